This design comes from an exercise in tuning for small area, a short achievable clock period and few clock cycles on the open sky130 flow, not from production work. In this exercise RTL edits were held to simulation tests only and were not proved equivalent to the original. Runs are listed by start time; runs that overlapped did not see each other's results, and the first one shown may already differ from the original design. Not every run is shown, and edits may drop behaviour that the tests do not exercise. Power is estimated from default activity; no workload was simulated.

$ cat constraint.sdc
create_clock -name core_clock -period 12.0 [get_ports {clk}]
set_input_delay 2.4000 -clock core_clock [delete_from_list [all_inputs] [get_ports {clk}]]
set_output_delay 2.4000 -clock core_clock [all_outputs]
set_load 0.01 [all_outputs]
$ cat run.sh
#!/bin/bash
# synth_recipe.tcl (not shown) runs the flow's synth.tcl, then flattens the netlist and writes it again
# the make line also repeats each setting of config.mk as NAME=value (left out here)
make -C /OpenROAD-flow-scripts/flow DESIGN_CONFIG=/design/flow/config.mk WORK_HOME=/design/flow/orfs CLKGATE_MAP_FILE= SYNTH_SCRIPT=/design/flow/synth_recipe.tcl finish
$ cat design.v
module cmux_rx (
    input  wire        clk,
    input  wire        rst,
    input  wire        in_valid,
    input  wire [7:0]  in_data,
    output wire        in_ready,
    output wire        fr_valid,
    input  wire        fr_ready,
    output wire        fr_hdr,
    output wire [7:0]  fr_data,
    output wire [5:0]  fr_dlci,
    output wire        fr_cr,
    output wire [7:0]  fr_ctrl,
    output wire [5:0]  fr_len,
    output wire        idle,
    output reg  [31:0] cnt_rxframes,
    output reg  [31:0] cnt_skipped,
    output reg  [31:0] cnt_oversize,
    output reg  [31:0] cnt_bad_close,
    output reg  [31:0] cnt_bad_fcs
);
    localparam        CAP  = 64;
    localparam [7:0]  FLAG = 8'hF9;
    localparam [2:0] S_WAIT  = 3'd0,   
                     S_PARSE = 3'd1,   
                     S_SCAN  = 3'd2,   
                     S_CRC   = 3'd3,   
                     S_CHK   = 3'd4,   
                     S_HDR   = 3'd5,   
                     S_DATA  = 3'd6;   
    localparam [1:0] C_GARBAGE   = 2'd0,
                     C_OVERSIZE  = 2'd1,
                     C_BAD_CLOSE = 2'd2,
                     C_BAD_FCS   = 2'd3;
    function [7:0] fcstab;
        input [7:0] i;
        integer k;
        reg [7:0] c;
        begin
            c = i;
            for (k = 0; k < 8; k = k + 1)
                c = c[0] ? ((c >> 1) ^ 8'hE0) : (c >> 1);
            fcstab = c;
        end
    endfunction
    reg [7:0]  acc [0:CAP-1];    
    reg [5:0]  head;             
    reg [6:0]  count;            
    reg [2:0]  state;
    reg [6:0]  idx;              
    reg [1:0]  cause;            
    reg [7:0]  crc;
    reg [2:0]  hlen;             
    reg [5:0]  plen;             
    reg [6:0]  tlen;             
    wire [7:0] s0 = acc[head];
    wire [7:0] s1 = acc[head + 6'd1];
    wire [7:0] s2 = acc[head + 6'd2];
    wire [7:0] s3 = acc[head + 6'd3];
    wire [7:0] s4 = acc[head + 6'd4];
    wire [5:0] idx_addr = head + idx[5:0];
    wire [7:0] s_idx = acc[idx_addr];
    wire        one_octet = s3[0];
    wire [14:0] len_dec   = one_octet ? {8'd0, s3[7:1]} : {s4, s3[7:1]};
    wire [2:0]  h_dec     = one_octet ? 3'd4 : 3'd5;
    wire [15:0] t_dec     = {1'b0, len_dec} + {13'd0, h_dec} + 16'd2;
    wire [5:0]  close_addr = head + t_dec[5:0] - 6'd1;
    wire [7:0]  s_close   = acc[close_addr];
    wire accept = in_valid && in_ready;
    wire [5:0] tail = head + count[5:0];
    assign in_ready = (state == S_WAIT);
    assign idle     = (state == S_WAIT);
    assign fr_valid = (state == S_HDR) || (state == S_DATA);
    assign fr_hdr   = (state == S_HDR);
    assign fr_data  = s_idx;
    assign fr_dlci  = s1[7:2];
    assign fr_cr    = s1[1];
    assign fr_ctrl  = s2;
    assign fr_len   = plen;
    always @(posedge clk) begin
        if (accept)
            acc[tail] <= in_data;
    end
    always @(posedge clk) begin
        if (rst) begin
            state         <= S_WAIT;
            head          <= 6'd0;
            count         <= 7'd0;
            idx           <= 7'd0;
            cause         <= C_GARBAGE;
            crc           <= 8'hFF;
            hlen          <= 3'd4;
            plen          <= 6'd0;
            tlen          <= 7'd0;
            cnt_rxframes  <= 32'd0;
            cnt_skipped   <= 32'd0;
            cnt_oversize  <= 32'd0;
            cnt_bad_close <= 32'd0;
            cnt_bad_fcs   <= 32'd0;
        end else begin
            case (state)
                S_WAIT: begin
                    if (accept) begin
                        count <= count + 7'd1;
                        state <= S_PARSE;
                    end
                end
                S_PARSE: begin
                    if (count == 7'd0) begin
                        state <= S_WAIT;
                    end else if (s0 != FLAG) begin
                        cause <= C_GARBAGE;
                        idx   <= 7'd1;
                        state <= S_SCAN;
                    end else if (count < 7'd2) begin
                        state <= S_WAIT;
                    end else if (s1 == FLAG) begin
                        head        <= head + 6'd1;
                        count       <= count - 7'd1;
                        cnt_skipped <= cnt_skipped + 32'd1;
                    end else if (count < 7'd4 || (!one_octet && count < 7'd5)) begin
                        state <= S_WAIT;
                    end else if (t_dec > 16'd64) begin
                        cause <= C_OVERSIZE;
                        idx   <= 7'd1;
                        state <= S_SCAN;
                    end else if ({9'd0, count} < t_dec) begin
                        state <= S_WAIT;
                    end else if (s_close != FLAG) begin
                        cause <= C_BAD_CLOSE;
                        idx   <= 7'd1;
                        state <= S_SCAN;
                    end else begin
                        hlen  <= h_dec;
                        plen  <= len_dec[5:0];
                        tlen  <= t_dec[6:0];
                        crc   <= 8'hFF;
                        idx   <= 7'd1;
                        state <= S_CRC;
                    end
                end
                S_SCAN: begin
                    if (idx == count || s_idx == FLAG) begin
                        head  <= head + idx[5:0];
                        count <= count - idx;
                        case (cause)
                            C_GARBAGE:   cnt_skipped   <= cnt_skipped + {25'd0, idx};
                            C_OVERSIZE:  cnt_oversize  <= cnt_oversize + 32'd1;
                            C_BAD_CLOSE: cnt_bad_close <= cnt_bad_close + 32'd1;
                            default:     cnt_bad_fcs   <= cnt_bad_fcs + 32'd1;
                        endcase
                        state <= S_PARSE;
                    end else begin
                        idx <= idx + 7'd1;
                    end
                end
                S_CRC: begin
                    crc <= fcstab(crc ^ s_idx);
                    idx <= idx + 7'd1;
                    if (idx == tlen - 7'd3)
                        state <= S_CHK;
                end
                S_CHK: begin
                    if (~crc == s_idx) begin
                        state <= S_HDR;
                    end else begin
                        cause <= C_BAD_FCS;
                        idx   <= 7'd1;
                        state <= S_SCAN;
                    end
                end
                S_HDR: begin
                    if (fr_ready) begin
                        if (plen == 6'd0) begin
                            head         <= head + tlen[5:0];
                            count        <= count - tlen;
                            cnt_rxframes <= cnt_rxframes + 32'd1;
                            state        <= S_PARSE;
                        end else begin
                            idx   <= {4'd0, hlen};
                            state <= S_DATA;
                        end
                    end
                end
                S_DATA: begin
                    if (fr_ready) begin
                        if (idx == {4'd0, hlen} + {1'b0, plen} - 7'd1) begin
                            head         <= head + tlen[5:0];
                            count        <= count - tlen;
                            cnt_rxframes <= cnt_rxframes + 32'd1;
                            state        <= S_PARSE;
                        end else begin
                            idx <= idx + 7'd1;
                        end
                    end
                end
                default: state <= S_WAIT;
            endcase
        end
    end
endmodule
$ cat config.mk
export PLATFORM = sky130hd
export DESIGN_NAME = cmux_rx
export DESIGN_NICKNAME = cmux_rx
export VERILOG_FILES = /design/flow/design.v
export SDC_FILE = /design/flow/constraint.sdc
export NUM_CORES = 4
export LEC_CHECK = 0
export CAP_MARGIN = 20
export CORE_MARGIN = 2
export CORE_UTILIZATION = 30
export SLEW_MARGIN = 20
==> flow_metrics.env, run 1 <==
export IMPL_fin_setup_tns_ns=0
export IMPL_dieHeight_um=424
export IMPL_drt_initial_drc_count=6515
export IMPL_synth_most_common_cell="mux4_2"
export IMPL_root_buffer="clkbuf_16"
export IMPL_finalCritPeriodShare=0.840
export IMPL_r2r_slack_ns=1.93
export IMPL_final_hold_viol_count=0
export IMPL_slew_headroom=0.149
export IMPL_reg2reg_depth=26
export IMPL_startpoint_type="flop"
export IMPL_crit_fanout=110
export IMPL_die_x_um=424
export IMPL_status="finished clean"
export IMPL_synth_edff_count=512
export IMPL_grt_pass1_vias=40700
export IMPL_register_area_um2=19700
export IMPL_arrival_ns=10.72
export IMPL_utilization=0.341
export IMPL_worst_slew_pin_slew_ns=1.24
export IMPL_multiInputGateArea_um2=31600
export IMPL_routedWlPerCell_um=34.9
export IMPL_io_pins=205
export IMPL_grt_pass1_wl_um=326000
export IMPL_syn_avg_cell_area_um2=12.6
export IMPL_core_um2=176000
export IMPL_ys_seq_area_frac=0.372
export IMPL_htreeDepth=3
export IMPL_rows=154
export IMPL_clk_latency_ns=0.74
export IMPL_hp_class="reg2reg"
export IMPL_vias_per_cell=6.49
export IMPL_crit_end="tlen[4]"
export IMPL_grt_max_degree=127
export IMPL_drive_gt1_frac=0.238
export IMPL_wl_um=233000
export IMPL_port_buffers=204
export IMPL_synth_cell_area_um2=52800
export IMPL_r2r_end="tlen[4]"
export IMPL_yosys_warnings=1
export IMPL_setup_viol=0
export IMPL_synth_common_cells="mux4_2, edfxtp_1, nor2_1"
export IMPL_cts_buffers_inserted=78
export IMPL_ys_ff_latch=725
export IMPL_postCtsHoldBufs=0
export IMPL_syn_num_nets=4278
export IMPL_fmax_ghz=0.0993
export IMPL_place_congestion=1.03
export IMPL_rsz0062_at_grt="no"
export IMPL_r2r_start="head[0]"
export IMPL_track_usage=0.253
export IMPL_clock_path_buffers=3
export IMPL_vias=43400
export IMPL_start_util=0.301
export IMPL_netlist_instances=4195
export IMPL_clkSinkCount=725
export IMPL_critPathRequiredTime_ns=12.64
export IMPL_critPathLaunch="head[0]"
export IMPL_synthArstFlopShare=0
export IMPL_yosysTopAreaCell="edfxtp_1"
export IMPL_fillers=17100
export IMPL_skew_ns=0.0477
export IMPL_drtAntennaViolNets=0
export IMPL_cts_tree="done"
export IMPL_ctsResizeCount=0
export IMPL_final_nets=4353
export IMPL_fin_crit_ns=10.07
export IMPL_dieArea_um2=180000
export IMPL_yosys_area_top_type_share=0.291
export IMPL_path_clk_slew_ns=0.07
export IMPL_path_class="reg2reg"
export IMPL_postCtsSetupBuffers=0
export IMPL_synthTopCellsByArea="edfxtp_1, mux4_2, dfxtp_1"
export IMPL_synth_flop_cell="edfxtp_1"
export IMPL_dp_hpwl_um=168000
export IMPL_yosysUniqueCellTypes=108
export IMPL_drt_pass1_iter_count=8
export IMPL_maxCapViolCount=0
export IMPL_slew_viol_final=0
export IMPL_area_delta_synth_final_pct=13.4
export IMPL_antenna_found_initial=14
export IMPL_end_kind="flop"
export IMPL_grt_remaining_overflow=0
export IMPL_drcViolationCount=0
## registers in the layout, indices dropped and copies added, names as in the netlist, 7 cells and up, named ones only
| signal | cells |
|---|---|
| cnt_bad_close | 32 |
| count | 7 |
| cnt_skipped | 32 |
| cnt_rxframes | 32 |
| idx | 7 |
| cnt_bad_fcs | 32 |
| tlen | 7 |
| cnt_oversize | 32 |
| crc | 8 |
| acc | 512 |
## placed cells by master (no fill, tap or decap), types with 14 or more instances in the layout
| master | n |
|---|---|
| a211oi_1 | 39 |
| a21o_1 | 29 |
| a21oi_1 | 112 |
| a22oi_1 | 18 |
| a311oi_1 | 16 |
| a31oi_1 | 34 |
| and2_1 | 19 |
| and3_1 | 48 |
| and4_1 | 28 |
| buf_4 | 96 |
| clkbuf_16 | 81 |
| clkdlybuf4s50_1 | 195 |
| dfxtp_1 | 208 |
| edfxtp_1 | 512 |
| ha_1 | 59 |
| inv_1 | 79 |
| mux2_2 | 47 |
| mux2i_1 | 207 |
| mux4_2 | 678 |
| nand2_1 | 305 |
| nand2b_1 | 26 |
| nand3_1 | 152 |
| nand4_1 | 97 |
| nor2_1 | 345 |
| nor2b_1 | 31 |
| nor3_1 | 65 |
| nor3b_1 | 33 |
| nor4_1 | 30 |
| nor4bb_1 | 18 |
| o21ai_0 | 92 |
| o22ai_1 | 14 |
| or3_1 | 36 |
| xnor2_1 | 93 |
| xor2_1 | 118 |
## cell families (layout without fill, tap and decap cells)
family                   Yosys count  in the layout  synth area share
other                              0             11                 0
multiplexers                     939            939             0.340
XOR/XNOR                         229            229            0.0391
flip-flops                       725            725             0.372
adder cells (fa/ha/maj)           71             71            0.0178
buffers and inverters            388            524            0.0354
AND/OR/NAND/NOR                 1317           1317             0.128
AO/OA/AOI/OAI                    526            526            0.0689
## how the worst min path moves through the flow
stage / startpoint / endpoint / slack [ns] / depth (start not counted)
2_1_floorplan: hlen[0] / hlen[0] / 0.46 / 2
6_report: cnt_skipped[31] / cnt_skipped[31] / 0.49 / 2
5_1_grt: cnt_skipped[31] / cnt_skipped[31] / 0.52 / 2
3_5_place_dp: cnt_skipped[31] / cnt_skipped[31] / 0.48 / 2
3_3_place_gp: cnt_skipped[31] / cnt_skipped[31] / 0.47 / 2
4_1_cts: cnt_skipped[31] / cnt_skipped[31] / 0.49 / 2
## stage by stage
step	instances	instance area (µm²)	setup WS [ns]	hold WS (ns)
2_1_floorplan	4195	52800	2.58	0.463
6_report	6682	59900	1.93	0.491
3_3_place_gp	6529	57200	2.56	0.471
4_1_cts	6670	59900	2.36	0.489
5_1_grt	6672	59900	1.66	0.516
3_5_place_dp	6529	57200	2.44	0.481
## worst max-delay path, stage by stage, from the launching register on
cell	delay, ns
dfxtp_4	0.75
buf_12	0.57
buf_4	0.81
mux2i_1	0.35
nand2_1	0.08
a32oi_1	0.24
a31oi_1	0.18
o32a_1	0.50
inv_2	0.24
ha_1	0.27
inv_1	0.09
ha_1	0.34
ha_1	0.30
inv_1	0.04
ha_2	0.32
clkinv_1	0.93
buf_4	0.59
nor4_1	0.24
o21ai_0	0.12
nand2_1	0.09
mux2i_1	0.07
a211oi_1	0.54
mux4_2	0.47
mux2i_1	0.30
or4_1	0.85
or3_1	0.40
a21oi_1	0.16
## layout make-up
cell class	count	area share
antenna	11	0.000459
clock buffer	94	0.0356
clock inverter	47	0.00837
inverter	86	0.00539
multi-input combinational	3082	0.527
sequential	725	0.328
tap	2340	0.0489
timing repair buffer	297	0.0463
## layer usage
| layer | GRT usage | routed length [µm] | vias up |
|---|---|---|---|
| met1 | 0.331 | 88700 | 22000 |
| li1 | - | - | 17100 |
| met3 | 0.0920 | 31300 | 688 |
| met2 | 0.360 | 97600 | 3523 |
| met4 | 0.141 | 15500 | 20 |
| met5 | 0 | 123 | - |
Testbench counts, summed over its fixed seeds: cycles 197,704.
Power of run 1 is not shown: the default activity estimate is doubtful for this run.
==> run 2, diff against run 1 <==
==> design.v (replaced) <==
module cmux_rx (
    input  wire        clk,
    input  wire        rst,
    input  wire        in_valid,
    input  wire [7:0]  in_data,
    output reg         in_ready,
    output reg         fr_valid,
    input  wire        fr_ready,
    output reg         fr_hdr,
    output wire [7:0]  fr_data,
    output reg  [5:0]  fr_dlci,
    output reg         fr_cr,
    output wire [7:0]  fr_ctrl,
    output reg  [5:0]  fr_len,
    output reg         idle,
    output reg  [31:0] cnt_rxframes,
    output reg  [31:0] cnt_skipped,
    output reg  [31:0] cnt_oversize,
    output reg  [31:0] cnt_bad_close,
    output reg  [31:0] cnt_bad_fcs
);
    localparam [7:0] FLAG   = 8'hF9;
    localparam [7:0] CRC_OK = 8'hCF;    
    localparam [2:0] P0   = 3'd0,    
                     DROP = 3'd1,    
                     P1   = 3'd2,    
                     P2   = 3'd3,    
                     P3   = 3'd4,    
                     P4   = 3'd5,    
                     PD   = 3'd6,    
                     PC   = 3'd7;    
    localparam [1:0] O_IDLE = 2'd0, O_A = 2'd1, O_C = 2'd2, O_L = 2'd3;
    function [7:0] fcstab;
        input [7:0] i;
        integer k;
        reg [7:0] c;
        begin
            c = i;
            for (k = 0; k < 8; k = k + 1)
                c = c[0] ? ((c >> 1) ^ 8'hE0) : (c >> 1);
            fcstab = c;
        end
    endfunction
    reg [7:0] mem [0:63];
    reg [6:0] wp;         
    reg [6:0] cur;        
    reg [6:0] pp;         
    reg [6:0] last;       
    reg [6:0] head;       
    reg [7:0] pb;         
    reg       pbv;
    reg [2:0] ps;
    reg [7:0] crc;
    reg [6:0] rem;
    reg [6:0] ffn;        
    reg       ffv;
    reg [6:0] q0, q1;
    reg [1:0] qn;
    reg [1:0] os;
    reg [6:0] op;
    reg [5:0] orem;
    reg [7:0] obyte;
    assign fr_data = obyte;
    assign fr_ctrl = obyte;
    wire acc    = in_valid & in_ready;
    wire is_f9  = (pb == FLAG);
    wire fresh  = (pp == last + 7'd1);
    wire qfull  = qn[1];
    wire stall  = pbv & (ps == PC) & qfull;
    wire consume = pbv & ~stall;
    wire fetch_en = ~pbv | consume;
    wire behind = (cur != wp);
    wire prd    = fetch_en & behind;
    wire crc_ok   = (crc == CRC_OK);
    wire ovs3     = pb[0] & (pb[7:1] > 7'd58);
    wire ovs4     = (pb != 8'd0) | (rem > 7'd57);
    wire disc_ovs = consume & (((ps == P3) & ovs3) | ((ps == P4) & ovs4));
    wire disc_bc  = consume & (ps == PC) & ~is_f9;
    wire disc_fcs = consume & (ps == PC) & is_f9 & ~crc_ok;
    wire deliver  = consume & (ps == PC) & is_f9 & crc_ok;
    wire discard  = disc_ovs | disc_bc | disc_fcs;
    wire rewind   = discard & ffv;
    wire skip     = consume & (((ps == P0 || (ps == DROP && fresh)) & ~is_f9) |
                               ((ps == P1) & is_f9));
    wire ofree   = ~fr_valid | fr_ready;
    wire hfree   = ~(fr_valid & fr_hdr) | fr_ready;
    wire opay    = (os == O_IDLE) & (orem != 6'd0);
    wire ord     = ~prd & (((os == O_A) & hfree) | ((os == O_C) & ofree) |
                           (os == O_L) | (opay & ofree));
    wire [6:0] raddr = prd ? cur : op;
    wire [7:0] rdata = mem[raddr[5:0]];
    wire pop = (os == O_IDLE) & (orem == 6'd0) & (qn != 2'd0);
    wire [6:0] oldest = (os != O_IDLE || orem != 6'd0) ? op : (qn != 2'd0) ? q0 : head;
    wire [6:0] occ    = wp - oldest;
    always @(posedge clk) begin
        if (acc)
            mem[wp[5:0]] <= in_data;
    end
    always @(posedge clk) begin
        if (rst) begin
            in_ready      <= 1'b0;
            idle          <= 1'b0;
            wp            <= 7'd0;
            cur           <= 7'd0;
            pp            <= 7'd0;
            last          <= 7'h7F;
            head          <= 7'd0;
            pb            <= 8'd0;
            pbv           <= 1'b0;
            ps            <= P0;
            crc           <= 8'hFF;
            rem           <= 7'd0;
            ffn           <= 7'd0;
            ffv           <= 1'b0;
            q0            <= 7'd0;
            q1            <= 7'd0;
            qn            <= 2'd0;
            os            <= O_IDLE;
            op            <= 7'd0;
            orem          <= 6'd0;
            obyte         <= 8'd0;
            fr_valid      <= 1'b0;
            fr_hdr        <= 1'b0;
            fr_dlci       <= 6'd0;
            fr_cr         <= 1'b0;
            fr_len        <= 6'd0;
            cnt_rxframes  <= 32'd0;
            cnt_skipped   <= 32'd0;
            cnt_oversize  <= 32'd0;
            cnt_bad_close <= 32'd0;
            cnt_bad_fcs   <= 32'd0;
        end else begin
            if (acc)
                wp <= wp + 7'd1;
            in_ready <= ~behind & ~rewind & ~stall &
                        (acc ? (occ < 7'd63) : (occ < 7'd64));
            idle <= ~acc & ~pbv & ~behind & (os == O_IDLE) & (orem == 6'd0) &
                    (qn == 2'd0) & ~fr_valid;
            if (fetch_en) begin
                if (behind) begin
                    pb  <= rdata;
                    pbv <= 1'b1;
                    pp  <= cur;
                    cur <= cur + 7'd1;
                end else if (acc) begin
                    pb  <= in_data;
                    pbv <= 1'b1;
                    pp  <= cur;
                    cur <= cur + 7'd1;
                end else begin
                    pbv <= 1'b0;
                end
            end
            if (consume) begin
                if (fresh)
                    last <= pp;
                case (ps)
                    P0, DROP: begin
                        head <= cur;
                        if (is_f9)
                            ps <= P1;
                        else if (fresh)
                            ps <= P0;
                    end
                    P1: begin
                        if (is_f9) begin
                            head <= cur;
                        end else begin
                            crc <= fcstab(8'hFF ^ pb);
                            ffv <= 1'b0;
                            ps  <= P2;
                        end
                    end
                    P2: ps <= P3;
                    P3: begin
                        if (pb[0]) begin
                            rem <= {1'b0, pb[6:1]} + 7'd1;
                            ps  <= PD;
                        end else begin
                            rem <= pb[7:1];
                            ps  <= P4;
                        end
                    end
                    P4: begin
                        rem <= rem + 7'd1;
                        ps  <= PD;
                    end
                    PD: begin
                        rem <= rem - 7'd1;
                        if (rem == 7'd1)
                            ps <= PC;
                    end
                    PC: begin
                        head <= cur;
                        ps   <= P0;
                    end
                    default: ps <= P0;
                endcase
                if (ps >= P2 && ps <= PD)
                    crc <= fcstab(crc ^ pb);
                if (ps >= P2 && !ffv && is_f9) begin
                    ffv <= 1'b1;
                    ffn <= cur;
                end
                if (discard) begin
                    if (ffv) begin
                        head <= ffn;
                        ps   <= P1;
                        cur  <= ffn;
                        pbv  <= 1'b0;
                    end else if (is_f9) begin
                        head <= cur;
                        ps   <= P1;
                    end else begin
                        head <= cur;
                        ps   <= DROP;
                    end
                end
            end
            if (deliver)  cnt_rxframes  <= cnt_rxframes + 32'd1;
            if (skip)     cnt_skipped   <= cnt_skipped + 32'd1;
            if (disc_ovs) cnt_oversize  <= cnt_oversize + 32'd1;
            if (disc_bc)  cnt_bad_close <= cnt_bad_close + 32'd1;
            if (disc_fcs) cnt_bad_fcs   <= cnt_bad_fcs + 32'd1;
            if (deliver && !pop) begin
                if (qn == 2'd0) q0 <= head;
                else            q1 <= head;
                qn <= qn + 2'd1;
            end else if (deliver && pop) begin
                if (qn == 2'd1) q0 <= head;
                else begin q0 <= q1; q1 <= head; end
            end else if (pop) begin
                q0 <= q1;
                qn <= qn - 2'd1;
            end
            if (fr_ready)
                fr_valid <= 1'b0;
            if (pop) begin
                op <= q0;
                os <= O_A;
            end
            case (os)
                O_A: if (ord) begin
                    fr_dlci <= rdata[7:2];
                    fr_cr   <= rdata[1];
                    op      <= op + 7'd1;
                    os      <= O_C;
                end
                O_C: if (ord) begin
                    obyte    <= rdata;
                    fr_valid <= 1'b0;
                    op       <= op + 7'd1;
                    os       <= O_L;
                end
                O_L: if (ord) begin
                    fr_len   <= rdata[6:1];
                    orem     <= rdata[6:1];
                    op       <= op + (rdata[0] ? 7'd1 : 7'd2);
                    fr_valid <= 1'b1;
                    fr_hdr   <= 1'b1;
                    os       <= O_IDLE;
                end
                default: if (ord) begin
                    obyte    <= rdata;
                    fr_valid <= 1'b1;
                    fr_hdr   <= 1'b0;
                    op       <= op + 7'd1;
                    orem     <= orem - 6'd1;
                end
            endcase
        end
    end
endmodule
==> run 2 against run 1 <==
  * Die area fell by 34%
  * Setup slack better by 3.5 ns
  * Non-clock buffer count is 58 lower
  * Register-to-register slack gained 3.5 ns
  * First-iteration DRC count decreased by 66%
  * Still clean on timing, DRC and antenna
==> flow_metrics.env, run 2 <==
export IMPL_finalCritPeriodShare=0.544
export IMPL_largest_reg_flops=512
export IMPL_clk_latency_ns=0.66
export IMPL_utilization=0.358
export IMPL_vias_per_cell=5.09
export IMPL_synthTopCellsByArea="edfxtp_1, dfxtp_1, nand2_1"
export IMPL_power_density_nw_per_um2=196
export IMPL_die_x_um=344
export IMPL_yosys_warnings=1
export IMPL_synth_edff_count=512
export IMPL_maxCapViolCount=0
export IMPL_start_util=0.303
export IMPL_rsz0062_at_grt="no"
export IMPL_hp_class="reg2reg"
export IMPL_critPathRequiredTime_ns=12.51
export IMPL_grt_remaining_overflow=0
export IMPL_cts_tree="done"
export IMPL_p_total_w=0.00801
export IMPL_antenna_found_initial=0
export IMPL_root_buffer="clkbuf_16"
export IMPL_ctsResizeCount=0
export IMPL_netlist_instances=3148
export IMPL_yosysUniqueCellTypes=86
export IMPL_yosys_area_top_type_share=0.443
export IMPL_drt_pass1_iter_count=8
export IMPL_fillers=11200
export IMPL_cts_buffers_inserted=88
export IMPL_dieArea_um2=118000
export IMPL_vias=24800
export IMPL_routedWlPerCell_um=18.9
export IMPL_fmax_ghz=0.153
export IMPL_startpoint_type="flop"
export IMPL_slew_headroom=0.267
export IMPL_synth_common_cells="edfxtp_1, nand2_1, nor2_1"
export IMPL_place_congestion=0.842
export IMPL_critical_path_top_delay_family="compound AO/OA/AOI/OAI gates"
export IMPL_clock_path_buffers=3
export IMPL_final_hold_viol_count=0
export IMPL_htreeDepth=3
export IMPL_crit_fanout=79
export IMPL_slew_viol_final=0
export IMPL_core_um2=115000
export IMPL_port_buffers=204
export IMPL_yosysTopAreaCell="edfxtp_1"
export IMPL_placed_cell_area_um2=38100
export IMPL_worst_slew_pin_slew_ns=1.07
export IMPL_clkSinkCount=798
export IMPL_drt_initial_drc_count=2228
export IMPL_cpMostUsedCell="and3_1"
export IMPL_synth_flop_cell="edfxtp_1"
export IMPL_track_usage=0.151
export IMPL_syn_avg_cell_area_um2=11.0
export IMPL_dp_hpwl_um=58000
export IMPL_dieHeight_um=344
export IMPL_irDropWorstVdd_mv=0.192
export IMPL_final_area_um2=41000
export IMPL_cp_num_buf_inv=2
export IMPL_leakage_nw=13.6
export IMPL_final_nets=3350
export IMPL_final_common_cell="edfxtp_1"
export IMPL_fin_crit_ns=6.53
export IMPL_place_inst=4715
export IMPL_ys_ff_latch=798
export IMPL_area_delta_synth_final_pct=18.0
export IMPL_setup_viol=0
export IMPL_syn_num_nets=3205
export IMPL_layoutNonFillerInstCount=4875
export IMPL_synth_cell_area_um2=34700
export IMPL_drive_gt1_frac=0.0633
export IMPL_cpPeakStageDelay_ns=0.76
export IMPL_drcViolationCount=0
export IMPL_r2r_slack_ns=5.47
export IMPL_drtAntennaViolNets=0
export IMPL_postCtsSetupBuffers=0
export IMPL_ys_seq_area_frac=0.608
export IMPL_path_clk_slew_ns=0.06
export IMPL_antenna_cells=0
export IMPL_grt_max_degree=166
export IMPL_path_class="reg2reg"
export IMPL_crit_path_cell_trace="xnor2_1, and3_1, a211oi_1, or2_4, buf_4, a211oi_1, a311oi_1, o21ai_0, a21boi_0, o32a_1, inv_1, fa_1, mux2_2, and3_1, and3_1, nor3b_1, a221oi_1, nor2_1"
export IMPL_wl_um=92200
export IMPL_grt_pass1_vias=23300
export IMPL_synthArstFlopShare=0
export IMPL_fin_setup_tns_ns=0
export IMPL_skew_ns=0.0530
export IMPL_arrival_ns=7.04
export IMPL_status="finished clean"
export IMPL_final_cell_mix="edfxtp_1, nand2_1, nor2_1"
export IMPL_grt_pass1_wl_um=140000
export IMPL_end_kind="flop"
export IMPL_io_pins=205
export IMPL_cpMaxStageDelayCell="buf_4"
export IMPL_rows=124
export IMPL_synth_most_common_cell="edfxtp_1"
export IMPL_postCtsHoldBufs=0
## run 2: changes by cell type in the layout (fill, tap and decap cells not counted), moves of 61 or more
| cell | change |
|---|---|
| mux4_2 | -678 |
| nand2_1 | +151 |
| mux2i_1 | -95 |
| buf_4 | -61 |
| dfxtp_1 | +78 |
| a21oi_1 | +96 |
## run 2: cell families (layout without fill, tap and decap cells)
logic type / count (synthesis) / in the layout / synth area share
AND/OR/NAND/NOR: 1179 / 1179 / 0.153
flip-flops: 798 / 798 / 0.608
AO/OA/AOI/OAI: 583 / 583 / 0.110
XOR/XNOR: 185 / 185 / 0.0471
adder cells (fa/ha/maj): 45 / 45 / 0.0167
buffers and inverters: 238 / 453 / 0.0300
multiplexers: 120 / 120 / 0.0348
## run 2: worst reg2reg max path: stages, from the launching register on
cell and delay (ns):
dfxtp_1 0.68, xnor2_1 0.24, and3_1 0.26, a211oi_1 0.68, or2_4 0.68, buf_4 0.77
a211oi_1 0.11, a311oi_1 0.27, o21ai_0 0.11, a21boi_0 0.45, o32a_1 0.48, inv_1 0.14
fa_1 0.39, mux2_2 0.28, and3_1 0.20, and3_1 0.19, nor3b_1 0.13, a221oi_1 0.21
nor2_1 0.07
## run 2: power breakdown
group	internal [W]	switching (W)	total [W]
clock	0.00155	0.00113	0.00268
combinational	0.000770	0.00148	0.00225
sequential	0.00298	0.0000996	0.00308
total	0.00530	0.00271	0.00801
## run 2: worst paths after layout
| path | from | to | cells past startpoint |
|---|---|---|---|
| worst min register to register | ffn[3] | cur[3] | 2 |
| worst max register to register | cur[2] | op[6] | 18 |
| worst max-delay path | cur[2] | op[6] | 18 |
| worst min-delay path | ffn[3] | cur[3] | 2 |
## run 2: layer usage
layer	up-vias	global-route usage	share of wire
met5	-	0	0
met2	819	0.239	0.46
met1	12100	0.207	0.45
met3	134	0.0303	0.069
li1	11700	-	-
met4	0	0.0451	0.023
## run 2: cell type report
cell class | instances | area [µm²] | share of cell area
multi-input cells | 2112 | 12600 | 0.308
inverters | 54 | 203 | 0.00495
clock inverters | 37 | 427 | 0.0104
flip-flops and latches | 798 | 21100 | 0.515
repair buffers | 239 | 2280 | 0.0557
clock buffers | 123 | 2420 | 0.0592
well taps | 1512 | 1890 | 0.0462
## run 2: metrics by stage
stage / hold slack [ns] / setup slack, ns
after floorplan: 0.458 / 7.56
after global placement: 0.473 / 5.73
after detailed placement: 0.479 / 5.58
after CTS: 0.477 / 5.54
after global routing: 0.503 / 5.00
final: 0.467 / 5.47
Testbench counts for the RTL of run 2, summed over its fixed seeds: cycles 55,542.
==> run 3, diff against run 2 <==
==> design.v (replaced) <==
module cmux_rx (
    input  wire        clk,
    input  wire        rst,
    input  wire        in_valid,
    input  wire [7:0]  in_data,
    output reg         in_ready,
    output reg         fr_valid,
    input  wire        fr_ready,
    output reg         fr_hdr,
    output wire [7:0]  fr_data,
    output reg  [5:0]  fr_dlci,
    output reg         fr_cr,
    output wire [7:0]  fr_ctrl,
    output reg  [5:0]  fr_len,
    output reg         idle,
    output reg  [31:0] cnt_rxframes,
    output reg  [31:0] cnt_skipped,
    output reg  [31:0] cnt_oversize,
    output reg  [31:0] cnt_bad_close,
    output reg  [31:0] cnt_bad_fcs
);
    localparam [7:0] FLAG   = 8'hF9;
    localparam [7:0] CRC_OK = 8'hCF;    
    localparam [2:0] P0   = 3'd0,    
                     DROP = 3'd1,    
                     P1   = 3'd2,    
                     P2   = 3'd3,    
                     P3   = 3'd4,    
                     P4   = 3'd5,    
                     PD   = 3'd6,    
                     PC   = 3'd7;    
    localparam [2:0] O_P  = 3'd0,    
                     O_A  = 3'd1,    
                     O_C  = 3'd2,    
                     O_L  = 3'd3,    
                     O_L2 = 3'd4;    
    localparam QD = 3;               
    function [7:0] fcstab;
        input [7:0] i;
        integer k;
        reg [7:0] c;
        begin
            c = i;
            for (k = 0; k < 8; k = k + 1)
                c = c[0] ? ((c >> 1) ^ 8'hE0) : (c >> 1);
            fcstab = c;
        end
    endfunction
    reg [7:0] mem [0:63];
    reg [6:0] wp;         
    reg [6:0] cur;        
    reg [6:0] seen1;      
    reg [6:0] head;       
    reg       behind;     
    reg [7:0] pb;         
    reg       pbv;
    reg [2:0] ps;
    reg [7:0] crc;
    reg       crcok;      
    reg [6:0] rem;
    reg [6:0] ffn;        
    reg       ffv;
    reg       pbf9;       
    reg       rwd;        
    reg [6:0] ra;         
    reg       rpar;       
    reg [6:0] q [0:QD-1];
    reg [1:0] qn, qr, qw;
    wire [6:0] q0 = q[qr];
    reg [2:0] os;
    reg [6:0] op;
    reg [7:0] obyte;
    reg ev_rx, ev_skip, ev_ovs, ev_bc, ev_fcs;
    assign fr_data = obyte;
    assign fr_ctrl = obyte;
    wire [7:0] rdata = mem[ra[5:0]];
    wire acc     = in_valid & in_ready;
    wire is_f9   = pbf9;
    wire fresh   = (cur == seen1);
    wire qfull   = (qn == QD);
    wire oidle   = (os == O_P) & (fr_len == 6'd0);
    wire stall   = pbv & (ps == PC) & qfull & ~oidle;
    wire consume = pbv & ~stall & ~rwd;
    wire [6:0] cur_inc = cur + 7'd1;
    wire ovs3     = pb[0] & (pb[7] | (pb[6] & pb[5] & pb[4] & (pb[3] | (pb[2] & pb[1]))));
    wire ovs4     = (pb != 8'd0) | rem[6] | (rem[5] & rem[4] & rem[3] & (rem[2] | rem[1]));
    wire disc_ovs = consume & (((ps == P3) & ovs3) | ((ps == P4) & ovs4));
    wire disc_bc  = consume & (ps == PC) & ~is_f9;
    wire disc_fcs = consume & (ps == PC) & is_f9 & ~crcok;
    wire deliver  = consume & (ps == PC) & is_f9 & crcok;
    wire discard  = disc_ovs | disc_bc | disc_fcs;
    wire rewind   = discard & ffv;
    wire skip     = consume & ((((ps == P0) | ((ps == DROP) & fresh)) & ~is_f9) |
                               ((ps == P1) & is_f9));
    wire fetch_mem = rpar & ~stall;
    wire fetch_in0 = ~behind & ~stall;           
    wire rd_a_r = ~rpar & (os == O_A);
    wire rd_a_n = rd_a_r & ~(fr_valid & fr_hdr);
    wire rd_c_r = ~rpar & (os == O_C);
    wire rd_c_n = rd_c_r & ~fr_valid;
    wire rd_l   = ~rpar & (os == O_L);
    wire rd_p_r = ~rpar & (os == O_P) & (fr_len != 6'd0);
    wire rd_p_n = rd_p_r & ~fr_valid;
    wire rd_a   = fr_ready ? rd_a_r : rd_a_n;
    wire rd_c   = fr_ready ? rd_c_r : rd_c_n;
    wire rd_p   = fr_ready ? rd_p_r : rd_p_n;
    wire qne    = (qn != 2'd0);
    wire lastp  = (fr_len == 6'd1);
    wire pop_r  = qne & (oidle | (rd_p_r & lastp));
    wire pop_n  = qne & (oidle | (rd_p_n & lastp));
    wire pop    = fr_ready ? pop_r : pop_n;
    wire [6:0] oldest = ~oidle ? op : qne ? q0 : head;
    wire [6:0] occ    = wp - oldest;
    wire [6:0] op_inc = op + 7'd1;
    wire adv_r = rd_a_r | rd_c_r | rd_l | rd_p_r | (os == O_L2);
    wire adv_n = rd_a_n | rd_c_n | rd_l | rd_p_n | (os == O_L2);
    wire [6:0] op_r  = pop_r ? q0 : adv_r ? op_inc : op;
    wire [6:0] op_nr = pop_n ? q0 : adv_n ? op_inc : op;
    wire [6:0] op_n  = fr_ready ? op_r : op_nr;
    wire [6:0] cur_x = rwd ? ffn : fetch_mem ? cur_inc : cur;     
    wire       pbv_x = rwd ? 1'b0 : fetch_mem ? 1'b1 : (pbv & stall);
    wire       take_in = fetch_in0 & ~rwd;                         
    wire [6:0] wp_inc = wp + 7'd1;
    wire beh0 = (cur_x != wp);
    wire beh1 = take_in ? 1'b0 : (cur_x != wp_inc);
    wire behind_n = acc ? beh1 : beh0;
    wire rpar_n   = behind_n & ~stall;
    wire rdy0 = ~beh0 & (occ < 7'd64);
    wire rdy1 = ~beh1 & (occ < 7'd63);
    wire quiet = ~pbv & ~behind & ~rwd & oidle & ~qne & ~fr_valid &
                 ~(ev_rx | ev_skip | ev_ovs | ev_bc | ev_fcs);
    always @(posedge clk) begin
        if (acc)
            mem[wp[5:0]] <= in_data;
    end
    integer i;
    always @(posedge clk) begin
        if (rst) begin
            in_ready      <= 1'b0;
            idle          <= 1'b0;
            wp            <= 7'd0;
            cur           <= 7'd0;
            seen1         <= 7'd1;
            head          <= 7'd0;
            behind        <= 1'b0;
            pb            <= 8'd0;
            pbv           <= 1'b0;
            ps            <= P0;
            crc           <= 8'hFF;
            crcok         <= 1'b0;
            rem           <= 7'd0;
            ffn           <= 7'd0;
            ffv           <= 1'b0;
            pbf9          <= 1'b0;
            rwd           <= 1'b0;
            ra            <= 7'd0;
            rpar          <= 1'b0;
            qn            <= 2'd0;
            qr            <= 2'd0;
            qw            <= 2'd0;
            os            <= O_P;
            op            <= 7'd0;
            obyte         <= 8'd0;
            fr_valid      <= 1'b0;
            fr_hdr        <= 1'b0;
            fr_dlci       <= 6'd0;
            fr_cr         <= 1'b0;
            fr_len        <= 6'd0;
            ev_rx         <= 1'b0;
            ev_skip       <= 1'b0;
            ev_ovs        <= 1'b0;
            ev_bc         <= 1'b0;
            ev_fcs        <= 1'b0;
            cnt_rxframes  <= 32'd0;
            cnt_skipped   <= 32'd0;
            cnt_oversize  <= 32'd0;
            cnt_bad_close <= 32'd0;
            cnt_bad_fcs   <= 32'd0;
        end else begin
            if (acc)
                wp <= wp_inc;
            if (acc && take_in) begin
                cur <= cur_inc;
                pbv <= 1'b1;
                pb  <= in_data;
                pbf9 <= (in_data == FLAG);
            end else begin
                cur <= cur_x;
                pbv <= pbv_x;
                if (fetch_mem) begin
                    pb   <= rdata;
                    pbf9 <= (rdata == FLAG);
                end
            end
            op       <= op_n;
            behind   <= behind_n;
            rpar     <= rpar_n;
            ra       <= rpar_n ? cur_x : op_n;
            in_ready <= acc ? rdy1 : rdy0;
            idle     <= ~acc & quiet;
            rwd <= rewind;
            if (consume) begin
                if (fresh)
                    seen1 <= cur_inc;
                case (ps)
                    P0, DROP: begin
                        head <= cur;
                        if (is_f9)
                            ps <= P1;
                        else if (fresh)
                            ps <= P0;
                    end
                    P1: begin
                        if (is_f9) begin
                            head <= cur;
                        end else begin
                            crc <= fcstab(8'hFF ^ pb);
                            ffv <= 1'b0;
                            ps  <= P2;
                        end
                    end
                    P2: ps <= P3;
                    P3: begin
                        if (pb[0]) begin
                            rem <= {1'b0, pb[6:1]} + 7'd1;
                            ps  <= PD;
                        end else begin
                            rem <= pb[7:1];
                            ps  <= P4;
                        end
                    end
                    P4: begin
                        rem <= rem + 7'd1;
                        ps  <= PD;
                    end
                    PD: begin
                        rem <= rem - 7'd1;
                        if (rem == 7'd1)
                            ps <= PC;
                    end
                    PC: begin
                        head <= cur;
                        ps   <= P0;
                    end
                    default: ps <= P0;
                endcase
                if (ps >= P2 && ps <= PD) begin
                    crc   <= fcstab(crc ^ pb);
                    crcok <= (fcstab(crc ^ pb) == CRC_OK);
                end
                if (ps >= P2 && !ffv && is_f9) begin
                    ffv <= 1'b1;
                    ffn <= cur;
                end
                if (discard) begin
                    if (ffv) begin
                        head <= ffn;
                        ps   <= P1;
                    end else begin
                        head <= cur;
                        ps   <= is_f9 ? P1 : DROP;
                    end
                end
            end
            ev_rx   <= deliver;
            ev_skip <= skip;
            ev_ovs  <= disc_ovs;
            ev_bc   <= disc_bc;
            ev_fcs  <= disc_fcs;
            if (ev_rx)   cnt_rxframes  <= cnt_rxframes + 32'd1;
            if (ev_skip) cnt_skipped   <= cnt_skipped + 32'd1;
            if (ev_ovs)  cnt_oversize  <= cnt_oversize + 32'd1;
            if (ev_bc)   cnt_bad_close <= cnt_bad_close + 32'd1;
            if (ev_fcs)  cnt_bad_fcs   <= cnt_bad_fcs + 32'd1;
            if (deliver) begin
                q[qw] <= head;
                qw    <= (qw == QD - 1) ? 2'd0 : qw + 2'd1;
            end
            if (pop)
                qr <= (qr == QD - 1) ? 2'd0 : qr + 2'd1;
            qn <= qn + (deliver ? 2'd1 : 2'd0) - (pop ? 2'd1 : 2'd0);
            if (fr_ready)
                fr_valid <= 1'b0;
            if (pop)
                os <= O_A;
            if (rd_a) begin
                fr_dlci <= rdata[7:2];
                fr_cr   <= rdata[1];
                os      <= O_C;
            end
            if (rd_c) begin
                obyte    <= rdata;
                fr_valid <= 1'b0;
                os       <= O_L;
            end
            if (rd_l) begin
                fr_len   <= rdata[6:1];
                fr_valid <= 1'b1;
                fr_hdr   <= 1'b1;
                os       <= rdata[0] ? O_P : O_L2;
            end
            if (os == O_L2)
                os <= O_P;
            if (rd_p) begin
                obyte    <= rdata;
                fr_valid <= 1'b1;
                fr_hdr   <= 1'b0;
                fr_len   <= fr_len - 6'd1;
            end
        end
    end
endmodule
==> flow/run.sh (new file) <==
#!/bin/bash
set -euo pipefail
bash standard.sh SETUP_SLACK_MARGIN=8.5 finish > flow_standard.log 2>&1
==> standard.sh (new file) <==
#!/bin/bash
# synth_recipe.tcl (not shown) runs the flow's synth.tcl, then flattens the netlist and writes it again
# the make line also repeats each setting of config.mk as NAME=value (left out here)
make -C /OpenROAD-flow-scripts/flow DESIGN_CONFIG=/design/flow/config.mk WORK_HOME=/design/flow/orfs CLKGATE_MAP_FILE= SYNTH_SCRIPT=/design/flow/synth_recipe.tcl "${@:-finish}"
removed: run.sh
==> run 3 against run 2 <==
  * Still clean on timing, DRC and antenna
  * Sequential share of layout area down 2.3 points
  * First-iteration DRC count down 15%
  * Die area up 0.35%
==> flow_metrics.env, run 3 <==
export IMPL_critPathRequiredTime_ns=9.60
export IMPL_netlist_instances=2616
export IMPL_yosys_area_top_type_share=0.460
export IMPL_dp_hpwl_um=56100
export IMPL_final_common_cell="edfxtp_1"
export IMPL_ys_ff_latch=815
export IMPL_vias=22700
export IMPL_synthTopCellsByArea="edfxtp_1, dfxtp_1, mux4_2"
export IMPL_antenna_found_initial=1
export IMPL_leakage_nw=15.3
export IMPL_setup_viol=0
export IMPL_core_um2=116000
export IMPL_pwr_share_comb=0.235
export IMPL_cts_buffers_inserted=88
export IMPL_grt_remaining_overflow=0
export IMPL_slew_headroom=0.291
export IMPL_drt_initial_drc_count=1889
export IMPL_dieArea_um2=119000
export IMPL_port_buffers=204
export IMPL_largest_reg_flops=512
export IMPL_clkSinkCount=815
export IMPL_dieHeight_um=345
export IMPL_final_nets=3069
export IMPL_drive_gt1_frac=0.349
export IMPL_p_sw_frac=0.288
export IMPL_wl_um=91100
export IMPL_fin_setup_tns_ns=0
export IMPL_irDropWorstVdd_mv=0.104
export IMPL_layoutNonFillerInstCount=4623
export IMPL_grt_pass1_wl_um=136000
export IMPL_internal_power_w=0.00553
export IMPL_skew_ns=0.0480
export IMPL_switching_power_w=0.00224
export IMPL_cts_tree="done"
export IMPL_hp_class="reg2reg"
export IMPL_place_congestion=0.834
export IMPL_yosys_warnings=1
export IMPL_synth_flop_cell="edfxtp_1"
export IMPL_slew_viol_final=0
export IMPL_synthArstFlopShare=0
export IMPL_final_cell_mix="edfxtp_1, nor2_1, buf_4"
export IMPL_io_pins=205
export IMPL_pwr_share_seq=0.412
export IMPL_grt_max_degree=138
export IMPL_path_clk_slew_ns=0.06
export IMPL_worst_slew_pin_slew_ns=1.06
export IMPL_power_density_nw_per_um2=173
export IMPL_antenna_cells=0
export IMPL_drcViolationCount=0
export IMPL_root_buffer="clkbuf_16"
export IMPL_area_delta_synth_final_pct=28.8
export IMPL_multiInputGateArea_um2=13200
export IMPL_rsz0062_at_grt="yes"
export IMPL_fillers=10800
export IMPL_synth_common_cells="edfxtp_1, nor2_1, dfxtp_1"
export IMPL_synth_cell_area_um2=34800
export IMPL_synth_most_common_cell="edfxtp_1"
export IMPL_finalCritPeriodShare=0.298
export IMPL_drt_pass1_iter_count=5
export IMPL_drtAntennaViolNets=0
export IMPL_rows=125
export IMPL_path_class="reg2out"
export IMPL_status="finished clean"
export IMPL_register_area_um2=22100
export IMPL_startpoint_type="flop"
export IMPL_cp_num_buf_inv=1
export IMPL_synth_edff_count=533
export IMPL_htreeDepth=3
export IMPL_p_total_w=0.00777
export IMPL_start_util=0.301
export IMPL_clk_latency_ns=0.67
export IMPL_crit_path_cell_trace="buf_6"
export IMPL_clkPwrFrac=0.353
export IMPL_clock_path_buffers=3
export IMPL_maxCapViolCount=0
export IMPL_fmax_ghz=0.279
export IMPL_routedWlPerCell_um=19.7
export IMPL_crit_fanout=3
export IMPL_critical_path_top_delay_family="flip-flops"
export IMPL_fin_crit_ns=3.58
export IMPL_postCtsHoldBufs=0
export IMPL_cpMaxStageDelayCell="dfxtp_4"
export IMPL_yosysUniqueCellTypes=79
export IMPL_yosysTopAreaCell="edfxtp_1"
export IMPL_grt_pass1_vias=22300
export IMPL_arrival_ns=1.18
export IMPL_vias_per_cell=4.91
export IMPL_die_x_um=345
export IMPL_track_usage=0.148
export IMPL_syn_avg_cell_area_um2=13.3
export IMPL_place_inst=4216
export IMPL_utilization=0.387
export IMPL_end_kind="primary output"
export IMPL_ys_seq_area_frac=0.622
export IMPL_syn_num_nets=2660
export IMPL_cpPeakStageDelay_ns=0.40
export IMPL_final_hold_viol_count=0
## run 3: changes by cell type after synthesis, sizes merged, moves of 21 or more
cell / previous run / this run
nand2: 458 / 169
o21ai: 103 / 56
xor2: 98 / 128
or3: 59 / 34
a21oi: 209 / 102
buf: 85 / 51
inv: 54 / 33
nor2: 332 / 380
mux2i: 114 / 61
a22oi: 31 / 5
nand3: 123 / 87
mux4: 0 / 156
a32oi: 56 / 0
edfxtp: 512 / 533
## run 3: stage by stage
| stage | setup slack (ns) | hold WS (ns) | instance area (µm²) |
|---|---|---|---|
| 3_5_place_dp | 7.01 | 0.434 | 38900 |
| 3_3_place_gp | 7.00 | 0.434 | 38900 |
| 5_1_grt | 8.37 | 0.476 | 44800 |
| 4_1_cts | 8.34 | 0.434 | 44300 |
| 2_1_floorplan | 7.87 | 0.408 | 35500 |
| 6_report | 8.42 | 0.429 | 44800 |
## run 3: power groups by stage
| stage | Combinational, W | Sequential [W] | Clock, W |
|---|---|---|---|
| 5_1_grt | 0.00196 | 0.00321 | 0.00291 |
| 3_5_place_dp | 0.00159 | 0.00329 | 0 |
| 2_1_floorplan | 0.00122 | 0.00316 | 0 |
| 6_report | 0.00183 | 0.00320 | 0.00274 |
| 3_3_place_gp | 0.00159 | 0.00329 | 0 |
| 4_1_cts | 0.00171 | 0.00321 | 0.00280 |
## run 3: final timing paths
kind	from	endpoint	slack, ns	cells after the start
max	obyte[1]	fr_ctrl[1]	8.42	1
min	crcok	ev_fcs	0.43	1
max reg2reg	fr_len[3]	flop	8.58	11
min reg2reg	crcok	ev_fcs	0.43	1
## run 3: layout make-up
| type | instances | area share |
|---|---|---|
| Multi-Input combinational cell | 1620 | 0.294 |
| Tap cell | 1524 | 0.0425 |
| Inverter | 33 | 0.00276 |
| Clock buffer | 113 | 0.0532 |
| Clock inverter | 51 | 0.0125 |
| Sequential cell | 815 | 0.493 |
| Timing Repair Buffer | 467 | 0.102 |
## run 3: kinds of logic (layout without fill, tap and decap cells)
family                   Yosys count  count (layout)  share of synthesized area
AO/OA/AOI/OAI                    271             271                     0.0498
flip-flops                       815             815                      0.622
XOR/XNOR                         210             210                     0.0532
AND/OR/NAND/NOR                  882             882                      0.119
adder cells (fa/ha/maj)           32              32                     0.0117
buffers and inverters            181             664                     0.0236
multiplexers                     225             225                      0.121
## run 3: per-layer routing
metal | track usage | wire [µm] | vias to the layer above
met5 | 0 | 0 | -
met4 | 0.0370 | 1760 | 0
met3 | 0.0224 | 5840 | 111
met2 | 0.240 | 43300 | 730
met1 | 0.207 | 40200 | 11300
li1 | - | - | 10500
## run 3: what timing repair did
item / CTS / global route
setup buffers: 192 / 48
pin swaps: 19 / 3
cloned: 0 / 3
endpoints found under the setup margin: 842 / 241
resized for setup: 1315 / 36
Testbench counts for the RTL of run 3, summed over its fixed seeds: cycles 54,222.
==> run 4, diff against run 3 <==
--- a/design.v
+++ b/design.v
@@ -48,8 +48,8 @@
     endfunction
     reg [7:0] mem [0:63];
-    reg [6:0] wp;         
-    reg [6:0] cur;        
-    reg [6:0] seen1;      
-    reg [6:0] head;       
+    reg [5:0] wp;         
+    reg [5:0] cur;        
+    reg [5:0] seen1;      
+    reg [5:0] head;       
     reg       behind;     
     reg [7:0] pb;         
@@ -59,20 +59,20 @@
     reg       crcok;      
     reg [6:0] rem;
-    reg [6:0] ffn;        
+    reg [5:0] ffn;        
     reg       ffv;
     reg       pbf9;       
     reg       rwd;        
-    reg [6:0] ra;         
+    reg [5:0] ra;         
     reg       rpar;       
-    reg [6:0] q [0:QD-1];
+    reg [5:0] q [0:QD-1];
     reg [1:0] qn, qr, qw;
-    wire [6:0] q0 = q[qr];
+    wire [5:0] q0 = q[qr];
     reg [2:0] os;
-    reg [6:0] op;
+    reg [5:0] op;
     reg [7:0] obyte;
     reg ev_rx, ev_skip, ev_ovs, ev_bc, ev_fcs;
     assign fr_data = obyte;
     assign fr_ctrl = obyte;
-    wire [7:0] rdata = mem[ra[5:0]];
+    wire [7:0] rdata = mem[ra];
     wire acc     = in_valid & in_ready;
     wire is_f9   = pbf9;
@@ -82,5 +82,5 @@
     wire stall   = pbv & (ps == PC) & qfull & ~oidle;
     wire consume = pbv & ~stall & ~rwd;
-    wire [6:0] cur_inc = cur + 7'd1;
+    wire [5:0] cur_inc = cur + 6'd1;
     wire ovs3     = pb[0] & (pb[7] | (pb[6] & pb[5] & pb[4] & (pb[3] | (pb[2] & pb[1]))));
     wire ovs4     = (pb != 8'd0) | rem[6] | (rem[5] & rem[4] & rem[3] & (rem[2] | rem[1]));
@@ -110,27 +110,27 @@
     wire pop_n  = qne & (oidle | (rd_p_n & lastp));
     wire pop    = fr_ready ? pop_r : pop_n;
-    wire [6:0] oldest = ~oidle ? op : qne ? q0 : head;
-    wire [6:0] occ    = wp - oldest;
-    wire [6:0] op_inc = op + 7'd1;
+    wire [5:0] oldest = ~oidle ? op : qne ? q0 : head;
+    wire [5:0] occ    = wp - oldest;
+    wire [5:0] op_inc = op + 6'd1;
     wire adv_r = rd_a_r | rd_c_r | rd_l | rd_p_r | (os == O_L2);
     wire adv_n = rd_a_n | rd_c_n | rd_l | rd_p_n | (os == O_L2);
-    wire [6:0] op_r  = pop_r ? q0 : adv_r ? op_inc : op;
-    wire [6:0] op_nr = pop_n ? q0 : adv_n ? op_inc : op;
-    wire [6:0] op_n  = fr_ready ? op_r : op_nr;
-    wire [6:0] cur_x = rwd ? ffn : fetch_mem ? cur_inc : cur;     
+    wire [5:0] op_r  = pop_r ? q0 : adv_r ? op_inc : op;
+    wire [5:0] op_nr = pop_n ? q0 : adv_n ? op_inc : op;
+    wire [5:0] op_n  = fr_ready ? op_r : op_nr;
+    wire [5:0] cur_x = rwd ? ffn : fetch_mem ? cur_inc : cur;     
     wire       pbv_x = rwd ? 1'b0 : fetch_mem ? 1'b1 : (pbv & stall);
     wire       take_in = fetch_in0 & ~rwd;                         
-    wire [6:0] wp_inc = wp + 7'd1;
+    wire [5:0] wp_inc = wp + 6'd1;
     wire beh0 = (cur_x != wp);
     wire beh1 = take_in ? 1'b0 : (cur_x != wp_inc);
     wire behind_n = acc ? beh1 : beh0;
     wire rpar_n   = behind_n & ~stall;
-    wire rdy0 = ~beh0 & (occ < 7'd64);
-    wire rdy1 = ~beh1 & (occ < 7'd63);
+    wire rdy0 = ~beh0 & (occ != 6'd63);
+    wire rdy1 = ~beh1 & (occ < 6'd62);
     wire quiet = ~pbv & ~behind & ~rwd & oidle & ~qne & ~fr_valid &
                  ~(ev_rx | ev_skip | ev_ovs | ev_bc | ev_fcs);
     always @(posedge clk) begin
-        if (acc)
-            mem[wp[5:0]] <= in_data;
+        if (in_ready)
+            mem[wp] <= in_data;
     end
     integer i;
@@ -139,20 +139,13 @@
             in_ready      <= 1'b0;
             idle          <= 1'b0;
-            wp            <= 7'd0;
-            cur           <= 7'd0;
-            seen1         <= 7'd1;
-            head          <= 7'd0;
+            wp            <= 6'd0;
+            cur           <= 6'd0;
+            seen1         <= 6'd1;
+            head          <= 6'd0;
             behind        <= 1'b0;
-            pb            <= 8'd0;
             pbv           <= 1'b0;
             ps            <= P0;
-            crc           <= 8'hFF;
-            crcok         <= 1'b0;
-            rem           <= 7'd0;
-            ffn           <= 7'd0;
             ffv           <= 1'b0;
-            pbf9          <= 1'b0;
             rwd           <= 1'b0;
-            ra            <= 7'd0;
             rpar          <= 1'b0;
             qn            <= 2'd0;
@@ -160,7 +153,8 @@
             qw            <= 2'd0;
             os            <= O_P;
-            op            <= 7'd0;
-            obyte         <= 8'd0;
             fr_valid      <= 1'b0;
+            ra            <= 6'd0;
+            op            <= 6'd0;
+            obyte         <= 8'd0;
             fr_hdr        <= 1'b0;
             fr_dlci       <= 6'd0;
@@ -183,13 +177,14 @@
                 cur <= cur_inc;
                 pbv <= 1'b1;
-                pb  <= in_data;
-                pbf9 <= (in_data == FLAG);
             end else begin
                 cur <= cur_x;
                 pbv <= pbv_x;
-                if (fetch_mem) begin
-                    pb   <= rdata;
-                    pbf9 <= (rdata == FLAG);
-                end
+            end
+            if (fetch_mem) begin
+                pb   <= rdata;
+                pbf9 <= (rdata == FLAG);
+            end else if (take_in) begin
+                pb   <= in_data;
+                pbf9 <= (in_data == FLAG);
             end
             op       <= op_n;
==> flow/run.sh (replaced) <==
#!/bin/bash
set -euo pipefail
bash standard.sh SETUP_SLACK_MARGIN=8.3 finish > flow_standard.log 2>&1
--- a/config.mk
+++ b/config.mk
@@ -8,4 +8,4 @@
 export CAP_MARGIN = 20
 export CORE_MARGIN = 2
-export CORE_UTILIZATION = 30
+export CORE_UTILIZATION = 50
 export SLEW_MARGIN = 20
==> run 4 against run 3 <==
  * Hold slack improved by 0.042 ns
  * Critical endpoint is now pbf9
  * Global-route usage is 8.9 points higher
  * Maximum frequency fell by 3.2%
  * Setup slack got worse by 0.12 ns
  * Clock power down 3%
  * Final cell count is 22% lower
==> flow_metrics.env, run 4 <==
export IMPL_port_buffers=204
export IMPL_dieHeight_um=265
export IMPL_root_buffer="clkbuf_16"
export IMPL_busiest_layer="met2"
export IMPL_yosysUniqueCellTypes=77
export IMPL_worst_slew_pin_slew_ns=1.12
export IMPL_r2r_slack_ns=8.30
export IMPL_synth_common_cells="edfxtp_1, nor2_1, dfxtp_1"
export IMPL_cts_buffers_inserted=85
export IMPL_io_pins=205
export IMPL_vias_per_cell=5.82
export IMPL_vias=21000
export IMPL_syn_num_nets=2497
export IMPL_finalWorstSetupSlack_ns=8.30
export IMPL_fin_crit_ns=3.70
export IMPL_drt_pass1_iter_count=7
export IMPL_clock_path_buffers=3
export IMPL_end_kind="flop"
export IMPL_place_congestion=0.876
export IMPL_antenna_found_initial=1
export IMPL_leakage_nw=13.3
export IMPL_clk_latency_ns=0.65
export IMPL_power_density_nw_per_um2=194
export IMPL_synth_cell_area_um2=34100
export IMPL_grt_max_degree=112
export IMPL_drtAntennaViolNets=0
export IMPL_antenna_cells=0
export IMPL_wl_um=82300
export IMPL_r2r_end="pbf9"
export IMPL_dieArea_um2=70300
export IMPL_synthTopCellsByArea="edfxtp_1, dfxtp_1, mux4_2"
export IMPL_final_nets=2704
export IMPL_pwr_share_seq=0.415
export IMPL_internal_power_w=0.00552
export IMPL_final_area_um2=40000
export IMPL_path_clk_slew_ns=0.06
export IMPL_htreeDepth=3
export IMPL_slew_viol_final=0
export IMPL_critPathRequiredTime_ns=12.36
export IMPL_final_hold_viol_count=0
export IMPL_yosys_area_top_type_share=0.494
export IMPL_area_delta_synth_final_pct=17.4
export IMPL_clkPwrFrac=0.343
export IMPL_track_usage=0.237
export IMPL_fin_setup_tns_ns=0
export IMPL_utilization=0.595
export IMPL_hold_depth=2
export IMPL_drt_initial_drc_count=1764
export IMPL_grtUsageMet2=0.387
export IMPL_finalCritPeriodShare=0.308
export IMPL_status="finished clean"
export IMPL_rsz0062_at_grt="yes"
export IMPL_grtUsageMet3=0.0413
export IMPL_yosys_warnings=1
export IMPL_skew_ns=0.0409
export IMPL_synthArstFlopShare=0
export IMPL_final_cell_mix="edfxtp_1, nor2_1, mux4_2"
export IMPL_final_common_cell="edfxtp_1"
export IMPL_cts_tree="done"
export IMPL_die_x_um=265
export IMPL_hp_class="reg2reg"
export IMPL_pwr_share_comb=0.242
export IMPL_routedWlPerCell_um=22.8
export IMPL_place_inst=3439
export IMPL_grt_remaining_overflow=0
export IMPL_drcViolationCount=0
export IMPL_dp_slack_ns=7.11
export IMPL_fmax_ghz=0.270
export IMPL_yosysTopAreaCell="edfxtp_1"
export IMPL_grt_use_met1=0.327
export IMPL_dp_hpwl_um=53200
export IMPL_irDropWorstVdd_mv=0.151
export IMPL_synth_edff_count=561
export IMPL_synth_flop_cell="edfxtp_1"
export IMPL_path_class="reg2reg"
export IMPL_rows=95
export IMPL_setup_viol=0
export IMPL_start_util=0.507
export IMPL_p_sw_frac=0.290
export IMPL_ys_seq_area_frac=0.638
export IMPL_switching_power_w=0.00225
export IMPL_min_to="seen1[1]"
export IMPL_postCtsHoldBufs=0
export IMPL_maxCapViolCount=0
export IMPL_hold_path_startpoint="seen1[1]"
export IMPL_reg2reg_depth=10
export IMPL_placed_cell_area_um2=36900
export IMPL_synth_most_common_cell="edfxtp_1"
export IMPL_drive_gt1_frac=0.234
export IMPL_largest_reg_flops=512
export IMPL_syn_avg_cell_area_um2=13.9
export IMPL_crit_fanout=39
export IMPL_ys_ff_latch=806
export IMPL_netlist_instances=2454
export IMPL_slew_headroom=0.250
export IMPL_grt_pass1_wl_um=127000
export IMPL_core_um2=67300
export IMPL_layoutNonFillerInstCount=3606
export IMPL_startpoint_type="flop"
export IMPL_grt_pass1_vias=20900
export IMPL_arrival_ns=4.05
export IMPL_clkSinkCount=806
-- run 4: kinds of logic (layout without fill, tap and decap cells) --
| family | count (synthesis) | count (layout) | synth area share |
|---|---|---|---|
| XOR/XNOR | 205 | 205 | 0.0531 |
| AND/OR/NAND/NOR | 781 | 781 | 0.109 |
| adder cells (fa/ha/maj) | 31 | 31 | 0.0116 |
| multiplexers | 216 | 216 | 0.123 |
| buffers and inverters | 163 | 442 | 0.0197 |
| flip-flops | 806 | 806 | 0.638 |
| AO/OA/AOI/OAI | 252 | 252 | 0.0461 |
-- run 4: how the worst max path moves through the flow --
stage	from	endpoint	cells after the start
detailed placement	flop	pbf9	9
floorplan	rst	q[2][0]	3
global route	flop	pbf9	9
finish	flop	pbf9	10
CTS	flop	pbf9	9
global placement	flop	pbf9	9
-- run 4: power groups by stage --
stage	Sequential [W]	Combinational [W]	Clock (W)
6_report	0.00322	0.00188	0.00266
5_1_grt	0.00323	0.00204	0.00283
4_1_cts	0.00322	0.00188	0.00272
3_5_place_dp	0.00330	0.00180	0
3_3_place_gp	0.00330	0.00178	0
2_1_floorplan	0.00319	0.00135	0
-- run 4: what timing repair did --
item,CTS,global route
hold endpoints to repair,0,0
resized for setup,569,121
pin swaps,1,0
setup endpoints to repair,259,135
setup buffers,8,0
-- run 4: area by class of cell --
class                      instances  area (µm²)
clock inverter                    44         505
clock buffer                     115        2360
sequential                       806       22000
timing repair buffer             242        2160
fill                            5223       27300
inverter                          41         154
multi-input combinational       1485       11800
tap                              873        1090
-- run 4: worst max-delay path: stages, from the launching register on --
cell and delay (ns):
dfxtp_4 0.67, buf_4 0.60, mux4_2 0.45, mux4_2 0.47
mux2_2 0.30, nand2_1 0.07, o21ai_0 0.21, buf_4 0.24
mux2_2 0.27, nand2_1 0.07, nor4_1 0.04
-- run 4: routing by layer --
metal  vias up  routed length [µm]
met4         2                2330
met5         -                  13
met3       128                4660
li1       9617                   -
met1     10600               35200
met2       610               40100
-- run 4: stage by stage --
| stage | hold slack (ns) | total power [W] |
|---|---|---|
| 6_report | 0.471 | 0.00777 |
| 4_1_cts | 0.476 | 0.00783 |
| 3_3_place_gp | 0.466 | 0.00508 |
| 3_5_place_dp | 0.467 | 0.00511 |
| 2_1_floorplan | 0.403 | 0.00454 |
| 5_1_grt | 0.507 | 0.00811 |
Testbench counts for the RTL of run 4, summed over its fixed seeds: cycles 54,260.
==> run 5, diff against run 4 <==
--- a/design.v
+++ b/design.v
@@ -62,4 +62,5 @@
     reg       ffv;
     reg       pbf9;       
+    reg       pbm;        
     reg       rwd;        
     reg [5:0] ra;         
@@ -76,5 +77,5 @@
     wire [7:0] rdata = mem[ra];
     wire acc     = in_valid & in_ready;
-    wire is_f9   = pbf9;
+    wire is_f9   = pbf9 | (pbm & (pb == FLAG));
     wire fresh   = (cur == seen1);
     wire qfull   = (qn == QD);
@@ -183,8 +184,10 @@
             if (fetch_mem) begin
                 pb   <= rdata;
-                pbf9 <= (rdata == FLAG);
+                pbf9 <= 1'b0;
+                pbm  <= 1'b1;
             end else if (take_in) begin
                 pb   <= in_data;
                 pbf9 <= (in_data == FLAG);
+                pbm  <= 1'b0;
             end
             op       <= op_n;
==> run 5 against run 4 <==
  * Wire length fell by 1.2%
  * Non-clock buffer count shrank 12
  * Clock-buffer cell count grew 2
  * Utilization is 0.57 points lower
  * Global-route usage fell by 0.56 points
  * Largest power group unchanged
  * First-iteration DRC count is 4.8% higher
  * Hold slack better by 0.013 ns
  * Setup slack improved by 0.032 ns
  * Clock power fell by 4%
  * Sequential share of layout area up 0.52 points
==> flow_metrics.env, run 5 <==
export IMPL_finalCritPeriodShare=0.305
export IMPL_arrival_ns=4.18
export IMPL_dieHeight_um=265
export IMPL_slew_viol_final=0
export IMPL_final_hold_viol_count=0
export IMPL_vias=20800
export IMPL_die_x_um=265
export IMPL_drt_pass1_iter_count=6
export IMPL_yosysUniqueCellTypes=77
export IMPL_syn_avg_cell_area_um2=14.1
export IMPL_p_sw_frac=0.294
export IMPL_dieArea_um2=70300
export IMPL_drive_gt1_frac=0.232
export IMPL_clkPwrFrac=0.337
export IMPL_internal_power_w=0.00534
export IMPL_drcViolationCount=0
export IMPL_skew_ns=0.0253
export IMPL_synthTopCellsByArea="edfxtp_1, dfxtp_1, mux4_2"
export IMPL_clk_latency_ns=0.65
export IMPL_final_common_cell="edfxtp_1"
export IMPL_root_buffer="clkbuf_16"
export IMPL_yosys_area_top_type_share=0.495
export IMPL_drtAntennaViolNets=0
export IMPL_critPathRequiredTime_ns=12.51
export IMPL_leakage_nw=13.4
export IMPL_synth_cell_area_um2=34100
export IMPL_port_buffers=204
export IMPL_path_class="in2reg"
export IMPL_end_kind="flop"
export IMPL_synth_most_common_cell="edfxtp_1"
export IMPL_register_area_um2=22000
export IMPL_rows=95
export IMPL_pwr_share_comb=0.236
export IMPL_crit_fanout=92
export IMPL_track_usage=0.231
export IMPL_setup_viol=0
export IMPL_syn_num_nets=2465
export IMPL_synth_common_cells="edfxtp_1, nor2_1, dfxtp_1"
export IMPL_clkSinkCount=807
export IMPL_synth_edff_count=562
export IMPL_yosysTopAreaCell="edfxtp_1"
export IMPL_power_density_nw_per_um2=191
export IMPL_pwr_share_seq=0.426
export IMPL_cts_buffers_inserted=85
export IMPL_synthArstFlopShare=0
export IMPL_ys_seq_area_frac=0.639
export IMPL_area_delta_synth_final_pct=16.3
export IMPL_place_congestion=0.884
export IMPL_final_nets=2667
export IMPL_antenna_found_initial=1
export IMPL_largest_reg_flops=512
export IMPL_final_cell_mix="edfxtp_1, nor2_1, mux4_2"
export IMPL_htreeDepth=3
export IMPL_fin_crit_ns=3.67
export IMPL_clock_path_buffers=3
export IMPL_io_pins=205
export IMPL_switching_power_w=0.00222
export IMPL_grt_max_degree=95
export IMPL_synth_flop_cell="edfxtp_1"
export IMPL_postCtsHoldBufs=0
export IMPL_fin_setup_tns_ns=0
export IMPL_vias_per_cell=5.83
export IMPL_placed_cell_area_um2=36900
export IMPL_wl_um=81300
export IMPL_cts_tree="done"
export IMPL_routedWlPerCell_um=22.8
export IMPL_slew_headroom=0.339
export IMPL_dp_hpwl_um=52600
export IMPL_rsz0062_at_grt="yes"
export IMPL_p_total_w=0.00757
export IMPL_grt_pass1_vias=20300
export IMPL_grt_remaining_overflow=0
export IMPL_core_um2=67300
export IMPL_status="finished clean"
export IMPL_irDropWorstVdd_mv=0.149
export IMPL_fmax_ghz=0.273
export IMPL_drt_initial_drc_count=1849
export IMPL_netlist_instances=2420
export IMPL_hp_class="reg2reg"
export IMPL_path_clk_slew_ns=0.06
export IMPL_ys_ff_latch=807
export IMPL_fillers=5246
export IMPL_yosys_warnings=1
export IMPL_utilization=0.589
export IMPL_antenna_cells=0
export IMPL_startpoint_type="input port"
export IMPL_multiInputGateArea_um2=11700
export IMPL_start_util=0.507
export IMPL_worst_slew_pin_slew_ns=0.985
export IMPL_grt_pass1_wl_um=124000
export IMPL_final_area_um2=39600
export IMPL_maxCapViolCount=0
==> run 5: changes by cell type after synthesis, moves of 7 or more <==
cell / change
a21oi_1: -21
a211oi_1: -9
buf_2: -8
or3_1: -9
mux4_2: +8
nor2_1: +12
a22oi_1: -8
nand4_1: -9
o21ai_0: -19
nand3_1: +7
==> run 5: power by group through the flow <==
stage | combinational (W) | sequential [W] | clock [W]
2_1_floorplan | 0.00129 | 0.00319 | 0
3_3_place_gp | 0.00174 | 0.00330 | 0
3_5_place_dp | 0.00175 | 0.00330 | 0
4_1_cts | 0.00178 | 0.00324 | 0.00260
5_1_grt | 0.00191 | 0.00324 | 0.00271
6_report | 0.00179 | 0.00322 | 0.00255
==> run 5: metal layers <==
layer,track usage,share of wire,vias up
met4,0.0817,0.036,0
met2,0.374,0.48,701
met5,0,0,-
met3,0.0408,0.061,140
li1,-,-,9478
met1,0.317,0.42,10500
==> run 5: what timing repair did <==
item,in CTS,in global routing
resized for setup,572,116
setup buffers,4,2
pin swaps,1,1
setup endpoints to repair,251,156
cloned,1,0
==> run 5: worst max-delay path, cell delays in order <==
cell	delay, ns
buf_6	0.52
buf_6	0.43
nor2_1	0.14
and3_1	0.23
o32a_1	0.36
==> run 5: kinds of logic after synthesis <==
logic type,Yosys count,synth area share
AOI/OAI and AO/OA,203,0.0392
xor gates and xnor gates,209,0.0537
adders and majority gates,33,0.0123
buffers and inverters,161,0.0192
DFF,807,0.639
muxes,227,0.129
and+or+nand+nor,780,0.108
==> run 5: area by class of cell <==
type | count | area share
inverters | 46 | 0.00436
well taps | 873 | 0.0276
clock buffers | 117 | 0.0596
multi-input cells | 1452 | 0.296
flip-flops and latches | 807 | 0.555
clock inverters | 40 | 0.00938
repair buffers | 230 | 0.0483
==> run 5: through the flow <==
step	hold WS [ns]	cells	setup WS, ns
after global routing	0.503	3565	8.25
after CTS	0.483	3563	8.20
after global placement	0.475	3401	7.58
after floorplan	0.403	2420	8.08
final	0.484	3565	8.33
after detailed placement	0.475	3401	7.50
==> run 5: path summary, 6_finish.rpt <==
check | startpoint | end | slack [ns] | cells past startpoint
worst max register to register | flop | pb[3] | 8.42 | 5
worst max-delay path | rst | flop | 8.33 | 5
worst min register to register | cnt_skipped[31] | cnt_skipped[31] | 0.48 | 2
worst min-delay path | cnt_skipped[31] | cnt_skipped[31] | 0.48 | 2
Testbench counts for the RTL of run 5, summed over its fixed seeds: cycles 54,260.
==> run 6, diff against run 5 <==
--- a/design.v
+++ b/design.v
@@ -56,4 +56,6 @@
     reg       pbv;
     reg [2:0] ps;
+    reg       atpc;       
+    reg       clr;        
     reg [7:0] crc;
     reg       crcok;      
@@ -81,5 +83,5 @@
     wire qfull   = (qn == QD);
     wire oidle   = (os == O_P) & (fr_len == 6'd0);
-    wire stall   = pbv & (ps == PC) & qfull & ~oidle;
+    wire stall   = pbv & atpc & qfull;
     wire consume = pbv & ~stall & ~rwd;
     wire [5:0] cur_inc = cur + 6'd1;
@@ -126,5 +128,5 @@
     wire beh1 = take_in ? 1'b0 : (cur_x != wp_inc);
     wire behind_n = acc ? beh1 : beh0;
-    wire rpar_n   = behind_n & ~stall;
+    wire rpar_n   = beh0 & ~stall;      
     wire rdy0 = ~beh0 & (occ != 6'd63);
     wire rdy1 = ~beh1 & (occ < 6'd62);
@@ -167,10 +169,8 @@
             ev_bc         <= 1'b0;
             ev_fcs        <= 1'b0;
-            cnt_rxframes  <= 32'd0;
-            cnt_skipped   <= 32'd0;
-            cnt_oversize  <= 32'd0;
-            cnt_bad_close <= 32'd0;
-            cnt_bad_fcs   <= 32'd0;
+            atpc          <= 1'b0;
+            clr           <= 1'b1;
         end else begin
+            clr <= 1'b0;
             if (acc)
                 wp <= wp_inc;
@@ -234,8 +234,11 @@
                     PD: begin
                         rem <= rem - 7'd1;
-                        if (rem == 7'd1)
-                            ps <= PC;
+                        if (rem == 7'd1) begin
+                            ps   <= PC;
+                            atpc <= 1'b1;
+                        end
                     end
                     PC: begin
+                        atpc <= 1'b0;
                         head <= cur;
                         ps   <= P0;
@@ -266,9 +269,4 @@
             ev_bc   <= disc_bc;
             ev_fcs  <= disc_fcs;
-            if (ev_rx)   cnt_rxframes  <= cnt_rxframes + 32'd1;
-            if (ev_skip) cnt_skipped   <= cnt_skipped + 32'd1;
-            if (ev_ovs)  cnt_oversize  <= cnt_oversize + 32'd1;
-            if (ev_bc)   cnt_bad_close <= cnt_bad_close + 32'd1;
-            if (ev_fcs)  cnt_bad_fcs   <= cnt_bad_fcs + 32'd1;
             if (deliver) begin
                 q[qw] <= head;
@@ -308,3 +306,18 @@
         end
     end
+    always @(posedge clk) begin
+        if (clr) begin
+            cnt_rxframes  <= 32'd0;
+            cnt_skipped   <= 32'd0;
+            cnt_oversize  <= 32'd0;
+            cnt_bad_close <= 32'd0;
+            cnt_bad_fcs   <= 32'd0;
+        end else begin
+            if (ev_rx)   cnt_rxframes  <= cnt_rxframes + 32'd1;
+            if (ev_skip) cnt_skipped   <= cnt_skipped + 32'd1;
+            if (ev_ovs)  cnt_oversize  <= cnt_oversize + 32'd1;
+            if (ev_bc)   cnt_bad_close <= cnt_bad_close + 32'd1;
+            if (ev_fcs)  cnt_bad_fcs   <= cnt_bad_fcs + 32'd1;
+        end
+    end
 endmodule
==> run 6 against run 5 <==
  * Still clean
  * Synthesized cell count up 0.99%
  * Clock skew fell by 0.0025 ns
  * Final area increased by 0.77%
  * Largest power group unchanged
==> flow_metrics.env, run 6 <==
export IMPL_drive_gt1_frac=0.236
export IMPL_routedWlPerCell_um=23.6
export IMPL_crit_path_cell_trace="clkdlybuf4s15_1"
export IMPL_fmax_ghz=0.273
export IMPL_skew_ns=0.0227
export IMPL_path_class="reg2out"
export IMPL_grt_remaining_overflow=0
export IMPL_finalWorstSetupSlack_ns=8.34
export IMPL_setup_viol=0
export IMPL_port_buffers=204
export IMPL_cts_buffers_inserted=85
export IMPL_syn_num_nets=2489
export IMPL_register_area_um2=22000
export IMPL_drt_initial_drc_count=1862
export IMPL_final_nets=2685
export IMPL_netlist_instances=2444
export IMPL_synthArstFlopShare=0
export IMPL_drcViolationCount=0
export IMPL_grt_pass1_wl_um=127000
export IMPL_yosys_area_top_type_share=0.492
export IMPL_cpPeakStageDelay_ns=0.38
export IMPL_place_congestion=0.926
export IMPL_crit_fanout=5
export IMPL_dp_slack_ns=7.29
export IMPL_yosysTopAreaCell="edfxtp_1"
export IMPL_postCtsHoldBufs=0
export IMPL_wl_um=84700
export IMPL_yosysUniqueCellTypes=81
export IMPL_leakage_nw=13.4
export IMPL_synth_cell_area_um2=34300
export IMPL_finalCritPeriodShare=0.305
export IMPL_syn_avg_cell_area_um2=14.0
export IMPL_largest_reg_flops=512
export IMPL_htreeDepth=3
export IMPL_path_clk_slew_ns=0.06
export IMPL_clk_latency_ns=0.65
export IMPL_drtAntennaViolNets=0
export IMPL_ys_seq_area_frac=0.636
export IMPL_clkSinkCount=809
export IMPL_synth_most_common_cell="edfxtp_1"
export IMPL_root_buffer="clkbuf_16"
export IMPL_yosys_warnings=1
export IMPL_slew_viol_final=0
export IMPL_vias=21000
export IMPL_track_usage=0.238
export IMPL_rows=96
export IMPL_dieHeight_um=266
export IMPL_cp_num_buf_inv=1
export IMPL_die_x_um=266
export IMPL_drt_pass1_iter_count=7
export IMPL_grt_max_degree=82
export IMPL_ys_ff_latch=809
export IMPL_arrival_ns=1.26
export IMPL_fillers=5350
export IMPL_status="finished clean"
export IMPL_startpoint_type="flop"
export IMPL_power_density_nw_per_um2=190
export IMPL_fin_setup_tns_ns=0
export IMPL_final_hold_viol_count=0
export IMPL_dp_hpwl_um=55000
export IMPL_synth_common_cells="edfxtp_1, nor2_1, dfxtp_1"
export IMPL_critical_path_top_delay_family="flip-flops"
export IMPL_final_cell_mix="edfxtp_1, nor2_1, mux4_2"
export IMPL_dieArea_um2=70700
export IMPL_fin_crit_ns=3.66
export IMPL_synth_edff_count=562
export IMPL_final_common_cell="edfxtp_1"
export IMPL_slew_headroom=0.245
export IMPL_end_kind="primary output"
export IMPL_worst_slew_pin_slew_ns=1.13
export IMPL_vias_per_cell=5.85
export IMPL_hp_class="reg2reg"
export IMPL_core_um2=68200
export IMPL_io_pins=205
export IMPL_critPathRequiredTime_ns=9.60
export IMPL_whs_ns=0.479
export IMPL_grt_pass1_vias=20500
export IMPL_synth_flop_cell="edfxtp_1"
export IMPL_cts_tree="done"
export IMPL_area_delta_synth_final_pct=16.4
export IMPL_rsz0062_at_grt="yes"
export IMPL_irDropWorstVdd_mv=0.148
export IMPL_maxCapViolCount=0
export IMPL_synthTopCellsByArea="edfxtp_1, dfxtp_1, mux4_2"
export IMPL_antenna_found_initial=3
export IMPL_clock_path_buffers=3
export IMPL_multiInputGateArea_um2=11800
export IMPL_start_util=0.503
export IMPL_cpMaxStageDelayCell="dfxtp_2"
==> run 6: power by group <==
group          switching, W  total (W)  internal, W  leakage [nW]
sequential         0.000169    0.00326      0.00310          7.13
clock               0.00110    0.00268      0.00158          1.41
combinational      0.000902    0.00166     0.000759          4.87
==> run 6: stage by stage <==
step            util  area, µm²  power (W)  instances
2_1_floorplan      -      34400    0.00443       2444
3_3_place_gp   0.543      37000    0.00492       3428
3_5_place_dp   0.543      37000    0.00495       3428
4_1_cts        0.588      40100    0.00765       3592
5_1_grt        0.585      39900    0.00790       3594
6_report       0.585      39900    0.00761       3594
==> run 6: final cells by class <==
| class | count | share of cell area |
|---|---|---|
| Multi-Input combinational cell | 1472 | 0.297 |
| Clock buffer | 108 | 0.0577 |
| Sequential cell | 809 | 0.551 |
| Timing Repair Buffer | 231 | 0.0486 |
| Inverter | 41 | 0.00385 |
| Tap cell | 882 | 0.0276 |
| Antenna cell | 1 | 0.0000627 |
| Clock inverter | 50 | 0.0142 |
==> run 6: kinds of logic (layout without fill, tap and decap cells) <==
family | count (synthesis) | after routing | share of synthesized area
adder cells (fa/ha/maj) | 33 | 33 | 0.0123
other | 0 | 1 | 0
buffers and inverters | 163 | 430 | 0.0218
XOR/XNOR | 207 | 207 | 0.0528
AND/OR/NAND/NOR | 780 | 780 | 0.108
flip-flops | 809 | 809 | 0.636
multiplexers | 223 | 223 | 0.125
AO/OA/AOI/OAI | 229 | 229 | 0.0431
==> run 6: worst reg2reg max path: cells and delay by family (launching register included) <==
kind	cells	cell delay, ns
buffers and inverters	1	0.77
muxes	4	1.98
DFF	1	0.61
==> run 6: final timing paths <==
kind	start	slack, ns	cells after the start	end
hold reg to reg	obyte[6]	0.48	2	obyte[6]
setup reg to reg	flop	8.40	5	pb[4]
setup / recovery	cnt_skipped[15]	8.34	1	cnt_skipped[15]
hold / removal	obyte[6]	0.48	2	obyte[6]
==> run 6: per-layer routing <==
layer	up-vias	GRT usage	wire, µm
met2	678	0.392	40700
met1	10600	0.326	36000
li1	9561	-	-
met4	2	0.0841	2890
met3	145	0.0350	5040
met5	-	0	13
==> run 6: what timing repair did <==
item / in CTS / in global routing
endpoints found under the setup margin: 231 / 132
gates cloned: 0 / 0
setup buffers: 6 / 1
endpoints found under the hold margin: 0 / 0
pin swaps: 3 / 3
resized for setup: 600 / 120
Testbench counts for the RTL of run 6, summed over its fixed seeds: cycles 54,260.
==> run 7, diff against run 6 <==
==> flow/run.sh (replaced) <==
#!/bin/bash
set -euo pipefail
bash standard.sh SETUP_SLACK_MARGIN=8.4 finish > flow_standard.log 2>&1
==> run 7 against run 6 <==
  * Still clean on timing, DRC and antenna
  * Combinational power is 3% higher
  * Final cell count is 1.6% higher
  * Utilization is 0.23 points higher
  * First-iteration DRC count is 5.9% higher
  * Highest routed layer unchanged
  * Clock skew is 0.013 ns higher
==> flow_metrics.env, run 7 <==
export IMPL_cp_num_buf_inv=1
export IMPL_whs_ns=0.485
export IMPL_drtAntennaViolNets=0
export IMPL_routedWlPerCell_um=23.6
export IMPL_final_nets=2745
export IMPL_power_density_nw_per_um2=191
export IMPL_root_buffer="clkbuf_16"
export IMPL_track_usage=0.242
export IMPL_grt_max_degree=84
export IMPL_maxCapViolCount=0
export IMPL_fin_crit_ns=3.56
export IMPL_slew_viol_final=0
export IMPL_worst_slew_pin_slew_ns=1.03
export IMPL_final_cell_mix="edfxtp_1, nor2_1, mux4_2, buf_2, nand2_1"
export IMPL_critPathRequiredTime_ns=9.60
export IMPL_cpPeakStageDelay_ns=0.37
export IMPL_drive_gt1_frac=0.289
export IMPL_cpMaxStageDelayCell="dfxtp_4"
export IMPL_clock_path_buffers=3
export IMPL_multiInputGateArea_um2=11900
export IMPL_path_class="reg2out"
export IMPL_synth_common_cells="edfxtp_1, nor2_1, dfxtp_1"
export IMPL_drcViolationCount=0
export IMPL_pwr_share_seq=0.426
export IMPL_wl_um=86200
export IMPL_skew_ns=0.0355
export IMPL_p_sw_frac=0.288
export IMPL_grt_pass1_wl_um=130000
export IMPL_status="finished clean"
export IMPL_setup_viol=0
export IMPL_synthTopCellsByArea="edfxtp_1, dfxtp_1, mux4_2"
export IMPL_fillers=5414
export IMPL_internal_power_w=0.00544
export IMPL_antenna_found_initial=1
export IMPL_cts_buffers_inserted=85
export IMPL_drt_pass1_iter_count=5
export IMPL_yosysUniqueCellTypes=81
export IMPL_end_kind="primary output"
export IMPL_dieHeight_um=266
export IMPL_clk_latency_ns=0.64
export IMPL_clkPwrFrac=0.350
export IMPL_grtUsageMet2=0.396
export IMPL_port_buffers=204
export IMPL_yosys_warnings=1
export IMPL_finalCritPeriodShare=0.297
export IMPL_final_hold_viol_count=0
export IMPL_register_area_um2=22200
export IMPL_busiest_layer="met2"
export IMPL_grt_pass1_vias=20700
export IMPL_synth_edff_count=562
export IMPL_crit_fanout=4
export IMPL_core_um2=68200
export IMPL_critical_path_top_delay_family="flip-flops"
export IMPL_synthArstFlopShare=0
export IMPL_hp_class="reg2reg"
export IMPL_vias=21300
export IMPL_syn_num_nets=2489
export IMPL_startpoint_type="flop"
export IMPL_synth_cell_area_um2=34300
export IMPL_vias_per_cell=5.83
export IMPL_largest_reg_flops=512
export IMPL_leakage_nw=13.9
export IMPL_crit_path_cell_trace="buf_4"
export IMPL_grt_use_met1=0.343
export IMPL_place_congestion=0.883
export IMPL_start_util=0.503
export IMPL_grt_remaining_overflow=0
export IMPL_synth_flop_cell="edfxtp_1"
export IMPL_synth_most_common_cell="edfxtp_1"
export IMPL_io_pins=205
export IMPL_irDropWorstVdd_mv=0.143
export IMPL_drt_initial_drc_count=1971
export IMPL_postCtsHoldBufs=0
export IMPL_fin_setup_tns_ns=0
export IMPL_yosys_area_top_type_share=0.492
export IMPL_dieArea_um2=70700
export IMPL_slew_headroom=0.311
export IMPL_arrival_ns=1.16
export IMPL_area_delta_synth_final_pct=16.9
export IMPL_path_clk_slew_ns=0.06
export IMPL_yosysTopAreaCell="edfxtp_1"
export IMPL_dp_hpwl_um=54600
export IMPL_htreeDepth=3
export IMPL_fmax_ghz=0.281
export IMPL_die_x_um=266
export IMPL_clkSinkCount=809
export IMPL_pwr_share_comb=0.224
export IMPL_cts_tree="done"
export IMPL_ys_seq_area_frac=0.636
export IMPL_rsz0062_at_grt="no"
export IMPL_switching_power_w=0.00220
export IMPL_syn_avg_cell_area_um2=14.0
export IMPL_grtUsageMet3=0.0387
export IMPL_netlist_instances=2444
export IMPL_final_common_cell="edfxtp_1"
export IMPL_ys_ff_latch=809
export IMPL_rows=96
[run 7: cell counts after synthesis]
No cell type changed its count.
[run 7: per-layer routing]
| metal | up-vias | share of wire |
|---|---|---|
| li1 | 9696 | - |
| met1 | 10800 | 0.44 |
| met2 | 632 | 0.48 |
| met3 | 129 | 0.055 |
| met4 | 2 | 0.021 |
| met5 | - | 0.00014 |
[run 7: area by class of cell]
cell class                      instances  share of cell area
Timing Repair Buffer                  291              0.0479
Inverter                               41             0.00390
Clock inverter                         53              0.0142
Clock buffer                          103              0.0568
Antenna cell                            1           0.0000624
Sequential cell                       809               0.553
Multi-Input combinational cell       1472               0.297
Tap cell                              882              0.0275
[run 7: path summary, 6_finish.rpt]
check / depth (start not counted) / end / slack, ns / from
hold reg to reg: 2 / fr_dlci[4] / 0.49 / fr_dlci[4]
hold / removal: 2 / fr_dlci[4] / 0.49 / fr_dlci[4]
setup reg to reg: 6 / pb[1] / 8.56 / flop
setup / recovery: 1 / fr_hdr / 8.44 / fr_hdr
[run 7: kinds of logic (layout without fill, tap and decap cells)]
group,count (synthesis),in the layout,share of synthesized area
AO/OA/AOI/OAI,229,229,0.0431
XOR/XNOR,207,207,0.0528
adder cells (fa/ha/maj),33,33,0.0123
buffers and inverters,163,488,0.0218
flip-flops,809,809,0.636
multiplexers,223,223,0.125
other,0,1,0
AND/OR/NAND/NOR,780,780,0.108
[run 7: repair_timing]
action | in CTS | in global routing
resized for setup | 1011 | 44
pin swaps | 5 | 5
setup endpoints to repair | 265 | 67
cloned | 1 | 0
setup buffers | 58 | 8
[run 7: power groups by stage]
stage / logic [W] / clock network [W] / registers, W
after global placement: 0.00158 / 0 / 0.00335
after floorplan: 0.00123 / 0 / 0.00321
final: 0.00171 / 0.00268 / 0.00325
after detailed placement: 0.00159 / 0 / 0.00336
after CTS: 0.00166 / 0.00272 / 0.00327
after global routing: 0.00183 / 0.00282 / 0.00327
[run 7: stage by stage]
step | cell area, µm² | instances | total power, W | setup slack, ns | util
2_1_floorplan | 34400 | 2444 | 0.00444 | 8.10 | -
3_3_place_gp | 37100 | 3428 | 0.00493 | 7.22 | 0.543
4_1_cts | 40000 | 3643 | 0.00765 | 8.40 | 0.586
3_5_place_dp | 37100 | 3428 | 0.00495 | 7.20 | 0.543
5_1_grt | 40100 | 3651 | 0.00793 | 8.38 | 0.588
6_report | 40100 | 3652 | 0.00764 | 8.44 | 0.588
==> run 8, diff against run 7 <==
--- a/config.mk
+++ b/config.mk
@@ -9,3 +9,6 @@
 export CORE_MARGIN = 2
 export CORE_UTILIZATION = 50
+export CTS_BUF_LIST = sky130_fd_sc_hd__clkbuf_16
+export CTS_CLUSTER_DIAMETER = 60
+export CTS_CLUSTER_SIZE = 30
 export SLEW_MARGIN = 20
==> run 8 against run 7 <==
  * Still clean
  * Clock power is 24% lower
  * First-iteration DRC count is 5.4% higher
  * Final cell count is 0.44% higher
  * Synthesized area stayed put
  * Maximum frequency is 0.15% higher
  * Final area is 0.79% lower
  * Clock skew is 0.0075 ns lower
  * Clock-buffer cell count is 46 lower
  * Hold slack better by 0.0046 ns
  * Die area stayed put
  * Sequential share of layout area is 0.53 points higher
  * Flip-flop and latch count stayed put
  * Largest cell class unchanged
==> flow_metrics.env, run 8 <==
export IMPL_rsz0062_at_grt="yes"
export IMPL_final_hold_viol_count=0
export IMPL_final_common_cell="edfxtp_1"
export IMPL_vias_per_cell=5.84
export IMPL_arrival_ns=1.16
export IMPL_io_pins=205
export IMPL_multiInputGateArea_um2=11900
export IMPL_synthArstFlopShare=0
export IMPL_root_buffer="clkbuf_16"
export IMPL_area_delta_synth_final_pct=16.0
export IMPL_drtAntennaViolNets=0
export IMPL_path_clk_slew_ns=0.08
export IMPL_synthTopCellsByArea="edfxtp_1, dfxtp_1, mux4_2"
export IMPL_skew_ns=0.0280
export IMPL_synth_flop_cell="edfxtp_1"
export IMPL_hold_path_startpoint="obyte[6]"
export IMPL_maxCapViolCount=0
export IMPL_netlist_instances=2444
export IMPL_synth_cell_area_um2=34300
export IMPL_vias=21400
export IMPL_cp_num_buf_inv=1
export IMPL_dieHeight_um=266
export IMPL_grt_pass1_wl_um=129000
export IMPL_power_density_nw_per_um2=176
export IMPL_fmax_ghz=0.281
export IMPL_irDropWorstVdd_mv=0.111
export IMPL_core_um2=68200
export IMPL_track_usage=0.240
export IMPL_finalCritPeriodShare=0.296
export IMPL_rows=96
export IMPL_worst_slew_pin_slew_ns=1.02
export IMPL_drive_gt1_frac=0.303
export IMPL_cpPeakStageDelay_ns=0.36
export IMPL_r2r_end="pb[1]"
export IMPL_critical_path_top_delay_family="flip-flops"
export IMPL_grt_remaining_overflow=0
export IMPL_port_buffers=204
export IMPL_cts_buffers_inserted=55
export IMPL_reg2reg_depth=6
export IMPL_clk_latency_ns=0.65
export IMPL_fin_setup_tns_ns=0
export IMPL_postCtsHoldBufs=0
export IMPL_dp_hpwl_um=54600
export IMPL_largest_reg_flops=512
export IMPL_antenna_cells=0
export IMPL_wl_um=86000
export IMPL_yosys_warnings=1
export IMPL_dieArea_um2=70700
export IMPL_yosysTopAreaCell="edfxtp_1"
export IMPL_crit_path_cell_trace="buf_4"
export IMPL_end_kind="primary output"
export IMPL_grt_pass1_vias=20700
export IMPL_ys_seq_area_frac=0.636
export IMPL_slew_viol_final=0
export IMPL_drt_initial_drc_count=2077
export IMPL_die_x_um=266
export IMPL_drt_pass1_iter_count=7
export IMPL_synth_most_common_cell="edfxtp_1"
export IMPL_path_class="reg2out"
export IMPL_r2r_slack_ns=8.53
export IMPL_grt_max_degree=84
export IMPL_leakage_nw=13.9
export IMPL_antenna_found_initial=0
export IMPL_cpMaxStageDelayCell="dfxtp_4"
export IMPL_synth_edff_count=562
export IMPL_p_total_w=0.00701
export IMPL_fillers=5498
export IMPL_startpoint_type="flop"
export IMPL_syn_avg_cell_area_um2=14.0
export IMPL_clkSinkCount=809
export IMPL_htreeDepth=2
export IMPL_yosys_area_top_type_share=0.492
export IMPL_hold_depth=2
export IMPL_yosysUniqueCellTypes=81
export IMPL_final_nets=2784
export IMPL_hp_class="reg2reg"
export IMPL_register_area_um2=22200
export IMPL_setup_viol=0
export IMPL_critPathRequiredTime_ns=9.60
export IMPL_cts_tree="done"
export IMPL_place_congestion=0.883
export IMPL_syn_num_nets=2489
export IMPL_final_cell_mix="edfxtp_1, nor2_1, buf_4"
export IMPL_start_util=0.503
export IMPL_status="finished clean"
export IMPL_routedWlPerCell_um=23.5
export IMPL_fin_crit_ns=3.56
export IMPL_crit_fanout=4
export IMPL_synth_common_cells="edfxtp_1, nor2_1, dfxtp_1"
export IMPL_ys_ff_latch=809
export IMPL_drcViolationCount=0
export IMPL_slew_headroom=0.320
export IMPL_min_to="obyte[6]"
export IMPL_clock_path_buffers=3
[run 8: kinds of logic after synthesis]
family | share of synthesized area
adders and majority gates | 0.0123
DFF | 0.636
and+or+nand+nor | 0.108
muxes | 0.125
AOI/OAI and AO/OA | 0.0431
xor gates and xnor gates | 0.0528
buffers and inverters | 0.0218
[run 8: per-stage QoR]
stage / instances / setup slack (ns) / instance area (µm²) / util / hold WS, ns
4_1_cts: 3658 / 8.25 / 39600 / 0.580 / 0.488
3_3_place_gp: 3428 / 7.22 / 37100 / 0.543 / 0.475
5_1_grt: 3668 / 8.35 / 39800 / 0.583 / 0.495
6_report: 3668 / 8.44 / 39800 / 0.583 / 0.490
3_5_place_dp: 3428 / 7.20 / 37100 / 0.543 / 0.489
2_1_floorplan: 2444 / 8.10 / 34400 / - / 0.403
[run 8: routing by layer]
layer	wire length, µm	share of wire	up-vias	GRT usage
met2	41700	0.48	611	0.396
met5	0	0	-	0
met1	37700	0.44	11000	0.338
met3	4910	0.057	113	0.0366
li1	-	-	9739	-
met4	1740	0.020	0	0.0519
[run 8: how the worst max path moves through the flow]
stage                               start               to  slack, ns  depth (start not counted)
final                     cnt_oversize[4]  cnt_oversize[4]       8.44                          1
after global routing            fr_len[1]         in_ready       8.35                         13
after CTS                        in_ready         in_ready       8.25                          1
after detailed placement         fr_ready            qn[1]       7.20                         11
after global placement           fr_ready            qn[1]       7.22                         11
after floorplan                  fr_ready            qn[1]       8.10                         10
[run 8: power by group]
part / switching (W) / internal, W / leakage (nW)
logic: 0.000934 / 0.000788 / 5.77
clock network: 0.00104 / 0.000999 / 0.959
registers: 0.000161 / 0.00308 / 7.17
[run 8: repair_timing]
item,CTS,global route
cloned,1,0
pin swaps,4,5
endpoints found under the setup margin,265,48
resized for setup,1067,25
setup buffers,125,10
[run 8: layout make-up]
class,instances,share of cell area
sequential,809,0.558
multi-input combinational,1472,0.299
timing repair buffer,360,0.0626
clock buffer,57,0.0359
tap,882,0.0277
clock inverter,47,0.0128
inverter,41,0.00399

## port drivers added, routing unchanged
No port has a modelled driver above. Below, the same layouts with a new extraction and two added sets of constraints. Step 1, drivers: a clkbuf_16 drives clk and a buf_2 each remaining input, both assumed. Step 2 moves the port delays by t, midway between the first and last clock arrival at a register: inputs arrive t later, outputs are due t later. That takes back most of the time a late clock gives input paths. Slacks: no drivers / after step 1 / after step 2; pairs: no drivers / after step 1.
run	shift t [ns]	setup slack, ns	hold WS [ns]	worst setup path after step 2	slew at the worst register clock pin (ns)
run 1	0.806	1.926 / 1.926 / 1.926	0.491 / 0.491 / 0.491	register to register	0.08 / 0.08
run 2	0.702	5.471 / 5.471 / 5.471	0.467 / 0.467 / 0.467	register to register	0.07 / 0.07
run 3	0.706	8.421 / 8.356 / 7.840	0.429 / 0.429 / 0.429	input to register	0.07 / 0.07
run 4	0.693	8.302 / 8.269 / 7.680	0.471 / 0.471 / 0.471	input to register	0.06 / 0.06
run 5	0.694	8.334 / 8.284 / 7.662	0.484 / 0.484 / 0.484	input to register	0.06 / 0.06
run 6	0.697	8.337 / 8.275 / 7.767	0.479 / 0.479 / 0.479	input to register	0.07 / 0.07
run 7	0.682	8.439 / 8.381 / 7.790	0.485 / 0.485 / 0.485	input to register	0.07 / 0.07
run 8	0.693	8.444 / 8.385 / 7.775	0.490 / 0.490 / 0.490	input to register	0.10 / 0.10
After both steps every run listed still meets setup and hold. The setup slack of run 5, which loses most, moves by -0.050 ns with the drivers and by -0.672 ns with both steps.
